This is an optimization exercise on Yosys and OpenROAD, whose aim is small area, not a production implementation.
Only simulation tests tie the RTL to the original design; equivalence was not proved.
Order is by start time. A run may have started before the one above it ended, and the first run may already hold edits.
Some runs may be left out. An edit can pass the tests and still lose a function that they never use.
In runs 11 to 14 the design's own scripts or RTL, not TritonCTS, make the clock network.
No driver is modelled on the clock port, so clock power and skew are understated where the tree is cut down; a real chip needs a root buffer or a tree.
Power is estimated from default activity; no workload was simulated.

==> design/flow/design.v <==
module usart8251 (
    input  wire       clk,
    input  wire       rst,      
    input  wire       wr,       
    input  wire       rd,       
    input  wire       cd,       
    input  wire [7:0] din,
    output wire [7:0] dout,
    input  wire       txc,      
    input  wire       rxc,      
    input  wire       rxd,      
    input  wire       cts,      
    input  wire       dsr,      
    output wire       txd,
    output wire       rts_n,
    output wire       dtr_n
);
    localparam [1:0] ST_MODE  = 2'd0;
    localparam [1:0] ST_SYNC1 = 2'd1;
    localparam [1:0] ST_SYNC2 = 2'd2;
    localparam [1:0] ST_CMD   = 2'd3;
    reg        fmt_async_q;           
    reg  [1:0] stage_q;               
    reg  [7:0] mode_q;                
    reg        txen_q, dtr_q, rxe_q, sbrk_q, rts_q, eh_q;
    reg        tx_ready_q, tx_empty_q, rx_ready_q;
    reg        pe_q, oe_q, fe_q;
    reg  [7:0] tx_data_q, rx_data_q, sync1_q, sync2_q;
    reg [15:0] tx_bits_q;             
    reg  [4:0] tx_cnt_q;
    reg [15:0] rx_bits_q;             
    reg  [4:0] rx_cnt_q;
    reg        txd_q, rts_level_q, dtr_level_q;
    reg  [6:0] tx_div_q, rx_div_q;
    reg        rx_busy_q;
    reg        fmt_async_n;
    reg  [1:0] stage_n;
    reg  [7:0] mode_n;
    reg        txen_n, dtr_n_c, rxe_n, sbrk_n, rts_n_c, eh_n;
    reg        tx_ready_n, tx_empty_n, rx_ready_n;
    reg        pe_n, oe_n, fe_n;
    reg  [7:0] tx_data_n, rx_data_n, sync1_n, sync2_n;
    reg [15:0] tx_bits_n;
    reg  [4:0] tx_cnt_n;
    reg [15:0] rx_bits_n;
    reg  [4:0] rx_cnt_n;
    reg        txd_n, rts_level_n, dtr_level_n;
    reg  [6:0] tx_div_n, rx_div_n;
    reg        rx_busy_n;
    wire [3:0] len    = 4'd5 + {2'b00, mode_n[3:2]};       
    wire       pen    = mode_n[4];
    wire       even   = mode_n[5];
    wire [1:0] nstop  = mode_n[7] ? 2'd2 : 2'd1;            
    wire [6:0] div    = (mode_n[1:0] == 2'b01) ? 7'd1 :
                        (mode_n[1:0] == 2'b10) ? 7'd16 : 7'd64;
    wire [4:0] flen   = 5'd1 + {1'b0, len} + {4'b0, pen} + {3'b0, nstop};
    wire [7:0] lmask  = 8'hFF >> (4'd8 - len);
    wire [7:0] tx_char = din & lmask;
    wire       tx_par  = (^tx_char) ^ ~even;                
    reg  [7:0] rx_char;
    reg        rx_par, rx_stop_ok;
    reg  [3:0] stop_pos;
    reg  [6:0] div_inc;
    always @* begin
        fmt_async_n = fmt_async_q;  stage_n = stage_q;  mode_n = mode_q;
        txen_n = txen_q; dtr_n_c = dtr_q; rxe_n = rxe_q;
        sbrk_n = sbrk_q; rts_n_c = rts_q; eh_n = eh_q;
        tx_ready_n = tx_ready_q; tx_empty_n = tx_empty_q; rx_ready_n = rx_ready_q;
        pe_n = pe_q; oe_n = oe_q; fe_n = fe_q;
        tx_data_n = tx_data_q; rx_data_n = rx_data_q;
        sync1_n = sync1_q; sync2_n = sync2_q;
        tx_bits_n = tx_bits_q; tx_cnt_n = tx_cnt_q;
        rx_bits_n = rx_bits_q; rx_cnt_n = rx_cnt_q;
        txd_n = txd_q; rts_level_n = rts_level_q; dtr_level_n = dtr_level_q;
        tx_div_n = tx_div_q; rx_div_n = rx_div_q; rx_busy_n = rx_busy_q;
        rx_char = 8'd0; rx_par = 1'b0; rx_stop_ok = 1'b0; stop_pos = 4'd0;
        div_inc = 7'd0;
        if (wr && cd) begin
            case (stage_q)
                ST_MODE: begin
                    mode_n      = din;
                    fmt_async_n = (din[1:0] != 2'b00);
                    stage_n     = (din[1:0] != 2'b00) ? ST_CMD : ST_SYNC1;
                end
                ST_SYNC1: begin
                    sync1_n = din;
                    stage_n = mode_q[7] ? ST_CMD : ST_SYNC2;    
                end
                ST_SYNC2: begin
                    sync2_n = din;
                    stage_n = ST_CMD;
                end
                default: begin                                  
                    txen_n = din[0]; dtr_n_c = din[1]; rxe_n = din[2];
                    sbrk_n = din[3]; rts_n_c = din[5]; eh_n = din[7];
                    dtr_level_n = ~din[1];
                    rts_level_n = ~din[5];
                    if (din[4]) begin                           
                        pe_n = 1'b0; oe_n = 1'b0; fe_n = 1'b0;
                    end
                    if (din[6]) begin                           
                        stage_n = ST_MODE;
                        pe_n = 1'b0; oe_n = 1'b0; fe_n = 1'b0;
                        rx_ready_n = 1'b0;
                        tx_ready_n = 1'b1; tx_empty_n = 1'b1;
                        tx_bits_n = 16'd0; tx_cnt_n = 5'd0;
                        rx_bits_n = 16'd0; rx_cnt_n = 5'd0;
                        rx_busy_n = 1'b0; tx_div_n = 7'd0; rx_div_n = 7'd0;
                    end
                end
            endcase
        end else if (wr && !cd) begin
            tx_data_n = din;
            if (txen_q) begin
                if (fmt_async_q) begin
                    tx_bits_n = ({8'd0, tx_char} << 1)
                              | ({15'd0, tx_par & pen} << (len + 4'd1))
                              | ({14'd0, (nstop == 2'd2) ? 2'b11 : 2'b01}
                                 << (len + 4'd1 + {3'b0, pen}));
                    tx_cnt_n  = flen;
                end else begin
                    tx_bits_n = {8'd0, tx_char}
                              | ({15'd0, tx_par & pen} << len);
                    tx_cnt_n  = {1'b0, len} + {4'b0, pen};
                end
                tx_ready_n = 1'b0; tx_empty_n = 1'b0;
            end
        end else if (rd && !cd) begin
            rx_ready_n = 1'b0;                                  
        end
        if (txc) begin
            if (!txen_n) begin
                txd_n = 1'b1; tx_div_n = 7'd0;
            end else if (sbrk_n) begin
                txd_n = 1'b0; tx_ready_n = 1'b0; tx_empty_n = 1'b0;
                tx_div_n = 7'd0;
            end else if (fmt_async_n && !cts) begin
                txd_n = 1'b1; tx_ready_n = 1'b0; tx_empty_n = 1'b0;
            end else begin
                div_inc = tx_div_n + 7'd1;
                if (fmt_async_n && (div_inc < div)) begin
                    tx_div_n = div_inc;
                end else begin
                    if (fmt_async_n)
                        tx_div_n = 7'd0;
                    if (tx_cnt_n == 5'd0) begin
                        txd_n = 1'b1; tx_ready_n = 1'b1; tx_empty_n = 1'b1;
                    end else begin
                        txd_n     = tx_bits_n[0];
                        tx_bits_n = tx_bits_n >> 1;
                        tx_cnt_n  = tx_cnt_n - 5'd1;
                        if (tx_cnt_n == 5'd0) begin
                            tx_ready_n = 1'b1; tx_empty_n = 1'b1;
                        end
                    end
                end
            end
        end
        if (rxc) begin
            if (!rxe_n || !fmt_async_n) begin
                rx_busy_n = 1'b0; rx_div_n = 7'd0;
                rx_bits_n = 16'd0; rx_cnt_n = 5'd0;
            end else if (rx_busy_n || !rxd) begin
                if (!rx_busy_n) begin                           
                    rx_busy_n = 1'b1; rx_div_n = 7'd0;
                    rx_bits_n = 16'd0; rx_cnt_n = 5'd0;
                end
                div_inc = rx_div_n + 7'd1;
                if (div_inc < div) begin
                    rx_div_n = div_inc;
                end else begin
                    rx_div_n = 7'd0;
                    if (rx_cnt_n < 5'd16) begin                 
                        rx_bits_n = rx_bits_n | ({15'd0, rxd} << rx_cnt_n);
                        rx_cnt_n  = rx_cnt_n + 5'd1;
                    end
                    if (rx_cnt_n >= flen) begin
                        rx_char = rx_bits_n[8:1] & lmask;
                        rx_par  = rx_bits_n[len + 4'd1];
                        stop_pos = 4'd1 + len + {3'b0, pen};
                        rx_stop_ok = rx_bits_n[stop_pos] &&
                                     ((nstop == 2'd1) || rx_bits_n[stop_pos + 4'd1]);
                        if (rx_bits_n[0]) begin
                            fe_n = 1'b1;                        
                        end else if (rx_ready_n) begin
                            oe_n = 1'b1;                        
                        end else begin
                            rx_data_n  = rx_char;
                            rx_ready_n = 1'b1;
                            if (pen && (((^rx_char) ^ ~even) != rx_par))
                                pe_n = 1'b1;
                            if (!rx_stop_ok)
                                fe_n = 1'b1;
                        end
                        rx_busy_n = 1'b0;
                        rx_bits_n = 16'd0; rx_cnt_n = 5'd0;
                    end
                end
            end
        end
    end
    always @(posedge clk) begin
        mode_q    <= mode_n;
        tx_data_q <= tx_data_n;
        sync1_q   <= sync1_n;
        sync2_q   <= sync2_n;
        if (rst) begin
            fmt_async_q <= 1'b1;
            stage_q     <= ST_MODE;
            txen_q <= 1'b0; dtr_q <= 1'b0; rxe_q <= 1'b0;
            sbrk_q <= 1'b0; rts_q <= 1'b0; eh_q  <= 1'b0;
            tx_ready_q <= 1'b1; tx_empty_q <= 1'b1; rx_ready_q <= 1'b0;
            pe_q <= 1'b0; oe_q <= 1'b0; fe_q <= 1'b0;
            rx_data_q <= 8'd0;
            tx_bits_q <= 16'd0; tx_cnt_q <= 5'd0;
            rx_bits_q <= 16'd0; rx_cnt_q <= 5'd0;
            txd_q <= 1'b1; rts_level_q <= 1'b1; dtr_level_q <= 1'b1;
            tx_div_q <= 7'd0; rx_div_q <= 7'd0; rx_busy_q <= 1'b0;
        end else begin
            fmt_async_q <= fmt_async_n;
            stage_q     <= stage_n;
            txen_q <= txen_n; dtr_q <= dtr_n_c; rxe_q <= rxe_n;
            sbrk_q <= sbrk_n; rts_q <= rts_n_c; eh_q  <= eh_n;
            tx_ready_q <= tx_ready_n; tx_empty_q <= tx_empty_n;
            rx_ready_q <= rx_ready_n;
            pe_q <= pe_n; oe_q <= oe_n; fe_q <= fe_n;
            rx_data_q <= rx_data_n;
            tx_bits_q <= tx_bits_n; tx_cnt_q <= tx_cnt_n;
            rx_bits_q <= rx_bits_n; rx_cnt_q <= rx_cnt_n;
            txd_q <= txd_n; rts_level_q <= rts_level_n; dtr_level_q <= dtr_level_n;
            tx_div_q <= tx_div_n; rx_div_q <= rx_div_n; rx_busy_q <= rx_busy_n;
        end
    end
    wire [7:0] status = {dsr, 1'b0, fe_q, oe_q, pe_q,
                         tx_empty_q, rx_ready_q, tx_ready_q};
    assign dout  = cd ? status : rx_data_q;
    assign txd   = txd_q;
    assign rts_n = rts_level_q;
    assign dtr_n = dtr_level_q;
endmodule
==> design/flow/run.sh <==
#!/bin/bash
# synth_recipe.tcl (not shown) runs the flow's synth.tcl, then flattens the netlist and writes it again
# the make line also repeats each setting of config.mk as NAME=value (left out here)
make -C /OpenROAD-flow-scripts/flow DESIGN_CONFIG=/design/flow/config.mk WORK_HOME=/design/flow/orfs CLKGATE_MAP_FILE= SYNTH_SCRIPT=/design/flow/synth_recipe.tcl finish
==> design/flow/config.mk <==
export PLATFORM = sky130hd
export DESIGN_NAME = usart8251
export DESIGN_NICKNAME = usart8251
export VERILOG_FILES = /design/flow/design.v
export SDC_FILE = /design/flow/constraint.sdc
export NUM_CORES = 4
export LEC_CHECK = 0
export CAP_MARGIN = 20
export CORE_MARGIN = 2
export CORE_UTILIZATION = 40
export SLEW_MARGIN = 20
==> design/flow/constraint.sdc <==
create_clock -name core_clock -period 10.0 [get_ports {clk}]
set_input_delay 2.0000 -clock core_clock [delete_from_list [all_inputs] [get_ports {clk}]]
set_output_delay 2.0000 -clock core_clock [all_outputs]
set_load 0.01 [all_outputs]
==> impl_metrics.toml, run 1 <==
[power_and_ir_drop]
p_int_uw = 834
power_frac_comb = 0.413
power.leakage_uw = 0.00259
clkPwrFrac = 0.316
p_sw_uw = 500
power_density_nw_per_um2 = 183
switching_share = 0.375
pwr-share-seq = 0.271
ir_drop_v = 0.0000931

[sta]
worstMarginPinSlew_ns = 0.976
finalHoldViolCount = 0
fin_crit_sh = 0.743
setup-tns-final_ns = 0
post-route-min-period_ns = 7.43
fmax_mhz = 135
slew_viol_final = 0
setup_viol = 0
slew_headroom = 0.348
grt_setup_unrepaired = "no"
clock_skew_ns = 0.00955

[layout]
layout-drive-gt1-share = 0.0846
layout_common_cells = "nor2_1, dfxtp_1, nand2_1"
finalNetCount = 879
area_growth_pct = 10.8
final_core_util = 0.456
layout_commonest_cell = "nor2_1"
insertedDiodeCount = 0

[setup_path]
crit_end = "rx_data_q[4]"
worst_ep_arrival_time_ns = 7.65
crit_cells = 18
reg2regPathDepth = 19
slowest_delay_ns = 1.01
rrSetupSlack_ns = 4.59
crit_slowest_cell = "clkdlybuf4s50_1"
crit_start = "cd"
cp_top_family = "simple AND/OR/NAND/NOR gates"
timing.rr.end = "rx_data_q[4]"
path_class = "primary input to flop"
critPathLaunchType = "primary input"
path_buf_inv = 3
worst_path_most_repeated_cell = "ha_1"
cp_max_fo = 20
worstPathRequired_ns = 10.22
reg2reg_from = "stage_q[0]"
endpoint_kind = "flop"
cp_cell_sequence = "clkdlybuf4s50_1, nand3_2, mux2_2, ha_1, clkinv_1, ha_1, ha_1, a21oi_1, xnor2_1, inv_1, ha_1, o21ai_0, o21bai_1, a21oi_1, nand4b_1, nor2b_1, mux2i_1, nor2_1"

[route]
wirelength_um = 19000
wire_per_inst_um = 18.2
num_vias = 6115
viasPerCell = 5.86
first_pass_iters = 7
drtIter0Drc = 668
ant_nets = 0
drc = 0

[clocking]
clock_path_buffers = 2
post_cts.repair.setup_buffers = 0
clk_pin_slew_ns = 0.06
clock_sinks = 87
cts_tree = "done"
clkLatencyLatePin_ns = 0.35
cts_hold_repair.buffers = 0
post_cts_resized = 0
cts_root_buffer = "clkbuf_16"
numCtsBuffers = 9
htree_levels = 3

[worst_hold_path]
hold_path.class = "flop to flop"

[floorplan]
die_w_um = 132
io_pins = 29
die_area_sq_um = 17500
fp.dieH_um = 132
core-area_sq_um = 16000
rows = 46
initial_core_util = 0.411

[synth]
netlist_area_sq_um = 6580
synthCells = 831
syn_avg_cell_area_sq_um = 7.92
syn-num-nets = 888
ys_seq_area_frac = 0.265
yosysTopAreaCell = "dfxtp_1"
ys_top_cells_by_area = "dfxtp_1, ha_1, nor2_1"
synthArstFlopShare = 0
synth_edf_count = 0
synth_flop_cell = "dfxtp_1"
synth_cell_type_count = 84
synth_seq_cells = 87
synth-warning-count = 1
netlist.area_leader.share = 0.265

[placed_design]
finalWeightedCongestion = 0.925
io_buffers = 28
dp_hpwl_um = 14100

[grt]
grt_pass1_vias = 5653
gr-total-overflow = 0
grt_antenna_before_repair = 0
grt_max_degree = 38
grtUsageTotal = 0.216
grt_pass1_wl_um = 30400

[status]
outcome = "finished clean"

[job]
cap_violations = 0
## synthesized netlist by cell type, types with 11 or more instances
cell type and instances:
nor2_1 101, dfxtp_1 87, nand2_1 72, a21oi_1 57, ha_1 36, inv_1 36, o21ai_0 36, clkbuf_1 28
nand3_1 25, nor3_1 24, mux2i_1 19, buf_2 17, nor2b_1 17, xnor2_1 17, a31oi_1 16, mux2_2 14
o2bb2ai_1 14, nand2b_1 13, a211oi_1 11
## power by group through the flow
stage          Clock, uW  Sequential [uW]  Combinational [uW]
6_report             422              361                 550
5_1_grt              448              362                 606
4_1_cts              431              361                 543
3_5_place_dp           0              369                 540
3_3_place_gp           0              369                 541
2_1_floorplan          0              367                 422
## layout make-up
| class | count | area [sq um] |
|---|---|---|
| sequential | 87 | 1740 |
| timing repair buffer | 31 | 298 |
| tap | 216 | 270 |
| inverter | 38 | 143 |
| multi-input combinational | 655 | 4470 |
| clock buffer | 11 | 243 |
| fill | 1656 | 8710 |
| clock inverter | 5 | 129 |
## worst min-delay path by stage
stage / from / to / slack [ns] / cells past startpoint
floorplan: rx_bits_q[10] / rx_bits_q[10] / 0.43 / 1
global placement: rx_bits_q[8] / rx_bits_q[8] / 0.45 / 1
detailed placement: rx_bits_q[6] / rx_bits_q[6] / 0.45 / 1
CTS: rx_bits_q[7] / rx_bits_q[7] / 0.47 / 1
global route: rx_bits_q[6] / rx_bits_q[6] / 0.48 / 1
finish: rx_bits_q[7] / rx_bits_q[7] / 0.47 / 1
## through the flow
stage	power, uW	area (sq um)	setup WS, ns	std cells	hold slack, ns
2_1_floorplan	789	6580	4.08	831	0.433
3_3_place_gp	910	6920	2.24	1027	0.446
3_5_place_dp	909	6920	2.14	1027	0.448
4_1_cts	1340	7290	2.52	1043	0.468
5_1_grt	1420	7290	2.22	1043	0.482
6_report	1330	7290	2.57	1043	0.466
## sequential cells by signal (all words and copies together), names as in the netlist, 2 cells and up
register / count
rx_div_q: 7
mode_q: 7
rx_cnt_q: 5
tx_cnt_q: 5
tx_bits_q: 16
rx_data_q: 8
tx_div_q: 7
stage_q: 2
rx_bits_q: 16
## kinds of logic (layout without fill, tap and decap cells)
logic type / Yosys count / in the layout / share of synthesized area
buffers and inverters: 89 / 85 / 0.0568
DFF: 87 / 87 / 0.265
xor gates and xnor gates: 28 / 28 / 0.0479
muxes: 39 / 39 / 0.0716
adders and majority gates: 39 / 39 / 0.0775
and+or+nand+nor: 324 / 324 / 0.244
AOI/OAI and AO/OA: 225 / 225 / 0.238
## metal layers
metal | global-route usage | vias to the layer above | routed length, um
met1 | 0.307 | 2859 | 9000
met2 | 0.335 | 222 | 8360
li1 | - | 3004 | -
met5 | 0 | - | 0
met3 | 0.0381 | 30 | 1270
met4 | 0.0633 | 0 | 358
==> inputs of run 2 (changes only) <==
==> design/flow/design.v (replaced) <==
module usart8251 (
    input  wire       clk,
    input  wire       rst,
    input  wire       wr,
    input  wire       rd,
    input  wire       cd,
    input  wire [7:0] din,
    output wire [7:0] dout,
    input  wire       txc,
    input  wire       rxc,
    input  wire       rxd,
    input  wire       cts,
    input  wire       dsr,
    output wire       txd,
    output wire       rts_n,
    output wire       dtr_n
);
    reg  [1:0]  stage_q;             
    reg  [1:0]  m_div_q;             
    reg  [1:0]  m_len_q;             
    reg         m_pen_q, m_even_q, m_stop_q;    
    reg         txen_q, rxe_q, sbrk_q, rtsn_q, dtrn_q;
    reg         txrdy_q, rxrdy_q, pe_q, oe_q, fe_q;
    reg  [7:0]  rxdata_q;
    reg         ts_q;                
    reg  [11:0] t_q;                 
    reg         txd_q;
    reg  [5:0]  tdiv_q, rdiv_q;
    reg  [10:0] x_q;                 
    reg  [3:0]  k_q;                 
    wire wc    = wr & cd;
    wire wd    = wr & ~cd;
    wire rdd   = rd & ~cd;
    wire st0   = (stage_q == 2'd0);
    wire modew = wc & st0;
    wire cmdw  = wc & (stage_q == 2'd3);
    wire ir    = cmdw & din[6];
    wire eclr  = cmdw & (din[6] | din[4]);
    reg [1:0] stage_b;
    always @* begin
        stage_b = stage_q;
        if (wc) begin
            case (stage_q)
                2'd0: stage_b = (din[1:0] != 2'b00) ? 2'd3 : 2'd1;
                2'd1: stage_b = m_stop_q ? 2'd3 : 2'd2;
                2'd2: stage_b = 2'd3;
                default: stage_b = din[6] ? 2'd0 : 2'd3;
            endcase
        end
    end
    wire [1:0] md = modew ? din[1:0] : m_div_q;
    wire [1:0] ml = modew ? din[3:2] : m_len_q;
    wire       mp = modew ? din[4]   : m_pen_q;
    wire       me = modew ? din[5]   : m_even_q;
    wire       ms = modew ? din[7]   : m_stop_q;
    wire       async = md[1] | md[0];
    wire txen_b = cmdw ? din[0] : txen_q;
    wire rxe_b  = cmdw ? din[2] : rxe_q;
    wire sbrk_b = cmdw ? din[3] : sbrk_q;
    wire ld = wd & txen_q;
    wire l6 = m_len_q != 2'd0;       
    wire l7 = m_len_q[1];            
    wire l8 = m_len_q == 2'd3;       
    wire [7:0] dm = {din[7] & l8, din[6] & l7, din[5] & l6, din[4:0]};
    wire tpar  = ^{dm, ~m_even_q};
    wire fasync = m_div_q[1] | m_div_q[0];
    wire [3:0] tail = {fasync & m_pen_q & m_stop_q,
                       fasync & (m_pen_q | m_stop_q),
                       fasync | m_pen_q,
                       m_pen_q ? tpar : 1'b1};
    reg [11:0] frame;
    always @* begin
        case (m_len_q)
            2'd0: frame = {3'b000, tail, din[4:0]};
            2'd1: frame = {2'b00,  tail, din[5:0]};
            2'd2: frame = {1'b0,   tail, din[6:0]};
            default: frame = {tail, din[7:0]};
        endcase
    end
    wire        ts_b    = ir ? 1'b0 : ld ? fasync : ts_q;
    wire [11:0] t_b     = ir ? {11'd0, t_q[0]} : ld ? frame : t_q;
    wire        txrdy_b = ir ? 1'b1 : ld ? 1'b0 : txrdy_q;
    wire [5:0]  tdiv_b  = ir ? 6'd0 : tdiv_q;
    wire        rxrdy_b = (ir | rdd) ? 1'b0 : rxrdy_q;
    wire [3:0]  k_b     = ir ? 4'd0 : k_q;
    wire [5:0]  rdiv_b  = ir ? 6'd0 : rdiv_q;
    wire        pe_b    = eclr ? 1'b0 : pe_q;
    wire        oe_b    = eclr ? 1'b0 : oe_q;
    wire        fe_b    = eclr ? 1'b0 : fe_q;
    wire t_go   = txc & txen_b & ~sbrk_b & ~(async & ~cts);
    wire twrap  = ~md[1] ? 1'b1 :
                  ~md[0] ? (tdiv_b[5] | tdiv_b[4] | (&tdiv_b[3:0])) :
                           (&tdiv_b);
    wire t_step = t_go & twrap;                  
    wire t_empty = ~ts_b & (t_b[11:1] == 11'd0);
    reg        txd_n, txrdy_n, ts_n;
    reg [11:0] t_n;
    reg [5:0]  tdiv_n;
    always @* begin
        txd_n = txd_q; txrdy_n = txrdy_b; ts_n = ts_b; t_n = t_b; tdiv_n = tdiv_b;
        if (txc) begin
            if (!txen_b) begin
                txd_n = 1'b1; tdiv_n = 6'd0;
            end else if (sbrk_b) begin
                txd_n = 1'b0; txrdy_n = 1'b0; tdiv_n = 6'd0;
            end else if (async && !cts) begin
                txd_n = 1'b1; txrdy_n = 1'b0;
            end else if (!twrap) begin
                tdiv_n = tdiv_b + 6'd1;
            end else begin
                tdiv_n = 6'd0;
                if (t_empty) begin
                    txd_n = 1'b1; txrdy_n = 1'b1;
                end else if (ts_b) begin
                    txd_n = 1'b0; ts_n = 1'b0;
                end else begin
                    txd_n = t_b[0];
                    t_n = {1'b0, t_b[11:1]};
                    txrdy_n = (t_b[11:2] == 10'd0);
                end
            end
        end
    end
    wire r_on   = rxe_b & async;
    wire busy   = (k_b != 4'd0) | (rdiv_b != 6'd0);
    wire rwrap  = ~md[1] ? 1'b1 :
                  ~md[0] ? (rdiv_b[5] | rdiv_b[4] | (&rdiv_b[3:0])) :
                           (&rdiv_b);
    wire r_run  = rxc & r_on & (busy | ~rxd);
    wire sample = r_run & rwrap;
    reg [10:0] x_n;
    integer i;
    always @* begin
        for (i = 0; i <= 10; i = i + 1)
            x_n[i] = (k_b == i) ? rxd : x_q[i];
    end
    reg fend_k;
    always @* begin
        case ({ml, mp, ms})
            4'b0000: fend_k = k_b >= 4'd6;
            4'b0001, 4'b0010, 4'b0100: fend_k = k_b >= 4'd7;
            4'b0011, 4'b0101, 4'b0110, 4'b1000: fend_k = k_b >= 4'd8;
            4'b0111, 4'b1001, 4'b1010, 4'b1100: fend_k = k_b >= 4'd9;
            4'b1011, 4'b1101, 4'b1110: fend_k = k_b >= 4'd10;
            default: fend_k = k_b >= 4'd11;
        endcase
    end
    wire fend = sample & fend_k;
    wire r6 = ml != 2'd0, r7 = ml[1], r8 = ml == 2'd3;
    wire [7:0] rchar = {x_q[8] & r8, x_q[7] & r7, x_q[6] & r6, x_q[5:1]};
    wire [11:0] s = {rxd, x_n};
    reg  xpar, st1, st2;
    always @* begin
        case (ml)
            2'd0: begin xpar = ^x_q[6:1]; st1 = mp ? s[7]  : s[6];  st2 = mp ? s[8]  : s[7];  end
            2'd1: begin xpar = ^x_q[7:1]; st1 = mp ? s[8]  : s[7];  st2 = mp ? s[9]  : s[8];  end
            2'd2: begin xpar = ^x_q[8:1]; st1 = mp ? s[9]  : s[8];  st2 = mp ? s[10] : s[9];  end
            default: begin xpar = ^x_q[9:1]; st1 = mp ? s[10] : s[9]; st2 = mp ? s[11] : s[10]; end
        endcase
    end
    wire accept = ~x_q[0] & ~rxrdy_b;
    wire [3:0] k_n    = (rxc & ~r_on) | fend ? 4'd0 :
                        sample ? k_b + 4'd1 : k_b;
    wire [5:0] rdiv_n = (rxc & ~r_on) | sample ? 6'd0 :
                        r_run ? rdiv_b + 6'd1 : rdiv_b;
    wire rxrdy_n = rxrdy_b | (fend & accept);
    wire pe_n    = pe_b | (fend & accept & mp & ~(xpar ^ me));
    wire oe_n    = oe_b | (fend & ~x_q[0] & rxrdy_b);
    wire fe_n    = fe_b | (fend & (x_q[0] | (~rxrdy_b & ~(st1 & (~ms | st2)))));
    wire [7:0] rxdata_n = (fend & accept) ? rchar : rxdata_q;
    always @(posedge clk) begin
        if (modew) begin
            m_div_q <= din[1:0]; m_len_q <= din[3:2];
            m_pen_q <= din[4]; m_even_q <= din[5]; m_stop_q <= din[7];
        end
        x_q <= x_n;
        t_q[0] <= t_n[0];
        if (rst) begin
            stage_q <= 2'd0;
            txen_q <= 1'b0; rxe_q <= 1'b0; sbrk_q <= 1'b0;
            rtsn_q <= 1'b1; dtrn_q <= 1'b1;
            txrdy_q <= 1'b1; rxrdy_q <= 1'b0;
            pe_q <= 1'b0; oe_q <= 1'b0; fe_q <= 1'b0;
            rxdata_q <= 8'd0;
            ts_q <= 1'b0; t_q[11:1] <= 11'd0; txd_q <= 1'b1;
            tdiv_q <= 6'd0; rdiv_q <= 6'd0; k_q <= 4'd0;
        end else begin
            stage_q <= stage_b;
            txen_q <= txen_b; rxe_q <= rxe_b; sbrk_q <= sbrk_b;
            if (cmdw) begin
                rtsn_q <= ~din[5]; dtrn_q <= ~din[1];
            end
            txrdy_q <= txrdy_n; rxrdy_q <= rxrdy_n;
            pe_q <= pe_n; oe_q <= oe_n; fe_q <= fe_n;
            rxdata_q <= rxdata_n;
            ts_q <= ts_n; t_q[11:1] <= t_n[11:1]; txd_q <= txd_n;
            tdiv_q <= tdiv_n; rdiv_q <= rdiv_n; k_q <= k_n;
        end
    end
    assign dout  = cd ? {dsr, 1'b0, fe_q, oe_q, pe_q, txrdy_q, rxrdy_q, txrdy_q}
                      : rxdata_q;
    assign txd   = txd_q;
    assign rts_n = rtsn_q;
    assign dtr_n = dtrn_q;
endmodule
==> impl_metrics.toml, run 2 <==
[synth]
yosysTopAreaCell = "dfxtp_1"
synth_edf_count = 6
synthArstFlopShare = 0
synth_seq_cells = 68
ys_seq_area_frac = 0.324
synth.most_common_cell = "nand2_1"
synthTopCellsByCount = "nand2_1, dfxtp_1, nor2_1"
synth-warning-count = 1
ys_top_cells_by_area = "dfxtp_1, nand2_1, mux2i_1"
syn-num-nets = 560
synthCells = 529
netlist_area_sq_um = 4390
netlist.area_leader.share = 0.283
syn_avg_cell_area_sq_um = 8.30
synth_cell_type_count = 73
synth_flop_cell = "dfxtp_1"

[sta]
post-route-min-period_ns = 6.02
setup_viol = 0
slew_headroom = 0.472
worstMarginPinSlew_ns = 0.790
fmax_mhz = 166
setup_slack_ns = 3.98
slew_viol_final = 0
setup-tns-final_ns = 0
fin_crit_sh = 0.602
grt_setup_unrepaired = "no"
finalHoldViolCount = 0
clock_skew_ns = 0.0189

[power_and_ir_drop]
power_density_nw_per_um2 = 128
p_sw_uw = 201
pwr-share-seq = 0.484
power.leakage_uw = 0.00182
p_int_uw = 423
ir_drop_v = 0.0000489
clkPwrFrac = 0.302
switching_share = 0.322
power_frac_comb = 0.215

[grt]
grtUsageTotal = 0.207
grt_max_degree = 30
grt_pass1_wl_um = 19100
grt_pass1_vias = 3791
gr-total-overflow = 0
grt_antenna_before_repair = 0

[route]
ant_nets = 0
wirelength_um = 11400
first_pass_iters = 5
num_vias = 3961
drc = 0
wire_per_inst_um = 16.7
drtIter0Drc = 275
viasPerCell = 5.80

[setup_path]
critPathLaunchType = "primary input"
worstPathRequired_ns = 10.27
worst_ep_arrival_time_ns = 6.28
path_class = "primary input to flop"
reg2regPathDepth = 11
endpoint_kind = "flop"
cp_max_fo = 21

[clocking]
htree_levels = 3
cts_hold_repair.buffers = 0
clock_sinks = 68
cts_root_buffer = "clkbuf_8"
post_cts.repair.setup_buffers = 0
numCtsBuffers = 9
clk_pin_slew_ns = 0.07
post_cts_resized = 0
clkLatencyLatePin_ns = 0.35
clock_path_buffers = 2
cts_tree = "done"

[layout]
final_core_util = 0.451
multi_input_area_sq_um = 2730
area_growth_pct = 10.9
insertedDiodeCount = 0
layout_commonest_cell = "nand2_1"
top_register = "t_q"
final_area_sq_um = 4870
fillCellCount = 1066
regArea_sq_um = 1420
reg.largest.list = "t_q x12, x_q x11, rxdata_q x8"
layout_common_cells = "nand2_1, dfxtp_1, nor2_1"
layout-drive-gt1-share = 0.0829
largest_reg_flops = 12
finalNetCount = 572

[floorplan]
initial_core_util = 0.407
die_area_sq_um = 11800
rows = 38
io_pins = 29
fp.dieH_um = 109
core-area_sq_um = 10800
die_w_um = 109

[status]
outcome = "finished clean"

[placed_design]
dp_slack_ns = 3.67
io_buffers = 28
dp_hpwl_um = 8330
place_area_sq_um = 4730
finalWeightedCongestion = 0.886

[worst_hold_path]
whs_path_depth = 2
hold_path.class = "flop to flop"

[job]
cap_violations = 0
[run 2: metrics by stage]
stage / total power (uW) / std cells / hold slack (ns)
finish: 624 / 683 / 0.460
CTS: 626 / 683 / 0.462
global route: 657 / 683 / 0.484
detailed placement: 440 / 670 / 0.451
global placement: 439 / 670 / 0.440
floorplan: 403 / 529 / 0.430
[run 2: critical path, cell delays in order]
cell and delay (ns):
clkdlybuf4s50_1 0.98, nand4_1 0.70, and2_1 0.44, ha_1 0.23
nand3_1 0.15, a221oi_1 0.10, o221ai_1 0.25, nand2_1 0.20
a211oi_1 0.59, or3b_2 0.49, a31oi_1 0.13
[run 2: area by class of cell]
type	count	share of cell area
tap	140	0.0360
clock inverter	3	0.00360
sequential	68	0.292
clock buffer	10	0.0262
inverter	27	0.0208
timing repair buffer	30	0.0606
multi-input combinational	405	0.561
[run 2: logic make-up (layout without fill, tap and decap cells)]
family	Yosys count	after routing	synth area share
XOR/XNOR	25	25	0.0533
AND/OR/NAND/NOR	210	210	0.240
flip-flops	68	68	0.324
adder cells (fa/ha/maj)	14	14	0.0393
buffers and inverters	56	70	0.0538
AO/OA/AOI/OAI	116	116	0.189
multiplexers	40	40	0.100
[run 2: path summary, 6_finish.rpt]
kind / from / end / slack, ns
worst min-delay path: rxdata_q[6] / rxdata_q[6] / 0.46
worst min register to register: rxdata_q[6] / rxdata_q[6] / 0.46
worst max-delay path: cd / tdiv_q[5] / 3.98
worst max register to register: stage_q[1] / tdiv_q[5] / 6.10
[run 2: metal layers]
metal / wire, um / global-route usage
met5: 0 / 0
met2: 5060 / 0.326
met1: 5570 / 0.290
met4: 113 / 0.0623
met3: 689 / 0.0335
[run 2: power by group through the flow]
stage | clock network [uW] | registers (uW) | logic, uW
2_1_floorplan | 0 | 294 | 109
3_3_place_gp | 0 | 308 | 131
3_5_place_dp | 0 | 308 | 132
4_1_cts | 192 | 301 | 133
5_1_grt | 206 | 304 | 148
6_report | 188 | 302 | 134
==> inputs of run 3 (changes only) <==
--- a/design/flow/config.mk
+++ b/design/flow/config.mk
@@ -7,5 +7,6 @@
 export LEC_CHECK = 0
 export CAP_MARGIN = 20
 export CORE_MARGIN = 2
-export CORE_UTILIZATION = 40
+export CORE_UTILIZATION = 75
+export CTS_BUF_LIST = sky130_fd_sc_hd__clkbuf_4
 export SLEW_MARGIN = 20
==> impl_metrics.toml, run 3 <==
[floorplan]
initial_core_util = 0.788
core-area_sq_um = 5570
die_w_um = 80.5
fp.dieH_um = 80.5
die_area_sq_um = 6480
rows = 27
io_pins = 29

[clocking]
htree_levels = 3
clock_path_buffers = 2
clock_sinks = 68
post_cts_resized = 0
post_cts.repair.setup_buffers = 0
cts_root_buffer = "clkbuf_4"
cts_tree = "done"
clkLatencyLatePin_ns = 0.43
clk_pin_slew_ns = 0.11
cts_hold_repair.buffers = 0
numCtsBuffers = 9

[sta]
post-route-min-period_ns = 5.85
clock_skew_ns = 0.0181
setup-tns-final_ns = 0
fin_crit_sh = 0.585
grt_setup_unrepaired = "no"
slew_headroom = 0.502
slew_viol_final = 0
finalHoldViolCount = 0
holdWs_ns = 0.475
setup_viol = 0
worstMarginPinSlew_ns = 0.745
fmax_mhz = 171

[route]
num_vias = 4220
wire_per_inst_um = 18.4
ant_nets = 0
drc = 0
wirelength_um = 11300
drtIter0Drc = 682
first_pass_iters = 6
viasPerCell = 6.83

[layout]
reg.largest.list = "t_q x12, x_q x11, rxdata_q x8"
layout_common_cells = "nand2_1, dfxtp_1, nor2_1"
layout_commonest_cell = "nand2_1"
insertedDiodeCount = 0
top_register = "t_q"
fillCellCount = 334
layout-drive-gt1-share = 0.0861
finalNetCount = 572
area_growth_pct = 8.77
final_cells = 618
largest_reg_flops = 12

[synth]
synth_seq_cells = 68
synth.most_common_cell = "nand2_1"
ys_top_cells_by_area = "dfxtp_1, nand2_1, mux2i_1"
yosysTopAreaCell = "dfxtp_1"
syn-num-nets = 560
netlist.area_leader.share = 0.283
netlist_area_sq_um = 4390
syn_avg_cell_area_sq_um = 8.30
synth_flop_cell = "dfxtp_1"
synth_cell_type_count = 73
ys_seq_area_frac = 0.324
synth_edf_count = 6
synthArstFlopShare = 0
synthTopCellsByCount = "nand2_1, dfxtp_1, nor2_1"
synth-warning-count = 1
synthCells = 529

[grt]
grt_antenna_before_repair = 0
grt_max_degree = 30
grt_pass1_vias = 3834
gr-total-overflow = 0
grtUsageTotal = 0.365
grt_pass1_wl_um = 18200

[power_and_ir_drop]
clkPwrFrac = 0.294
ir_drop_v = 0.0000949
switching_share = 0.314
power_frac_comb = 0.219
power_density_nw_per_um2 = 129
p_int_uw = 424
p_sw_uw = 194
power.leakage_uw = 0.00183
pwr-share-seq = 0.487

[setup_path]
endpoint_kind = "output port"
crit_end = "dout[1]"
worst_path_most_repeated_cell = "clkdlybuf4s50_1"
reg2regPathDepth = 12
crit_start = "cd"
critPathLaunchType = "primary input"
crit_slowest_cell = "clkdlybuf4s50_1"
worstPathRequired_ns = 8.00
cp_max_fo = 21
slowest_delay_ns = 0.95
reg2reg_from = "stage_q[1]"
timing.rr.end = "tdiv_q[5]"
worst_ep_arrival_time_ns = 3.85
rrSetupSlack_ns = 6.27
path_class = "primary input to output port"
cp_cell_sequence = "clkdlybuf4s50_1, mux2_2, clkdlybuf4s50_1"

[worst_hold_path]
hold_path.class = "flop to flop"
whs_path_depth = 2

[placed_design]
finalWeightedCongestion = 0.968
dp_hpwl_um = 8230
io_buffers = 28
dpl.cell_count = 602

[status]
outcome = "finished clean"

[job]
cap_violations = 0
-- run 3: cell count changes in the layout (fill, tap and decap cells not counted) --
cell        change
clkbuf_4       +13
clkbuf_8        -9
clkinv_1        +2
clkinv_2        -2
bufinv_16       +1
clkbuf_1        -1
clkinvlp_4      -1
-- run 3: how the worst min path moves through the flow --
stage | end | slack [ns] | startpoint
floorplan | rxdata_q[6] | 0.43 | rxdata_q[6]
global placement | rxdata_q[6] | 0.44 | rxdata_q[6]
detailed placement | rxdata_q[3] | 0.46 | rxdata_q[3]
CTS | rxdata_q[3] | 0.48 | rxdata_q[3]
global route | rxdata_q[3] | 0.50 | rxdata_q[3]
finish | rxdata_q[3] | 0.47 | rxdata_q[3]
-- run 3: cells by family after synthesis --
logic type	share of synthesized area
and+or+nand+nor	0.240
xor gates and xnor gates	0.0533
DFF	0.324
buffers and inverters	0.0538
adders and majority gates	0.0393
muxes	0.100
AOI/OAI and AO/OA	0.189
-- run 3: routing by layer --
layer  track usage  part of all wire  vias to the layer above
li1              -                 -                     1933
met2         0.600              0.47                      302
met4         0.144             0.032                        0
met3        0.0854              0.11                       58
met5             0                 0                        -
met1         0.461              0.39                     1927
-- run 3: power groups by stage --
stage	Clock [uW]	Sequential (uW)	Combinational, uW
final	182	301	135
after global routing	191	303	146
after CTS	179	300	131
after detailed placement	0	307	130
after global placement	0	307	126
after floorplan	0	294	109
-- run 3: cell type report --
type / count / area [sq um] / area share
clock buffers: 13 / 97.6 / 0.0204
well taps: 72 / 90.1 / 0.0189
clock inverters: 3 / 37.5 / 0.00786
repair buffers: 30 / 295 / 0.0618
inverters: 27 / 101 / 0.0212
flip-flops and latches: 68 / 1420 / 0.298
multi-input cells: 405 / 2730 / 0.572
-- run 3: through the flow --
step	setup WS, ns	util	total power [uW]	instance area (sq um)
floorplan	4.99	-	403	4390
global placement	4.22	0.833	432	4640
detailed placement	4.09	0.833	437	4640
CTS	4.14	0.857	611	4780
global route	4.07	0.857	640	4780
finish	4.15	0.857	618	4780
-- run 3: critical path, delay by kind of cell --
kind	cells	cell delay [ns]
buffers and inverters	2	1.43
muxes	1	0.41
==> inputs of run 4 (changes only) <==
==> design/flow/flow/run.sh (new file) <==
#!/bin/bash
# Own layout flow: the standard ORFS flow (standard.sh) with
#  * an area-oriented ABC mapping script and no separate half/full-adder
#    cell mapping in synthesis (registers are untouched by either),
#  * minimum-size buffers on the ports,
#  * small clock buffers and no CTS dummy loads (settings in opts.sh).
# Each tool's output is kept in orfs/logs; make's own output in flow_make.log.
set -euo pipefail
here=$(pwd)
CTS_EXTRA=""
source "$here/flow/opts.sh"
rm -rf "$here/myscripts"
cp -r "$FLOW_HOME/scripts" "$here/myscripts"
cp "$here/flow/abc_area.script" "$here/myscripts/abc_speed.script"
bash standard.sh \
  SCRIPTS_DIR="$here/myscripts" \
  ADDER_MAP_FILE= \
  BUFFER_PORTS_ARGS="-buffer_cell sky130_fd_sc_hd__buf_1" \
  CTS_ARGS="-sink_clustering_enable -repair_clock_nets -buf_list $CTSBUF -dont_use_dummy_load $CTS_EXTRA" \
  finish > "$here/flow_make.log" 2>&1
==> design/flow/flow/abc_area.script (new file) <==
&get -n
&st
&syn2
&dch
&nf -a
&st
&syn2
&dch
&nf -a
&put
==> design/flow/flow/opts.sh (new file) <==
CTSBUF=sky130_fd_sc_hd__clkbuf_4
==> design/flow/standard.sh (new file) <==
#!/bin/bash
# synth_recipe.tcl (not shown) runs the flow's synth.tcl, then flattens the netlist and writes it again
# the make line also repeats each setting of config.mk as NAME=value (left out here)
make -C /OpenROAD-flow-scripts/flow DESIGN_CONFIG=/design/flow/config.mk WORK_HOME=/design/flow/orfs CLKGATE_MAP_FILE= SYNTH_SCRIPT=/design/flow/synth_recipe.tcl "${@:-finish}"
--- a/design/flow/config.mk
+++ b/design/flow/config.mk
@@ -7,6 +7,5 @@
 export LEC_CHECK = 0
 export CAP_MARGIN = 20
 export CORE_MARGIN = 2
-export CORE_UTILIZATION = 75
-export CTS_BUF_LIST = sky130_fd_sc_hd__clkbuf_4
+export CORE_UTILIZATION = 70
 export SLEW_MARGIN = 20
removed: design/flow/run.sh
==> impl_metrics.toml, run 4 <==
[status]
outcome = "finished clean"

[route]
num_vias = 3452
drc = 0
wire_per_inst_um = 15.6
dr.max_layer_used = "met4"
drtIter0Drc = 218
wirelength_um = 8460
wl_met2_um = 3790
viasPerCell = 6.36
ant_nets = 0
wl_met1_um = 3810
wl_met3_um = 691
first_pass_iters = 5

[setup_path]
endpoint_kind = "flop"
worstPathRequired_ns = 10.32
worst_ep_arrival_time_ns = 6.03
critPathLaunchType = "primary input"
path_class = "primary input to flop"
cp_max_fo = 18

[synth]
synth-warning-count = 1
synth_seq_cells = 68
synthCells = 437
ys_seq_area_frac = 0.406
ys_top_cells_by_area = "dfxtp_1, nor2_1, edfxtp_1"
synthTopCellsByCount = "nor2_1, dfxtp_1, nand2_1"
syn_avg_cell_area_sq_um = 8.01
yosysTopAreaCell = "dfxtp_1"
synthArstFlopShare = 0
netlist.area_leader.share = 0.354
syn-num-nets = 455
netlist_area_sq_um = 3500
synth_edf_count = 6
synth.most_common_cell = "nor2_1"
synth_flop_cell = "dfxtp_1"
synth_cell_type_count = 41

[clocking]
clkLatencyLatePin_ns = 0.42
clock_sinks = 68
cts_root_buffer = "clkbuf_4"
cts_tree = "done"
post_cts.repair.setup_buffers = 0
clk_pin_slew_ns = 0.09
htree_levels = 3
cts_hold_repair.buffers = 0
post_cts_resized = 0
numCtsBuffers = 9
clock_path_buffers = 2

[layout]
top_register = "t_q"
largest_reg_flops = 12
finalNetCount = 496
regArea_sq_um = 1420
multi_input_area_sq_um = 2010
reg.largest.list = "t_q x12, x_q x11, rxdata_q x8"
layout_common_cells = "nor2_1, dfxtp_1, nand2_1"
fillCellCount = 366
insertedDiodeCount = 0
final_cells = 543
area_growth_pct = 7.75
layout_commonest_cell = "nor2_1"
layout-drive-gt1-share = 0.0231

[job]
cap_violations = 0

[sta]
setup-tns-final_ns = 0
finalHoldViolCount = 0
setup_viol = 0
slew_headroom = 0.395
fmax_mhz = 175
slew_viol_final = 0
worstMarginPinSlew_ns = 0.905
clock_skew_ns = 0.0264
fin_crit_sh = 0.571
grt_setup_unrepaired = "no"
post-route-min-period_ns = 5.71

[power_and_ir_drop]
power_density_nw_per_um2 = 136
ir_drop_v = 0.0000990
power.leakage_uw = 0.00136

[grt]
grt_pass1_wl_um = 13800
grtUsageTotal = 0.323
gr-total-overflow = 0
grt_pass1_vias = 2957
grt_antenna_before_repair = 0
grt_max_degree = 38

[placed_design]
finalWeightedCongestion = 0.906
dpl.cell_count = 534
io_buffers = 28
dp_hpwl_um = 6220

[floorplan]
rows = 25
io_pins = 29
core-area_sq_um = 4790
initial_core_util = 0.732
die_area_sq_um = 5580
die_w_um = 74.7
fp.dieH_um = 74.7

[worst_hold_path]
hold_path.class = "flop to flop"
==> run 4: cell count changes after synthesis, moves of 8 or more <==
cell / before / now
mux2i_1: 24 / 15
clkinv_1: 2 / 18
mux2_1: 0 / 9
o21ai_0: 19 / 27
nand2_1: 66 / 47
nor3_1: 12 / 28
ha_1: 13 / 0
nor2_1: 46 / 68
mux2_2: 12 / 0
inv_1: 24 / 0
clkbuf_1: 21 / 0
==> run 4: report_power, final <==
group	total [uW]	leakage [uW]	internal [uW]	switching, uW
clock	123	0.0000414	41.8	81.3
sequential	296	0.000558	282	13.2
combinational	94.3	0.000758	33.3	61.1
total	513	0.00136	357	156
==> run 4: worst max-delay path: stages <==
cell and delay, ns:
buf_1 0.59, nand4_1 0.51, nor2_1 0.76, a21oi_1 0.17, or3_1 0.39, nor4_1 0.27, nand2_1 0.09, a211o_1 0.26
or3_1 0.41, and2_0 0.31, a211oi_1 0.26
==> run 4: layer usage <==
metal,vias to the layer above,GRT usage
met1,1584,0.449
met3,20,0.0964
met5,-,0
li1,1688,-
met2,160,0.485
met4,0,0.107
==> run 4: path summary, 6_finish.rpt <==
check	depth (start not counted)	slack, ns	endpoint	startpoint
worst max-delay path	11	4.29	t_q[4]	cd
worst min-delay path	2	0.45	rxdata_q[0]	rxdata_q[0]
worst max register to register	10	6.21	t_q[4]	stage_q[0]
worst min register to register	2	0.45	rxdata_q[0]	rxdata_q[0]
==> run 4: area by class of cell <==
| type | count | area share |
|---|---|---|
| timing repair buffer | 30 | 0.0318 |
| sequential | 68 | 0.377 |
| clock buffer | 9 | 0.0179 |
| inverter | 18 | 0.0179 |
| tap | 67 | 0.0222 |
| multi-input combinational | 351 | 0.533 |
==> run 4: kinds of logic after synthesis <==
family          share of synthesized area
flops                               0.406
compound gates                      0.189
simple gates                        0.262
buf+inv                            0.0193
xor+xnor                           0.0525
mux                                0.0718
==> run 4: through the flow <==
stage	power [uW]	utilization	hold slack [ns]	setup WS, ns	area (sq um)
4_1_cts	512	0.788	0.448	4.42	3770
5_1_grt	538	0.788	0.477	3.84	3770
3_3_place_gp	389	0.774	0.432	4.14	3710
3_5_place_dp	393	0.774	0.435	4.01	3710
2_1_floorplan	364	-	0.417	4.86	3500
6_report	513	0.788	0.449	4.29	3770
==> inputs of run 5 (changes only) <==
==> design/flow/flow/opts.sh (replaced) <==
CTSBUF=sky130_fd_sc_hd__clkbuf_8
CTS_EXTRA="-sink_clustering_size 30 -sink_clustering_max_diameter 100"
==> impl_metrics.toml, run 5 <==
[layout]
largest_reg_flops = 12
top_register = "t_q"
layout_commonest_cell = "nor2_1"
final_area_sq_um = 3830
final_cells = 543
finalNetCount = 496
layout-drive-gt1-share = 0.0231
final_core_util = 0.800
insertedDiodeCount = 0
reg.largest.list = "t_q x12, x_q x11, rxdata_q x8"
area_growth_pct = 9.36
layout_common_cells = "nor2_1, dfxtp_1, nand2_1"

[sta]
fin_crit_sh = 0.578
worstMarginPinSlew_ns = 0.908
holdWs_ns = 0.446
post-route-min-period_ns = 5.78
grt_setup_unrepaired = "no"
clock_skew_ns = 0.0138
setup-tns-final_ns = 0
fmax_mhz = 173
slew_viol_final = 0
finalHoldViolCount = 0
slew_headroom = 0.393
setup_viol = 0

[setup_path]
slowest_delay_ns = 0.69
path_buf_inv = 3
critPathLaunchType = "primary input"
cp_top_family = "simple AND/OR/NAND/NOR gates"
cp_max_fo = 18
worst_path_most_repeated_cell = "nand3_1"
cp_cell_sequence = "buf_1, nor4bb_1, buf_4, mux2i_1, clkinv_1, nand3_1, nand3_1, o31ai_1, nand2_1, nor3_1, nor2_1, a211oi_1"
endpoint_kind = "flop"
worstPathRequired_ns = 10.25
worst_ep_arrival_time_ns = 6.03
path_class = "primary input to flop"
crit_slowest_cell = "nor3_1"

[synth]
syn_avg_cell_area_sq_um = 8.01
synthTopCellsByCount = "nor2_1, dfxtp_1, nand2_1"
synth_flop_cell = "dfxtp_1"
synth_cell_type_count = 41
yosysTopAreaCell = "dfxtp_1"
synthCells = 437
netlist_area_sq_um = 3500
synth_seq_cells = 68
synthArstFlopShare = 0
ys_seq_area_frac = 0.406
netlist.area_leader.share = 0.354
synth-warning-count = 1
ys_top_cells_by_area = "dfxtp_1, nor2_1, edfxtp_1"
synth.most_common_cell = "nor2_1"
synth_edf_count = 6
syn-num-nets = 455

[job]
cap_violations = 0

[placed_design]
place_area_sq_um = 3710
io_buffers = 28
finalWeightedCongestion = 0.906
dp_hpwl_um = 6220
dpl.cell_count = 534

[route]
viasPerCell = 6.39
wire_per_inst_um = 16.0
num_vias = 3472
drc = 0
first_pass_iters = 5
drtIter0Drc = 287
ant_nets = 0
wirelength_um = 8690

[floorplan]
io_pins = 29
initial_core_util = 0.732
rows = 25
die_area_sq_um = 5580
die_w_um = 74.7
fp.dieH_um = 74.7
core-area_sq_um = 4790

[clocking]
cts_tree = "done"
clock_path_buffers = 2
clkLatencyLatePin_ns = 0.35
cts_hold_repair.buffers = 0
clk_pin_slew_ns = 0.08
post_cts_resized = 0
numCtsBuffers = 9
clock_sinks = 68
post_cts.repair.setup_buffers = 0
htree_levels = 3
cts_root_buffer = "clkbuf_8"

[power_and_ir_drop]
clkPwrFrac = 0.298
power_frac_comb = 0.171
p_sw_uw = 161
ir_drop_v = 0.000112
power_density_nw_per_um2 = 145
pwr-share-seq = 0.531
p_int_uw = 396
power.leakage_uw = 0.00138
switching_share = 0.289

[grt]
use_met3 = 0.0602
gr-total-overflow = 0
busiest_layer = "met2"
grt_antenna_before_repair = 0
gr-usage-met2 = 0.512
grt_max_degree = 38
gr-usage-met1 = 0.456
grt_pass1_wl_um = 14100
grt_pass1_vias = 3032
grtUsageTotal = 0.330

[status]
outcome = "finished clean"

[worst_hold_path]
hold_path.class = "flop to flop"
==> run 5: cell counts after synthesis <==
No cell type changed its count.
==> run 5: kinds of logic after synthesis <==
logic type	synth area share
AND/OR/NAND/NOR	0.262
AO/OA/AOI/OAI	0.189
XOR/XNOR	0.0525
buffers and inverters	0.0193
multiplexers	0.0718
flip-flops	0.406
==> run 5: metal layers <==
layer / share of wire / up-vias
li1: - / 1674
met1: 0.45 / 1617
met2: 0.46 / 161
met3: 0.073 / 20
met4: 0.021 / 0
met5: 0 / -
==> run 5: area by class of cell <==
cell class                      count  area (sq um)
Fill cell                         350           956
Clock buffer                        9           124
Inverter                           18          67.6
Tap cell                           67          83.8
Sequential cell                    68          1420
Timing Repair Buffer               30           120
Multi-Input combinational cell    351          2010
==> run 5: worst min-delay path: cells and delay by family, from the launching register on <==
| kind | cells | cell delay, ns |
|---|---|---|
| buf+inv | 1 | 0.04 |
| flops | 1 | 0.30 |
| compound gates | 1 | 0.05 |
==> run 5: path summary, 6_finish.rpt <==
| kind | from | endpoint | slack [ns] | cells past startpoint |
|---|---|---|---|---|
| max | cd | rxdata_q[5] | 4.22 | 12 |
| max reg2reg | stage_q[0] | rxdata_q[5] | 6.18 | 11 |
| min | rxdata_q[2] | rxdata_q[2] | 0.45 | 2 |
| min reg2reg | rxdata_q[2] | rxdata_q[2] | 0.45 | 2 |
==> run 5: stage by stage <==
step / worst slack (ns) / power, uW
final: 4.22 / 557
after CTS: 4.28 / 556
after floorplan: 4.86 / 364
after detailed placement: 4.01 / 393
after global routing: 3.77 / 580
after global placement: 4.14 / 389
==> run 5: power groups by stage <==
stage | combinational [uW] | clock (uW) | sequential [uW]
after floorplan | 66.7 | 0 | 297
after global placement | 88.1 | 0 | 301
after detailed placement | 91.8 | 0 | 301
after CTS | 92.7 | 168 | 295
after global routing | 105 | 178 | 297
final | 95.1 | 166 | 296
==> inputs of run 6 (changes only) <==
--- a/design/flow/design.v
+++ b/design/flow/design.v
@@ -131,8 +131,9 @@
     reg [10:0] x_n;
     integer i;
     always @* begin
-        for (i = 0; i <= 10; i = i + 1)
-            x_n[i] = (k_b == i) ? rxd : x_q[i];
+        x_n[0] = (k_b == 4'd0) ? rxd : x_q[0];
+        for (i = 1; i <= 10; i = i + 1)
+            x_n[i] = (k_q == i) ? rxd : x_q[i];
     end
     reg fend_k;
     always @* begin
==> design/flow/flow/run.sh (replaced) <==
#!/bin/bash
# Own layout flow: the standard ORFS flow (standard.sh) with
#  * area-oriented ABC scripts (flow/abc_*.script) in synthesis and no
#    separate half/full-adder cell mapping; each script is tried in its own
#    synthesis run and the one with the smallest cell area is used
#    (registers are untouched by ABC, so all runs keep the same flip-flops),
#  * minimum-size buffers on the ports,
#  * small clock buffers and no CTS dummy loads (settings in opts.sh).
# Each tool's output is kept in orfs/logs (and try_*/logs for the trial
# syntheses); make's own output in flow_make.log and try_*.log.
set -euo pipefail
here=$(pwd)
CTS_EXTRA=""
source "$here/flow/opts.sh"
best=""; best_area=""
pids=()
for s in "$here"/flow/abc_*.script; do
  n=$(basename "$s" .script)
  rm -rf "$here/ms_$n" "$here/try_$n"
  cp -r "$FLOW_HOME/scripts" "$here/ms_$n"
  cp "$s" "$here/ms_$n/abc_speed.script"
  make -C "$FLOW_HOME" DESIGN_CONFIG="$here/config.mk" WORK_HOME="$here/try_$n" \
    CLKGATE_MAP_FILE= SYNTH_SCRIPT="$here/synth_recipe.tcl" \
    SCRIPTS_DIR="$here/ms_$n" ADDER_MAP_FILE= synth > "$here/try_$n.log" 2>&1 &
  pids+=($!)
done
for p in "${pids[@]}"; do wait "$p" || true; done
for s in "$here"/flow/abc_*.script; do
  n=$(basename "$s" .script)
  st="$here/try_$n/reports/$FLOW_PLATFORM/usart8251/base/synth_stat.txt"
  [[ -f "$st" ]] || continue
  a=$(awk '/Chip area for module/ {print $NF}' "$st" | tail -1)
  echo "synthesis with $n: area $a" | tee -a "$here/synth_choice.log"
  if [[ -n "$a" ]] && { [[ -z "$best_area" ]] || awk -v a="$a" -v b="$best_area" 'BEGIN{exit !(a<b)}'; }; then
    best=$n; best_area=$a
  fi
done
[[ -n "$best" ]] || { echo "no synthesis run succeeded"; exit 1; }
echo "chosen: $best ($best_area)" | tee -a "$here/synth_choice.log"
bash standard.sh \
  SCRIPTS_DIR="$here/ms_$best" \
  ADDER_MAP_FILE= \
  BUFFER_PORTS_ARGS="-buffer_cell sky130_fd_sc_hd__buf_1" \
  CTS_ARGS="-sink_clustering_enable -repair_clock_nets -buf_list $CTSBUF -dont_use_dummy_load $CTS_EXTRA" \
  finish > "$here/flow_make.log" 2>&1
==> design/flow/flow/abc_a1.script (new file) <==
&get -n
&st
&deepsyn -I 1 -J 50 -S 1
&put
dch -f
amap
==> design/flow/flow/abc_s1.script (new file) <==
&get -n
&st
&deepsyn -I 1 -J 50 -S 1
&dch
&nf -R 1000 -p -F 8 -A 8
&put
==> design/flow/flow/abc_s2.script (new file) <==
&get -n
&st
&deepsyn -I 1 -J 50 -S 2
&dch
&nf -R 1000 -p -F 8 -A 8
&put
==> design/flow/flow/abc_s3.script (new file) <==
&get -n
&st
&deepsyn -I 1 -J 50 -S 3
&dch
&nf -R 1000 -p -F 8 -A 8
&put
==> design/flow/flow/opts.sh (replaced) <==
CTSBUF=sky130_fd_sc_hd__clkbuf_4
removed: design/flow/flow/abc_area.script
==> impl_metrics.toml, run 6 <==
[synth]
synth-warning-count = 1
netlist.area_leader.share = 0.398
ys_seq_area_frac = 0.456
synthCells = 417
synth_edf_count = 6
synth_cell_type_count = 34
syn-num-nets = 435
ys_top_cells_by_area = "dfxtp_1, nor2_1, clkinv_1"
syn_avg_cell_area_sq_um = 7.48
synth.most_common_cell = "nor2_1"
yosysTopAreaCell = "dfxtp_1"
synth_seq_cells = 68
netlist_area_sq_um = 3120
synthArstFlopShare = 0
synthTopCellsByCount = "nor2_1, clkinv_1, dfxtp_1"
synth_flop_cell = "dfxtp_1"

[placed_design]
dpl.cell_count = 497
io_buffers = 28
finalWeightedCongestion = 0.905
dp_hpwl_um = 5470

[clocking]
cts_hold_repair.buffers = 0
clk_pin_slew_ns = 0.10
cts_root_buffer = "clkbuf_4"
clock_path_buffers = 2
post_cts_resized = 0
htree_levels = 3
numCtsBuffers = 9
clock_sinks = 68
post_cts.repair.setup_buffers = 0
clkLatencyLatePin_ns = 0.40
cts_tree = "done"

[sta]
worstMarginPinSlew_ns = 0.925
setup_viol = 0
setup-tns-final_ns = 0
holdWs_ns = 0.466
slew_headroom = 0.377
clock_skew_ns = 0.0211
finalHoldViolCount = 0
grt_setup_unrepaired = "no"
fin_crit_sh = 0.599
post-route-min-period_ns = 5.99
slew_viol_final = 0
fmax_mhz = 167

[route]
num_vias = 3056
drtIter0Drc = 286
viasPerCell = 6.04
wirelength_um = 7220
dr.max_layer_used = "met4"
first_pass_iters = 5
wire_per_inst_um = 14.3
wl_met3_um = 488
wl_met1_um = 3350
wl_met2_um = 3180
drc = 0
ant_nets = 0

[layout]
final_core_util = 0.776
layout_common_cells = "nor2_1, clkinv_1, dfxtp_1"
final_cells = 506
largest_reg_flops = 12
layout_commonest_cell = "nor2_1"
top_register = "t_q"
finalNetCount = 474
layout-drive-gt1-share = 0.0198
reg.largest.list = "t_q x12, x_q x11, rxdata_q x8"
insertedDiodeCount = 0
area_growth_pct = 7.62

[worst_hold_path]
hold_path.class = "flop to flop"

[grt]
grt_pass1_vias = 2721
gr-total-overflow = 0
grtUsageTotal = 0.310
grt_max_degree = 13
grt_pass1_wl_um = 12300
grt_antenna_before_repair = 0

[setup_path]
cp_max_fo = 10
path_class = "primary input to flop"
endpoint_kind = "flop"
worstPathRequired_ns = 10.33
worst_ep_arrival_time_ns = 6.32
critPathLaunchType = "primary input"

[status]
outcome = "finished clean"

[floorplan]
die_w_um = 70.7
core-area_sq_um = 4320
die_area_sq_um = 5000
initial_core_util = 0.721
rows = 24
io_pins = 29
fp.dieH_um = 70.7

[power_and_ir_drop]
power_density_nw_per_um2 = 145
power.leakage_uw = 0.00113
ir_drop_v = 0.000119

[job]
cap_violations = 0
run 6: critical path, stage by stage:
cell	delay (ns)
buf_1	0.31
nand2_1	0.13
nor3_1	0.70
clkinv_1	0.40
o22ai_1	0.33
clkinv_1	0.30
nor2_1	0.38
clkinv_1	0.13
o221ai_1	0.15
a21boi_0	0.35
nand3_1	0.13
nand4b_1	0.25
nor2b_1	0.22
o21ai_0	0.28
o22ai_1	0.26
run 6: area by class of cell:
class | count | area, sq um
clock buffers | 9 | 67.6
fillers | 348 | 968
inverters | 66 | 248
flip-flops and latches | 68 | 1420
repair buffers | 28 | 105
multi-input cells | 283 | 1450
well taps | 52 | 65.1
run 6: kinds of logic after synthesis:
group	count (synthesis)	share of synthesized area
simple gates	161	0.215
compound gates	122	0.249
flops	68	0.456
buf+inv	66	0.0795
run 6: metrics by stage:
stage	worst slack (ns)	cell area [sq um]	total power, uW
after floorplan	5.00	3120	345
after global placement	3.93	3290	364
after detailed placement	3.76	3290	367
after CTS	4.15	3360	485
after global routing	3.47	3360	509
final	4.01	3360	486
run 6: worst paths after layout:
kind,depth (start not counted),slack (ns),end,from
hold reg to reg,2,0.47,rxdata_q[4],rxdata_q[4]
setup / recovery,15,4.01,t_q[2],cd
hold / removal,2,0.47,rxdata_q[4],rxdata_q[4]
setup reg to reg,13,5.73,t_q[2],stage_q[1]
run 6: power breakdown:
group	internal [uW]	switching, uW
Combinational	23.8	48.2
Sequential	282	8.21
Clock	41.8	81.3
run 6: per-layer routing:
layer / vias to the layer above / global-route usage
met3: 19 / 0.0670
met5: - / 0
li1: 1548 / -
met1: 1380 / 0.437
met4: 0 / 0.151
met2: 109 / 0.455
==> inputs of run 7 (changes only) <==
--- a/design/flow/design.v
+++ b/design/flow/design.v
@@ -131,9 +131,8 @@
     reg [10:0] x_n;
     integer i;
     always @* begin
-        x_n[0] = (k_b == 4'd0) ? rxd : x_q[0];
-        for (i = 1; i <= 10; i = i + 1)
-            x_n[i] = (k_q == i) ? rxd : x_q[i];
+        for (i = 0; i <= 10; i = i + 1)
+            x_n[i] = (k_b == i) ? rxd : x_q[i];
     end
     reg fend_k;
     always @* begin
==> design/flow/flow/run.sh (replaced) <==
#!/bin/bash
# Own layout flow: the standard ORFS flow (standard.sh) with
#  * an area-oriented ABC mapping script and no separate half/full-adder
#    cell mapping in synthesis (registers are untouched by either),
#  * minimum-size buffers on the ports,
#  * small clock buffers and no CTS dummy loads (settings in opts.sh).
# Each tool's output is kept in orfs/logs; make's own output in flow_make.log.
set -euo pipefail
here=$(pwd)
CTS_EXTRA=""
source "$here/flow/opts.sh"
rm -rf "$here/myscripts"
cp -r "$FLOW_HOME/scripts" "$here/myscripts"
cp "$here/flow/abc_area.script" "$here/myscripts/abc_speed.script"
bash standard.sh \
  SCRIPTS_DIR="$here/myscripts" \
  ADDER_MAP_FILE= \
  BUFFER_PORTS_ARGS="-buffer_cell sky130_fd_sc_hd__buf_1" \
  CTS_ARGS="-sink_clustering_enable -repair_clock_nets -buf_list $CTSBUF -dont_use_dummy_load $CTS_EXTRA" \
  finish > "$here/flow_make.log" 2>&1
==> design/flow/flow/abc_area.script (new file) <==
&get -n
&st
&syn2
&dch
&nf -a
&st
&syn2
&dch
&nf -a
&put
==> design/flow/flow/opts.sh (replaced) <==
CTSBUF=sky130_fd_sc_hd__clkbuf_16
CTS_EXTRA="-sink_clustering_size 80 -sink_clustering_max_diameter 300"
removed: design/flow/flow/abc_a1.script
removed: design/flow/flow/abc_s1.script
removed: design/flow/flow/abc_s2.script
removed: design/flow/flow/abc_s3.script
==> impl_metrics.toml, run 7 <==
[grt]
gr-total-overflow = 0
grt_pass1_vias = 3037
grt_antenna_before_repair = 0
grt_max_degree = 38
grtUsageTotal = 0.334
grt_pass1_wl_um = 14200

[placed_design]
finalWeightedCongestion = 0.906
place_area_sq_um = 3710
dpl.cell_count = 534
dp_hpwl_um = 6220
dp_slack_ns = 4.01
io_buffers = 28

[layout]
area_growth_pct = 12.3
top_register = "t_q"
final_area_sq_um = 3930
largest_reg_flops = 12
layout_commonest_cell = "nor2_1"
reg.largest.list = "t_q x12, x_q x11, rxdata_q x8"
finalNetCount = 496
layout_common_cells = "nor2_1, dfxtp_1, nand2_1"
fillCellCount = 330
insertedDiodeCount = 0
final_cells = 543
layout-drive-gt1-share = 0.0231
final_core_util = 0.821

[synth]
synth-warning-count = 1
netlist.area_leader.share = 0.354
netlist_area_sq_um = 3500
synthArstFlopShare = 0
synth_flop_cell = "dfxtp_1"
synth.most_common_cell = "nor2_1"
yosysTopAreaCell = "dfxtp_1"
synthCells = 437
ys_top_cells_by_area = "dfxtp_1, nor2_1, edfxtp_1"
syn-num-nets = 455
ys_seq_area_frac = 0.406
synth_edf_count = 6
synth_seq_cells = 68
synth_cell_type_count = 41
syn_avg_cell_area_sq_um = 8.01
synthTopCellsByCount = "nor2_1, dfxtp_1, nand2_1"

[route]
num_vias = 3473
drtIter0Drc = 349
wire_per_inst_um = 16.3
wirelength_um = 8850
first_pass_iters = 5
drc = 0
viasPerCell = 6.40
ant_nets = 0

[clocking]
post_cts.repair.setup_buffers = 0
cts_root_buffer = "clkbuf_16"
cts_tree = "done"
clock_path_buffers = 2
htree_levels = 3
clkLatencyLatePin_ns = 0.34
numCtsBuffers = 9
post_cts_resized = 0
clk_pin_slew_ns = 0.06
cts_hold_repair.buffers = 0
clock_sinks = 68

[power_and_ir_drop]
p_int_uw = 474
power_frac_comb = 0.147
ir_drop_v = 0.000139
power.leakage_uw = 0.00143
switching_share = 0.269
clkPwrFrac = 0.395
power_density_nw_per_um2 = 165
pwr-share-seq = 0.458
p_sw_uw = 174

[floorplan]
fp.dieH_um = 74.7
rows = 25
die_w_um = 74.7
die_area_sq_um = 5580
core-area_sq_um = 4790
initial_core_util = 0.732
io_pins = 29

[sta]
slew_viol_final = 0
clock_skew_ns = 0.00954
setup_viol = 0
fmax_mhz = 172
setup-tns-final_ns = 0
worstMarginPinSlew_ns = 0.937
setup_slack_ns = 4.18
fin_crit_sh = 0.582
grt_setup_unrepaired = "no"
slew_headroom = 0.374
finalHoldViolCount = 0
post-route-min-period_ns = 5.82

[setup_path]
worstPathRequired_ns = 10.25
path_class = "primary input to flop"
crit_slowest_cell = "nor2_1"
cp_max_fo = 18
cp_cell_sequence = "buf_1, nand4_1, nor2_1, a21oi_1, or3_1, nor4_1, nand2_1, a211o_1, or3_1, and2_0, a211oi_1"
worst_path_most_repeated_cell = "or3_1"
worst_ep_arrival_time_ns = 6.07
slowest_delay_ns = 0.80
critPathLaunchType = "primary input"
endpoint_kind = "flop"
cp_top_family = "simple AND/OR/NAND/NOR gates"
path_buf_inv = 1

[worst_hold_path]
hold_path.class = "flop to flop"

[status]
outcome = "finished clean"

[job]
cap_violations = 0
run 7: cell count changes in the layout (fill, tap and decap cells not counted), moves of 11 or more:
| cell | previous run | this run |
|---|---|---|
| nand2_1 | 36 | 47 |
| clkinv_1 | 66 | 18 |
| xnor2_1 | 0 | 16 |
| mux2i_1 | 0 | 15 |
| nand3_1 | 5 | 16 |
| nor3_1 | 14 | 28 |
| nor2_1 | 90 | 68 |
| o22ai_1 | 36 | 2 |
run 7: power groups by stage:
stage / combinational [uW] / clock, uW / sequential (uW)
after floorplan: 66.7 / 0 / 297
after global placement: 88.1 / 0 / 301
after detailed placement: 91.8 / 0 / 301
after CTS: 92.8 / 256 / 296
after global routing: 105 / 268 / 298
final: 95.2 / 256 / 297
run 7: worst paths after layout:
path	startpoint	end	slack [ns]	cells after the start
setup / recovery	cd	t_q[4]	4.18	11
hold / removal	rxdata_q[2]	rxdata_q[2]	0.44	2
setup reg to reg	stage_q[0]	t_q[4]	6.16	10
hold reg to reg	rxdata_q[2]	rxdata_q[2]	0.44	2
run 7: per-layer routing:
metal | wire length (um) | part of all wire | vias to the layer above | GRT usage
met2 | 4060 | 0.46 | 181 | 0.515
met4 | 178 | 0.020 | 0 | 0.125
li1 | - | - | 1668 | -
met5 | 0 | 0 | - | 0
met3 | 704 | 0.080 | 21 | 0.0803
met1 | 3910 | 0.44 | 1603 | 0.460
run 7: worst min-delay path, stage by stage (launching register included):
cell      delay [ns]
dfxtp_1         0.30
clkinv_1        0.04
a211oi_1        0.05
run 7: kinds of logic (layout without fill, tap and decap cells):
kind of cell              after synthesis  count (layout)  share of synthesized area
buffers and inverters                  18              57                     0.0193
DFF                                    68              68                      0.406
and+or+nand+nor                       198             198                      0.262
AOI/OAI and AO/OA                     108             108                      0.189
muxes                                  24              24                     0.0718
xor gates and xnor gates               21              21                     0.0525
run 7: cell type report:
type                            count  area [sq um]  area share
Timing Repair Buffer               30           120      0.0306
Sequential cell                    68          1420       0.362
Clock buffer                        9           225      0.0573
Inverter                           18          67.6      0.0172
Tap cell                           67          83.8      0.0213
Multi-Input combinational cell    351          2010       0.512
run 7: stage by stage:
step	total power (uW)	hold slack [ns]
floorplan	364	0.417
global placement	389	0.432
detailed placement	393	0.435
CTS	645	0.442
global route	671	0.467
finish	648	0.442
==> inputs of run 8 (changes only) <==
--- a/design/flow/design.v
+++ b/design/flow/design.v
@@ -131,8 +131,9 @@
     reg [10:0] x_n;
     integer i;
     always @* begin
-        for (i = 0; i <= 10; i = i + 1)
-            x_n[i] = (k_b == i) ? rxd : x_q[i];
+        x_n[0] = (k_b == 4'd0) ? rxd : x_q[0];
+        for (i = 1; i <= 10; i = i + 1)
+            x_n[i] = (k_q == i) ? rxd : x_q[i];
     end
     reg fend_k;
     always @* begin
==> design/flow/flow/run.sh (replaced) <==
#!/bin/bash
# Own layout flow: the standard ORFS flow (standard.sh) with
#  * area-oriented ABC scripts (flow/abc_*.script) in synthesis and no
#    separate half/full-adder cell mapping; each script is tried in its own
#    synthesis run and the one with the smallest cell area is used
#    (registers are untouched by ABC, so all runs keep the same flip-flops),
#  * minimum-size buffers on the ports,
#  * either ORFS CTS with small clock buffers and no dummy loads, or a single
#    clock buffer driving all registers (settings in opts.sh).
# Each tool's output is kept in orfs/logs (and try_*/logs for the trial
# syntheses); make's own output in flow_make.log and try_*.log.
set -euo pipefail
here=$(pwd)
CTS_EXTRA=""
source "$here/flow/opts.sh"
best=""; best_area=""
pids=()
for s in "$here"/flow/abc_*.script; do
  n=$(basename "$s" .script)
  rm -rf "$here/ms_$n" "$here/try_$n"
  cp -r "$FLOW_HOME/scripts" "$here/ms_$n"
  cp "$s" "$here/ms_$n/abc_speed.script"
  make -C "$FLOW_HOME" DESIGN_CONFIG="$here/config.mk" WORK_HOME="$here/try_$n" \
    CLKGATE_MAP_FILE= SYNTH_SCRIPT="$here/synth_recipe.tcl" \
    SCRIPTS_DIR="$here/ms_$n" ADDER_MAP_FILE= synth > "$here/try_$n.log" 2>&1 &
  pids+=($!)
done
for p in "${pids[@]}"; do wait "$p" || true; done
for s in "$here"/flow/abc_*.script; do
  n=$(basename "$s" .script)
  st="$here/try_$n/reports/$FLOW_PLATFORM/usart8251/base/synth_stat.txt"
  [[ -f "$st" ]] || continue
  a=$(awk '/Chip area for module/ {print $NF}' "$st" | tail -1)
  echo "synthesis with $n: area $a" | tee -a "$here/synth_choice.log"
  if [[ -n "$a" ]] && { [[ -z "$best_area" ]] || awk -v a="$a" -v b="$best_area" 'BEGIN{exit !(a<b)}'; }; then
    best=$n; best_area=$a
  fi
done
[[ -n "$best" ]] || { echo "no synthesis run succeeded"; exit 1; }
echo "chosen: $best ($best_area)" | tee -a "$here/synth_choice.log"
# clock tree: cts.tcl with a one-buffer option (used when MY_CTS_BUF is set)
cp "$here/flow/cts.tcl" "$here/ms_$best/cts.tcl"
if [[ -n "${MY_CTS_BUF:-}" ]]; then
  export MY_CTS_BUF MY_CTS_PORT="$(awk '/create_clock/ {for (i=1;i<=NF;i++) if ($i ~ /get_ports/) {gsub(/[{}\]\[]/,"",$(i+1)); print $(i+1)}}' "$here/constraint.sdc")"
fi
bash standard.sh \
  SCRIPTS_DIR="$here/ms_$best" \
  ADDER_MAP_FILE= \
  BUFFER_PORTS_ARGS="-buffer_cell sky130_fd_sc_hd__buf_1" \
  CTS_ARGS="-sink_clustering_enable -repair_clock_nets -buf_list $CTSBUF -dont_use_dummy_load $CTS_EXTRA" \
  finish > "$here/flow_make.log" 2>&1
==> design/flow/flow/abc_a1.script (new file) <==
&get -n
&st
&deepsyn -I 1 -J 50 -S 1
&put
dch -f
amap
==> design/flow/flow/abc_s1.script (new file) <==
&get -n
&st
&deepsyn -I 1 -J 50 -S 1
&dch
&nf -R 1000 -p -F 8 -A 8
&put
==> design/flow/flow/abc_s2.script (new file) <==
&get -n
&st
&deepsyn -I 1 -J 50 -S 2
&dch
&nf -R 1000 -p -F 8 -A 8
&put
==> design/flow/flow/abc_s3.script (new file) <==
&get -n
&st
&deepsyn -I 1 -J 50 -S 3
&dch
&nf -R 1000 -p -F 8 -A 8
&put
==> design/flow/flow/cts.tcl (new file) <==
utl::set_metrics_stage "cts__{}"
source $::env(SCRIPTS_DIR)/load.tcl
source $::env(SCRIPTS_DIR)/lec_check.tcl
erase_non_stage_variables cts
load_design 3_place.odb 3_place.sdc
source_step_tcl PRE CTS

# Clone clock tree inverters next to register loads
# so cts does not try to buffer the inverted clocks.
repair_clock_inverters

proc save_progress { stage } {
  puts "Run 'make gui_$stage.odb' to load progress snapshot"
  orfs_write_db $::env(RESULTS_DIR)/$stage.odb
  orfs_write_sdc $::env(RESULTS_DIR)/$stage.sdc
}

# Run CTS
set cts_args [list \
  -sink_clustering_enable \
  -repair_clock_nets]

append_env_var cts_args CTS_BUF_DISTANCE -distance_between_buffers 1
append_env_var cts_args CTS_CLUSTER_SIZE -sink_clustering_size 1
append_env_var cts_args CTS_CLUSTER_DIAMETER -sink_clustering_max_diameter 1
append_env_var cts_args CTS_BUF_LIST -buf_list 1
append_env_var cts_args CTS_LIB_NAME -library 1


if { [env_var_exists_and_non_empty CTS_ARGS] } {
  set cts_args $::env(CTS_ARGS)
}

set_dont_use $::env(DONT_USE_CELLS)

if { [env_var_exists_and_non_empty MY_CTS_BUF] } {
  # A one-level clock tree: a single clock buffer, placed at the centre of
  # the registers, drives every register clock pin, so all registers see
  # the same clock arrival.
  set block [ord::get_db_block]
  set sx 0.0
  set sy 0.0
  set n 0
  foreach inst [$block getInsts] {
    if { [[$inst getMaster] isSequential] } {
      set bb [$inst getBBox]
      set sx [expr { $sx + [$bb xCenter] }]
      set sy [expr { $sy + [$bb yCenter] }]
      incr n
    }
  }
  set dbu [$block getDbUnitsPerMicron]
  set cx [expr { $sx / $n / $dbu }]
  set cy [expr { $sy / $n / $dbu }]
  puts "clock buffer $::env(MY_CTS_BUF) at ($cx, $cy) for $n registers"
  set clk_net [get_nets -of_objects [get_ports $::env(MY_CTS_PORT)]]
  log_cmd insert_buffer -buffer_cell $::env(MY_CTS_BUF) -net [get_full_name $clk_net] \
    -location [list $cx $cy] -buffer_name clkbuf_0_clk -net_name clknet_0_clk
} else {
  log_cmd clock_tree_synthesis {*}$cts_args
}

utl::push_metrics_stage "cts__{}__pre_repair_timing"
log_cmd estimate_parasitics -placement
if { $::env(DETAILED_METRICS) } {
  report_metrics 4 "cts pre-repair-timing"
}
utl::pop_metrics_stage

set_placement_padding -global \
  -left $::env(CELL_PAD_IN_SITES_DETAIL_PLACEMENT) \
  -right $::env(CELL_PAD_IN_SITES_DETAIL_PLACEMENT)

set result [catch { detailed_placement } msg]
if { $result != 0 } {
  save_progress 4_1_error
  error "Detailed placement failed in CTS: $msg"
}

log_cmd estimate_parasitics -placement

if { $::env(CTS_SNAPSHOTS) } {
  save_progress 4_1_pre_repair_hold_setup
}

if { !$::env(SKIP_CTS_REPAIR_TIMING) } {
  if { $::env(EQUIVALENCE_CHECK) } {
    write_eqy_verilog 4_before_rsz.v
  }
  if { $::env(LEC_CHECK) } {
    write_lec_verilog 4_before_rsz_lec.v
  }

  repair_timing_helper

  if { $::env(EQUIVALENCE_CHECK) } {
    run_equivalence_test
  }
  if { $::env(LEC_CHECK) } {
    write_lec_verilog 4_after_rsz_lec.v
    run_lec_test 4_rsz 4_before_rsz_lec.v 4_after_rsz_lec.v
  }

  set result [catch { detailed_placement } msg]
  if { $result != 0 } {
    save_progress 4_1_error
    error "Detailed placement failed in CTS: $msg"
  }

  check_placement -verbose
}

report_metrics 4 "cts final"

source_step_tcl POST CTS

orfs_write_db $::env(RESULTS_DIR)/4_1_cts.odb
orfs_write_sdc $::env(RESULTS_DIR)/4_cts.sdc
==> design/flow/flow/opts.sh (replaced) <==
CTSBUF=sky130_fd_sc_hd__clkbuf_4
MY_CTS_BUF=sky130_fd_sc_hd__clkbuf_8
removed: design/flow/flow/abc_area.script
==> impl_metrics.toml, run 8 <==
[synth]
yosysTopAreaCell = "dfxtp_1"
synth_cell_type_count = 34
synth_flop_cell = "dfxtp_1"
netlist_area_sq_um = 3120
synth_seq_cells = 68
synth-warning-count = 1
synthArstFlopShare = 0
synthCells = 417
synthTopCellsByCount = "nor2_1, clkinv_1, dfxtp_1"
synth_edf_count = 6
syn-num-nets = 435
ys_seq_area_frac = 0.456
syn_avg_cell_area_sq_um = 7.48
ys_top_cells_by_area = "dfxtp_1, nor2_1, clkinv_1"
netlist.area_leader.share = 0.398
synth.most_common_cell = "nor2_1"

[placed_design]
finalWeightedCongestion = 0.905
place_area_sq_um = 3290
io_buffers = 28
dp_slack_ns = 3.76
dp_hpwl_um = 5470

[floorplan]
die_w_um = 70.7
io_pins = 29
fp.dieH_um = 70.7
initial_core_util = 0.721
rows = 24

[status]
outcome = "did not finish"
error = "Error: cts.tcl, 61 Invalid method. Must be one of: configure cget -acquire -disown -delete xMin yMin xMax yMax isVia getTechVia getBlockVia getViaXY getViaBoxes getVia..."
failing_step = "clock tree synthesis"
==> run 8: cell types whose count changed after synthesis, moves of 14 or more <==
cell / change
clkinv_1: +48
o22ai_1: +34
nor2_1: +22
xnor2_1: -16
mux2i_1: -15
nor3_1: -14
==> run 8: metrics by stage <==
step / hold WS, ns / instances
global placement: 0.448 / 497
detailed placement: 0.452 / 497
floorplan: 0.434 / 417
==> run 8: cells by family after synthesis <==
kind of cell           Yosys count  share of synthesized area
and+or+nand+nor                161                      0.215
AOI/OAI and AO/OA              122                      0.249
DFF                             68                      0.456
buffers and inverters           66                     0.0795
==> run 8: how the worst max path moves through the flow <==
| stage | from | cells past startpoint | endpoint |
|---|---|---|---|
| detailed placement | cd | 15 | t_q[2] |
| global placement | cd | 15 | t_q[2] |
| floorplan | wr | 14 | rxdata_q[5] |
==> run 8: power groups by stage <==
stage | combinational (uW) | sequential [uW] | clock [uW]
after detailed placement | 70.2 | 296 | 0
after global placement | 68.0 | 296 | 0
after floorplan | 51.1 | 294 | 0
==> inputs of run 9 (changes only) <==
==> design/flow/flow/opts.sh (replaced) <==
CTSBUF=sky130_fd_sc_hd__clkbuf_4
MY_CTS_BUF=sky130_fd_sc_hd__clkbuf_16
==> impl_metrics.toml, run 9 <==
[placed_design]
dp_hpwl_um = 5470
finalWeightedCongestion = 0.905
io_buffers = 28
place_area_sq_um = 3290

[synth]
synth_comb_area_leader = "compound AO/OA/AOI/OAI gates"
ys_top_cells_by_area = "dfxtp_1, nor2_1, clkinv_1"
yosysTopAreaCell = "dfxtp_1"
netlist.area_leader.share = 0.398
synth_cell_type_count = 34
synthTopCellsByCount = "nor2_1, clkinv_1, dfxtp_1"
synthCells = 417
synthArstFlopShare = 0
netlist_area_sq_um = 3120
synth-warning-count = 1
synth_flop_cell = "dfxtp_1"
synth_xor_area_frac = 0
synth_edf_count = 6
syn-num-nets = 435
synth.area.mux_share = 0
synth.most_common_cell = "nor2_1"
synth_seq_cells = 68
synth_compound_area_frac = 0.249
ys_seq_area_frac = 0.456
synthAdderAreaFrac = 0
synthSimpleGateAreaFrac = 0.215
syn_avg_cell_area_sq_um = 7.48

[floorplan]
io_pins = 29
rows = 24
fp.dieH_um = 70.7
initial_core_util = 0.721
die_w_um = 70.7

[status]
outcome = "did not finish"
error = "Error: cts.tcl, 61 Invalid method. Must be one of: configure cget -acquire -disown -delete xMin yMin xMax yMax isVia getTechVia getBlockVia getViaXY getViaBoxes getVia..."
failing_step = "clock tree synthesis"
run 9: stage by stage:
stage | instances | total power, uW | worst slack [ns]
2_1_floorplan | 417 | 345 | 5.00
3_3_place_gp | 497 | 364 | 3.93
3_5_place_dp | 497 | 367 | 3.76
run 9: worst min-delay path by stage:
stage | from | end | slack, ns | cells after the start
2_1_floorplan | rxdata_q[7] | rxdata_q[7] | 0.43 | 2
3_3_place_gp | rxdata_q[6] | rxdata_q[6] | 0.45 | 2
3_5_place_dp | rxdata_q[6] | rxdata_q[6] | 0.45 | 2
run 9: cell families after synthesis:
kind of cell	after synthesis
flops	68
buf+inv	66
compound gates	122
simple gates	161
run 9: power groups by stage:
stage,combinational (uW),sequential [uW],clock (uW)
detailed placement,70.2,296,0
floorplan,51.1,294,0
global placement,68.0,296,0
==> inputs of run 10 (changes only) <==
--- a/design/flow/flow/cts.tcl
+++ b/design/flow/flow/cts.tcl
@@ -44,8 +44,8 @@
   foreach inst [$block getInsts] {
     if { [[$inst getMaster] isSequential] } {
       set bb [$inst getBBox]
-      set sx [expr { $sx + [$bb xCenter] }]
-      set sy [expr { $sy + [$bb yCenter] }]
+      set sx [expr { $sx + ([$bb xMin] + [$bb xMax]) / 2.0 }]
+      set sy [expr { $sy + ([$bb yMin] + [$bb yMax]) / 2.0 }]
       incr n
     }
   }
==> design/flow/flow/opts.sh (replaced) <==
CTSBUF=sky130_fd_sc_hd__clkbuf_4
==> impl_metrics.toml, run 10 <==
[layout]
final_cells = 506
layout-drive-gt1-share = 0.0198
area_growth_pct = 7.62
regArea_sq_um = 1420
layout_commonest_cell = "nor2_1"
insertedDiodeCount = 0
top_register = "t_q"
multi_input_area_sq_um = 1450
largest_reg_flops = 12
finalNetCount = 474
reg.largest.list = "t_q x12, x_q x11, rxdata_q x8"
layout_common_cells = "nor2_1, clkinv_1, dfxtp_1"
fillCellCount = 348

[power_and_ir_drop]
power_density_nw_per_um2 = 145
fin_total_pwr_uw = 486
power.leakage_uw = 0.00113
ir_drop_v = 0.000119

[sta]
slew_viol_final = 0
finalHoldViolCount = 0
post-route-min-period_ns = 5.99
fin_crit_sh = 0.599
setup-tns-final_ns = 0
setup_viol = 0
fmax_mhz = 167
worstMarginPinSlew_ns = 0.925
setup_slack_ns = 4.01
grt_setup_unrepaired = "no"
clock_skew_ns = 0.0211
slew_headroom = 0.377

[synth]
synth-warning-count = 1
ys_top_cells_by_area = "dfxtp_1, nor2_1, clkinv_1"
syn-num-nets = 435
synth_seq_cells = 68
synthTopCellsByCount = "nor2_1, clkinv_1, dfxtp_1"
synth_flop_cell = "dfxtp_1"
yosysTopAreaCell = "dfxtp_1"
syn_avg_cell_area_sq_um = 7.48
synthArstFlopShare = 0
synth_edf_count = 6
ys_seq_area_frac = 0.456
synthCells = 417
netlist.area_leader.share = 0.398
synth.most_common_cell = "nor2_1"
netlist_area_sq_um = 3120
synth_cell_type_count = 34

[grt]
grt_antenna_before_repair = 0
grt_pass1_wl_um = 12300
grtUsageTotal = 0.310
grt_pass1_vias = 2721
gr-total-overflow = 0
grt_max_degree = 13

[floorplan]
die_area_sq_um = 5000
io_pins = 29
fp.dieH_um = 70.7
core-area_sq_um = 4320
initial_core_util = 0.721
rows = 24
die_w_um = 70.7

[clocking]
numCtsBuffers = 9
post_cts.repair.setup_buffers = 0
post_cts_resized = 0
clkLatencyLatePin_ns = 0.40
clk_pin_slew_ns = 0.10
cts_hold_repair.buffers = 0
cts_tree = "done"
clock_sinks = 68

[setup_path]
path_buf_inv = 4
worstPathRequired_ns = 10.33
path_class = "primary input to flop"
crit_slowest_cell = "nor3_1"
endpoint_kind = "flop"
worst_ep_arrival_time_ns = 6.32
rrSetupSlack_ns = 5.73
worst_path_most_repeated_cell = "clkinv_1"
critPathLaunchType = "primary input"
cp_max_fo = 10
cp_cell_sequence = "buf_1, nand2_1, nor3_1, clkinv_1, o22ai_1, clkinv_1, nor2_1, clkinv_1, o221ai_1, a21boi_0, nand3_1, nand4b_1, nor2b_1, o21ai_0, o22ai_1"
slowest_delay_ns = 0.70
cp_top_family = "simple AND/OR/NAND/NOR gates"

[placed_design]
dpl.cell_count = 497
dp_slack_ns = 3.76
io_buffers = 28
finalWeightedCongestion = 0.905
dp_hpwl_um = 5470

[route]
wirelength_um = 7220
wire_per_inst_um = 14.3
num_vias = 3056
drc = 0
first_pass_iters = 5
drtIter0Drc = 286
ant_nets = 0
viasPerCell = 6.04

[job]
cap_violations = 0

[status]
outcome = "finished clean"

[worst_hold_path]
hold_path.class = "flop to flop"
run 10: per-layer routing:
layer / track usage / up-vias / share of wire
li1: - / 1548 / -
met1: 0.437 / 1380 / 0.46
met2: 0.455 / 109 / 0.44
met3: 0.0670 / 19 / 0.068
met4: 0.151 / 0 / 0.026
met5: 0 / - / 0
run 10: final timing paths:
kind,end,startpoint,cells after the start
hold reg to reg,rxdata_q[4],rxdata_q[4],2
setup / recovery,t_q[2],cd,15
hold / removal,rxdata_q[4],rxdata_q[4],2
setup reg to reg,t_q[2],stage_q[1],13
run 10: metrics by stage:
step	area, sq um	hold slack [ns]	utilization
final	3360	0.466	0.776
after global placement	3290	0.448	0.760
after global routing	3360	0.479	0.776
after floorplan	3120	0.434	-
after detailed placement	3290	0.452	0.760
after CTS	3360	0.465	0.776
run 10: power breakdown:
| part | switching, uW | total, uW | internal, uW |
|---|---|---|---|
| Combinational | 48.2 | 72.0 | 23.8 |
| Sequential | 8.21 | 291 | 282 |
| Clock | 81.3 | 123 | 41.8 |
run 10: tightest hold or removal path: stages, from the launching register on:
cell and delay [ns]:
dfxtp_1 0.31, clkinv_1 0.05, o22ai_1 0.06
run 10: logic make-up (layout without fill, tap and decap cells):
kind of cell | Yosys count | count (layout) | synth area share
AOI/OAI and AO/OA | 122 | 122 | 0.249
DFF | 68 | 68 | 0.456
buffers and inverters | 66 | 103 | 0.0795
and+or+nand+nor | 161 | 161 | 0.215
run 10: area by class of cell, without the clock buffers:
cell class,count,share of cell area
Inverter,66,0.0738
Sequential cell,68,0.424
Timing Repair Buffer,28,0.0313
Tap cell,52,0.0194
Multi-Input combinational cell,283,0.432
==> inputs of run 11 (changes only) <==
--- a/design/flow/flow/run.sh
+++ b/design/flow/flow/run.sh
@@ -5,8 +5,9 @@
 #    synthesis run and the one with the smallest cell area is used
 #    (registers are untouched by ABC, so all runs keep the same flip-flops),
 #  * minimum-size buffers on the ports,
-#  * either ORFS CTS with small clock buffers and no dummy loads, or a single
-#    clock buffer driving all registers (settings in opts.sh).
+#  * either ORFS CTS with small clock buffers and no dummy loads, or one
+#    level of clock buffers, each driving a group of nearby registers
+#    (kcts.tcl; settings in opts.sh).
 # Each tool's output is kept in orfs/logs (and try_*/logs for the trial
 # syntheses); make's own output in flow_make.log and try_*.log.
 set -euo pipefail
@@ -24,6 +25,10 @@
     CLKGATE_MAP_FILE= SYNTH_SCRIPT="$here/synth_recipe.tcl" \
     SCRIPTS_DIR="$here/ms_$n" ADDER_MAP_FILE= synth > "$here/try_$n.log" 2>&1 &
   pids+=($!)
+  if (( ${#pids[@]} >= ${NUM_CORES:-4} )); then
+    for p in "${pids[@]}"; do wait "$p" || true; done
+    pids=()
+  fi
 done
 for p in "${pids[@]}"; do wait "$p" || true; done
 for s in "$here"/flow/abc_*.script; do
@@ -41,7 +46,7 @@
 # clock tree: cts.tcl with a one-buffer option (used when MY_CTS_BUF is set)
 cp "$here/flow/cts.tcl" "$here/ms_$best/cts.tcl"
 if [[ -n "${MY_CTS_BUF:-}" ]]; then
-  export MY_CTS_BUF MY_CTS_PORT="$(awk '/create_clock/ {for (i=1;i<=NF;i++) if ($i ~ /get_ports/) {gsub(/[{}\]\[]/,"",$(i+1)); print $(i+1)}}' "$here/constraint.sdc")"
+  export MY_CTS_BUF MY_CTS_GROUPS MY_CTS_TCL="$here/flow/kcts.tcl" MY_CTS_PORT="$(awk '/create_clock/ {for (i=1;i<=NF;i++) if ($i ~ /get_ports/) {gsub(/[{}\]\[]/,"",$(i+1)); print $(i+1)}}' "$here/constraint.sdc")"
 fi
 bash standard.sh \
   SCRIPTS_DIR="$here/ms_$best" \
==> design/flow/flow/abc_a2.script (new file) <==
&get -n
&st
&deepsyn -I 1 -J 50 -S 2
&put
dch -f
amap
==> design/flow/flow/abc_a3.script (new file) <==
&get -n
&st
&deepsyn -I 1 -J 50 -S 3
&put
dch -f
amap
==> design/flow/flow/abc_a4.script (new file) <==
&get -n
&st
&deepsyn -I 1 -J 50 -S 4
&put
dch -f
amap
==> design/flow/flow/abc_m1.script (new file) <==
&get -n
&st
&deepsyn -I 1 -J 50 -S 1
&dch
&nf -R 1000 -p -F 8 -A 8
&put
==> design/flow/flow/abc_m2.script (new file) <==
&get -n
&st
&deepsyn -I 1 -J 50 -S 2
&dch
&nf -R 1000 -p -F 8 -A 8
&put
==> design/flow/flow/abc_m3.script (new file) <==
&get -n
&st
&deepsyn -I 1 -J 50 -S 3
&dch
&nf -R 1000 -p -F 8 -A 8
&put
==> design/flow/flow/abc_m4.script (new file) <==
&get -n
&st
&deepsyn -I 1 -J 50 -S 4
&dch
&nf -R 1000 -p -F 8 -A 8
&put
--- a/design/flow/flow/cts.tcl
+++ b/design/flow/flow/cts.tcl
@@ -34,28 +34,11 @@
 set_dont_use $::env(DONT_USE_CELLS)
 
 if { [env_var_exists_and_non_empty MY_CTS_BUF] } {
-  # A one-level clock tree: a single clock buffer, placed at the centre of
-  # the registers, drives every register clock pin, so all registers see
-  # the same clock arrival.
-  set block [ord::get_db_block]
-  set sx 0.0
-  set sy 0.0
-  set n 0
-  foreach inst [$block getInsts] {
-    if { [[$inst getMaster] isSequential] } {
-      set bb [$inst getBBox]
-      set sx [expr { $sx + ([$bb xMin] + [$bb xMax]) / 2.0 }]
-      set sy [expr { $sy + ([$bb yMin] + [$bb yMax]) / 2.0 }]
-      incr n
-    }
-  }
-  set dbu [$block getDbUnitsPerMicron]
-  set cx [expr { $sx / $n / $dbu }]
-  set cy [expr { $sy / $n / $dbu }]
-  puts "clock buffer $::env(MY_CTS_BUF) at ($cx, $cy) for $n registers"
-  set clk_net [get_nets -of_objects [get_ports $::env(MY_CTS_PORT)]]
-  log_cmd insert_buffer -buffer_cell $::env(MY_CTS_BUF) -net [get_full_name $clk_net] \
-    -location [list $cx $cy] -buffer_name clkbuf_0_clk -net_name clknet_0_clk
+  # Clock buffering of flow/kcts.tcl: MY_CTS_GROUPS buffers of type
+  # MY_CTS_BUF, each driving one group of nearby register clock pins
+  # straight from the clock port, so every register sees one buffer delay.
+  source $::env(MY_CTS_TCL)
+  my_cts $::env(MY_CTS_PORT) $::env(MY_CTS_BUF) $::env(MY_CTS_GROUPS)
 } else {
   log_cmd clock_tree_synthesis {*}$cts_args
 }
==> design/flow/flow/kcts.tcl (new file) <==
# Clock buffering: the registers are split into $G groups by position
# (k-means), and one buffer of type $cell, placed at the centre of its
# group, drives each group's clock pins straight from the clock port.
proc my_cts { port cell G } {
  set block [ord::get_db_block]
  set dbu [$block getDbUnitsPerMicron]
  set pins {}
  set xs {}
  set ys {}
  set dbnet [[$block findBTerm $port] getNet]
  set netname [$dbnet getName]
  foreach it [$dbnet getITerms] {
    set inst [$it getInst]
    set bb [$inst getBBox]
    lappend pins [get_pins "[$inst getName]/[[$it getMTerm] getName]"]
    lappend xs [expr { ([$bb xMin] + [$bb xMax]) / 2.0 / $dbu }]
    lappend ys [expr { ([$bb yMin] + [$bb yMax]) / 2.0 / $dbu }]
  }
  set n [llength $pins]
  # initial centres: registers spread along x
  set order [lsort -real -indices $xs]
  set cx {}
  set cy {}
  for { set g 0 } { $g < $G } { incr g } {
    set i [lindex $order [expr { int(($g + 0.5) * $n / $G) }]]
    lappend cx [lindex $xs $i]
    lappend cy [lindex $ys $i]
  }
  for { set it 0 } { $it < 20 } { incr it } {
    set asg {}
    for { set i 0 } { $i < $n } { incr i } {
      set best 0
      set bd 1e30
      for { set g 0 } { $g < $G } { incr g } {
        set d [expr { abs([lindex $xs $i] - [lindex $cx $g]) + abs([lindex $ys $i] - [lindex $cy $g]) }]
        if { $d < $bd } { set bd $d; set best $g }
      }
      lappend asg $best
    }
    set ncx {}
    set ncy {}
    for { set g 0 } { $g < $G } { incr g } {
      set sx 0.0; set sy 0.0; set m 0
      for { set i 0 } { $i < $n } { incr i } {
        if { [lindex $asg $i] == $g } {
          set sx [expr { $sx + [lindex $xs $i] }]
          set sy [expr { $sy + [lindex $ys $i] }]
          incr m
        }
      }
      if { $m > 0 } {
        lappend ncx [expr { $sx / $m }]
        lappend ncy [expr { $sy / $m }]
      } else {
        lappend ncx [lindex $cx $g]
        lappend ncy [lindex $cy $g]
      }
    }
    set cx $ncx
    set cy $ncy
  }
  set cap [expr { ($n + $G - 1) / $G }]
  for { set guard 0 } { $guard < 1000 } { incr guard } {
    set cnt [lrepeat $G 0]
    foreach a $asg { lset cnt $a [expr { [lindex $cnt $a] + 1 }] }
    set over -1
    for { set g 0 } { $g < $G } { incr g } { if { [lindex $cnt $g] > $cap } { set over $g; break } }
    if { $over < 0 } { break }
    set bestc 1e30; set bi -1; set bg -1
    for { set i 0 } { $i < $n } { incr i } {
      if { [lindex $asg $i] != $over } { continue }
      set d0 [expr { abs([lindex $xs $i] - [lindex $cx $over]) + abs([lindex $ys $i] - [lindex $cy $over]) }]
      for { set g 0 } { $g < $G } { incr g } {
        if { $g == $over || [lindex $cnt $g] >= $cap } { continue }
        set d [expr { abs([lindex $xs $i] - [lindex $cx $g]) + abs([lindex $ys $i] - [lindex $cy $g]) - $d0 }]
        if { $d < $bestc } { set bestc $d; set bi $i; set bg $g }
      }
    }
    lset asg $bi $bg
  }
  # centres of the final groups
  for { set g 0 } { $g < $G } { incr g } {
    set sx 0.0; set sy 0.0; set m 0
    for { set i 0 } { $i < $n } { incr i } {
      if { [lindex $asg $i] == $g } {
        set sx [expr { $sx + [lindex $xs $i] }]
        set sy [expr { $sy + [lindex $ys $i] }]
        incr m
      }
    }
    if { $m > 0 } { lset cx $g [expr { $sx / $m }]; lset cy $g [expr { $sy / $m }] }
  }
  for { set g 0 } { $g < $G } { incr g } {
    set loads {}
    for { set i 0 } { $i < $n } { incr i } {
      if { [lindex $asg $i] == $g } { lappend loads [lindex $pins $i] }
    }
    if { [llength $loads] == 0 } { continue }
    puts "clock buffer $g: $cell at ([lindex $cx $g], [lindex $cy $g]) for [llength $loads] registers"
    insert_buffer -buffer_cell $cell -net $netname -load_pins $loads \
      -location [list [lindex $cx $g] [lindex $cy $g]] -buffer_name clkbuf_leaf_$g \
      -net_name clknet_leaf_$g
  }
}
==> design/flow/flow/opts.sh (replaced) <==
CTSBUF=sky130_fd_sc_hd__clkbuf_4
MY_CTS_BUF=sky130_fd_sc_hd__clkbuf_8
MY_CTS_GROUPS=4
removed: design/flow/flow/abc_s1.script
removed: design/flow/flow/abc_s2.script
removed: design/flow/flow/abc_s3.script
==> impl_metrics.toml, run 11 <==
[synth]
synth-warning-count = 1
yosysTopAreaCell = "dfxtp_1"
synth_cell_type_count = 34
syn_avg_cell_area_sq_um = 7.48
synth_seq_cells = 68
synthTopCellsByCount = "nor2_1, clkinv_1, dfxtp_1"
synth.area.mux_share = 0
synth_compound_area_frac = 0.249
synthSimpleGateAreaFrac = 0.215
synth_flop_cell = "dfxtp_1"
synth_edf_count = 6
ys_top_cells_by_area = "dfxtp_1, nor2_1, clkinv_1"
ys_seq_area_frac = 0.456
syn-num-nets = 435
netlist_area_sq_um = 3120
synthAdderAreaFrac = 0
synth_comb_area_leader = "compound AO/OA/AOI/OAI gates"
netlist.area_leader.share = 0.398
synth_xor_area_frac = 0
synthCells = 417
synthArstFlopShare = 0
synth.most_common_cell = "nor2_1"

[setup_path]
timing.rr.end = "t_q[2]"
cp_top_family = "simple AND/OR/NAND/NOR gates"
worst_ep_arrival_time_ns = 6.27
rrSetupSlack_ns = 5.77
critPathLaunchType = "primary input"
worstPathRequired_ns = 10.10
worst_path_most_repeated_cell = "clkinv_1"
crit_slowest_cell = "nor3_1"
reg2reg_from = "stage_q[1]"
path_class = "primary input to flop"
slowest_delay_ns = 0.70
path_buf_inv = 4
crit_start = "cd"
endpoint_kind = "flop"
cp_cell_sequence = "buf_1, nand2_1, nor3_1, clkinv_1, o22ai_1, clkinv_1, nor2_1, clkinv_1, o221ai_1, a21boi_0, nand3_1, nand4b_1, nor2b_1, o21ai_0, o22ai_1"
cp_max_fo = 10
reg2regPathDepth = 13

[sta]
setup_viol = 0
setup-tns-final_ns = 0
post-route-min-period_ns = 6.17
worstMarginPinSlew_ns = 0.932
clock_skew_ns = 0.0140
holdWs_ns = 0.468
fin_crit_sh = 0.617
slew_viol_final = 0
fmax_mhz = 162
grt_setup_unrepaired = "no"
slew_headroom = 0.372
finalHoldViolCount = 0

[route]
wirelength_um = 7060
first_pass_iters = 5
drc = 0
drtIter0Drc = 266
ant_nets = 0
num_vias = 3026
viasPerCell = 6.04
wire_per_inst_um = 14.1

[grt]
grtUsageTotal = 0.286
grt_pass1_wl_um = 12100
gr-total-overflow = 0
grt_pass1_vias = 2661
grt_antenna_before_repair = 0
grt_max_degree = 18

[layout]
finalNetCount = 469
final_area_sq_um = 3340
layout_commonest_cell = "nor2_1"
area_growth_pct = 7.22
top_register = "t_q"
final_core_util = 0.773
multi_input_area_sq_um = 1450
fillCellCount = 345
reg.largest.list = "t_q x12, x_q x11, rxdata_q x8"
insertedDiodeCount = 0
layout_common_cells = "nor2_1, clkinv_1, dfxtp_1"
layout-drive-gt1-share = 0.00891
regArea_sq_um = 1420
largest_reg_flops = 12

[clocking]
cts_hold_repair.buffers = 0
post_cts_resized = 0
post_cts.repair.setup_buffers = 0
clk_pin_slew_ns = 0.11
clkLatencyLatePin_ns = 0.17

[placed_design]
place_area_sq_um = 3290
finalWeightedCongestion = 0.905
io_buffers = 28
dp_hpwl_um = 5470

[floorplan]
rows = 24
die_area_sq_um = 5000
fp.dieH_um = 70.7
die_w_um = 70.7
io_pins = 29
core-area_sq_um = 4320
initial_core_util = 0.721

[job]
cap_violations = 0

[worst_hold_path]
hold_end = "rxdata_q[4]"
hold_path.class = "flop to flop"
min_from = "rxdata_q[4]"
whs_path_depth = 2

[power_and_ir_drop]
power.leakage_uw = 0.00112
fin_total_pwr_uw = 467
ir_drop_v = 0.0000992
power_density_nw_per_um2 = 140

[status]
outcome = "finished clean"
[run 11: how the worst max path moves through the flow]
stage	to	slack (ns)	cells past startpoint
after floorplan	rxdata_q[5]	5.00	14
after global placement	t_q[2]	3.93	15
after detailed placement	t_q[2]	3.76	15
after CTS	t_q[2]	3.75	15
after global routing	rxdata_q[2]	3.27	13
final	t_q[2]	3.83	15
[run 11: final cells by class, without the clock buffers]
class	count	share of cell area
Timing Repair Buffer	28	0.0314
Sequential cell	68	0.425
Inverter	66	0.0741
Tap cell	52	0.0195
Multi-Input combinational cell	283	0.433
[run 11: stage by stage]
step           setup WS [ns]  instances
2_1_floorplan           5.00        417
3_3_place_gp            3.93        497
3_5_place_dp            3.76        497
4_1_cts                 3.75        501
5_1_grt                 3.27        501
6_report                3.83        501
[run 11: cell families (layout without fill, tap and decap cells)]
kind of cell	after synthesis	in the layout
compound gates	122	122
buf+inv	66	98
flops	68	68
simple gates	161	161
[run 11: metal layers]
| layer | global-route usage | up-vias | wire length [um] |
|---|---|---|---|
| li1 | - | 1526 | - |
| met1 | 0.432 | 1378 | 3280 |
| met2 | 0.452 | 105 | 3150 |
| met3 | 0.0242 | 17 | 496 |
| met4 | 0.0629 | 0 | 137 |
| met5 | 0 | - | 0 |
[run 11: report_power, final]
part	leakage [uW]	switching [uW]	internal (uW)	total (uW)
Sequential	0.000558	8.19	282	291
Combinational	0.000531	48.1	23.8	71.9
Clock	0.0000288	67.5	37.2	105
Total	0.00112	124	343	467
[run 11: worst register-to-register path: stages (launching register included)]
cell and delay, ns:
dfxtp_1 0.34, nor3_1 0.70, clkinv_1 0.39, o22ai_1 0.33, clkinv_1 0.31, nor2_1 0.36, clkinv_1 0.12, o221ai_1 0.15
a21boi_0 0.35, nand3_1 0.11, nand4b_1 0.25, nor2b_1 0.22, o21ai_0 0.28, o22ai_1 0.26
==> inputs of run 12 (changes only) <==
--- a/design/flow/design.v
+++ b/design/flow/design.v
@@ -20,7 +20,7 @@
     reg  [1:0]  m_len_q;             
     reg         m_pen_q, m_even_q, m_stop_q;    
     reg         txen_q, rxe_q, sbrk_q, rtsn_q, dtrn_q;
-    reg         txrdy_q, rxrdy_q, pe_q, oe_q, fe_q;
+    reg         rxrdy_q, pe_q, oe_q, fe_q;
     reg  [7:0]  rxdata_q;
     reg         ts_q;                
     reg  [11:0] t_q;                 
@@ -78,8 +78,7 @@
         endcase
     end
     wire        ts_b    = ir ? 1'b0 : ld ? fasync : ts_q;
-    wire [11:0] t_b     = ir ? {11'd0, t_q[0]} : ld ? frame : t_q;
-    wire        txrdy_b = ir ? 1'b1 : ld ? 1'b0 : txrdy_q;
+    wire [11:0] t_b     = ir ? 12'd1 : ld ? frame : t_q;
     wire [5:0]  tdiv_b  = ir ? 6'd0 : tdiv_q;
     wire        rxrdy_b = (ir | rdd) ? 1'b0 : rxrdy_q;
     wire [3:0]  k_b     = ir ? 4'd0 : k_q;
@@ -93,30 +92,31 @@
                            (&tdiv_b);
     wire t_step = t_go & twrap;                  
     wire t_empty = ~ts_b & (t_b[11:1] == 11'd0);
-    reg        txd_n, txrdy_n, ts_n;
+    reg        txd_n, ts_n;
     reg [11:0] t_n;
     reg [5:0]  tdiv_n;
     always @* begin
-        txd_n = txd_q; txrdy_n = txrdy_b; ts_n = ts_b; t_n = t_b; tdiv_n = tdiv_b;
+        txd_n = txd_q; ts_n = ts_b; t_n = t_b; tdiv_n = tdiv_b;
         if (txc) begin
             if (!txen_b) begin
                 txd_n = 1'b1; tdiv_n = 6'd0;
             end else if (sbrk_b) begin
-                txd_n = 1'b0; txrdy_n = 1'b0; tdiv_n = 6'd0;
+                txd_n = 1'b0; tdiv_n = 6'd0;
+                if (t_empty) t_n[0] = 1'b0;
             end else if (async && !cts) begin
-                txd_n = 1'b1; txrdy_n = 1'b0;
+                txd_n = 1'b1;
+                if (t_empty) t_n[0] = 1'b0;
             end else if (!twrap) begin
                 tdiv_n = tdiv_b + 6'd1;
             end else begin
                 tdiv_n = 6'd0;
                 if (t_empty) begin
-                    txd_n = 1'b1; txrdy_n = 1'b1;
+                    txd_n = 1'b1; t_n[0] = 1'b1;
                 end else if (ts_b) begin
                     txd_n = 1'b0; ts_n = 1'b0;
                 end else begin
                     txd_n = t_b[0];
                     t_n = {1'b0, t_b[11:1]};
-                    txrdy_n = (t_b[11:2] == 10'd0);
                 end
             end
         end
@@ -175,15 +175,14 @@
             m_pen_q <= din[4]; m_even_q <= din[5]; m_stop_q <= din[7];
         end
         x_q <= x_n;
-        t_q[0] <= t_n[0];
         if (rst) begin
             stage_q <= 2'd0;
             txen_q <= 1'b0; rxe_q <= 1'b0; sbrk_q <= 1'b0;
             rtsn_q <= 1'b1; dtrn_q <= 1'b1;
-            txrdy_q <= 1'b1; rxrdy_q <= 1'b0;
+            rxrdy_q <= 1'b0;
             pe_q <= 1'b0; oe_q <= 1'b0; fe_q <= 1'b0;
             rxdata_q <= 8'd0;
-            ts_q <= 1'b0; t_q[11:1] <= 11'd0; txd_q <= 1'b1;
+            ts_q <= 1'b0; t_q <= 12'd1; txd_q <= 1'b1;
             tdiv_q <= 6'd0; rdiv_q <= 6'd0; k_q <= 4'd0;
         end else begin
             stage_q <= stage_b;
@@ -191,13 +190,14 @@
             if (cmdw) begin
                 rtsn_q <= ~din[5]; dtrn_q <= ~din[1];
             end
-            txrdy_q <= txrdy_n; rxrdy_q <= rxrdy_n;
+            rxrdy_q <= rxrdy_n;
             pe_q <= pe_n; oe_q <= oe_n; fe_q <= fe_n;
             rxdata_q <= rxdata_n;
-            ts_q <= ts_n; t_q[11:1] <= t_n[11:1]; txd_q <= txd_n;
+            ts_q <= ts_n; t_q <= t_n; txd_q <= txd_n;
             tdiv_q <= tdiv_n; rdiv_q <= rdiv_n; k_q <= k_n;
         end
     end
+    wire txrdy_q = ~ts_q & (t_q[11:1] == 11'd0) & t_q[0];
     assign dout  = cd ? {dsr, 1'b0, fe_q, oe_q, pe_q, txrdy_q, rxrdy_q, txrdy_q}
                       : rxdata_q;
     assign txd   = txd_q;
==> design/flow/flow/abc_b1.script (new file) <==
&get -n
&st
&deepsyn -I 1 -J 300 -S 1
&put
dch -f
amap
==> design/flow/flow/abc_b2.script (new file) <==
&get -n
&st
&deepsyn -I 1 -J 300 -S 2
&put
dch -f
amap
==> design/flow/flow/abc_b3.script (new file) <==
&get -n
&st
&deepsyn -I 1 -J 300 -S 3
&put
dch -f
amap
==> design/flow/flow/abc_b4.script (new file) <==
&get -n
&st
&deepsyn -I 1 -J 300 -S 4
&put
dch -f
amap
==> impl_metrics.toml, run 12 <==
[placed_design]
finalWeightedCongestion = 0.939
io_buffers = 28
dp_hpwl_um = 5700

[sta]
finalHoldViolCount = 0
fin_crit_sh = 0.651
fmax_mhz = 154
slew_headroom = 0.451
post-route-min-period_ns = 6.51
worstMarginPinSlew_ns = 0.820
grt_setup_unrepaired = "no"
setup-tns-final_ns = 0
clock_skew_ns = 0.00831
slew_viol_final = 0
setup_viol = 0

[synth]
synth_flop_cell = "dfxtp_1"
netlist.area_leader.share = 0.392
synth-warning-count = 1
synthArstFlopShare = 0
syn_avg_cell_area_sq_um = 7.47
synthTopCellsByCount = "nor2_1, clkinv_1, dfxtp_1"
synth_cell_type_count = 41
ys_seq_area_frac = 0.450
synth_seq_cells = 67
synth_edf_count = 6
netlist_area_sq_um = 3120
yosysTopAreaCell = "dfxtp_1"
ys_top_cells_by_area = "dfxtp_1, nor2_1, clkinv_1"
syn-num-nets = 435
synth.most_common_cell = "nor2_1"
synthCells = 417

[floorplan]
die_area_sq_um = 5000
rows = 24
io_pins = 29
die_w_um = 70.7
core-area_sq_um = 4320
initial_core_util = 0.720
fp.dieH_um = 70.7

[layout]
layout-drive-gt1-share = 0.00891
final_core_util = 0.773
largest_reg_flops = 12
layout_commonest_cell = "nor2_1"
layout_common_cells = "nor2_1, clkinv_1, dfxtp_1"
top_register = "t_q"
finalNetCount = 469
reg.largest.list = "t_q x12, x_q x11, rxdata_q x8"
insertedDiodeCount = 0
area_growth_pct = 7.23

[setup_path]
worst_ep_arrival_time_ns = 6.54
path_buf_inv = 4
cp_cell_sequence = "buf_1, clkinv_1, nor3_1, clkinv_1, o22ai_1, nand2_1, a21oi_1, nand2_1, a31oi_1, nand2_1, or3_1, a21oi_1, clkinv_1, nand2_1, o32ai_1"
path_class = "primary input to flop"
critPathLaunchType = "primary input"
cp_max_fo = 11
reg2reg_from = "stage_q[0]"
slowest_delay_ns = 0.72
worstPathRequired_ns = 10.04
cp_top_family = "simple AND/OR/NAND/NOR gates"
crit_slowest_cell = "nor3_1"
worst_path_most_repeated_cell = "nand2_1"
endpoint_kind = "flop"
crit_start = "cd"

[worst_hold_path]
hold_path.class = "flop to flop"
min_from = "tdiv_q[3]"

[route]
ant_nets = 0
drc = 0
wire_per_inst_um = 14.7
wirelength_um = 7380
drtIter0Drc = 326
first_pass_iters = 5
num_vias = 3078
viasPerCell = 6.14

[grt]
gr-total-overflow = 0
grt_max_degree = 18
grtUsageTotal = 0.297
grt_pass1_vias = 2719
grt_pass1_wl_um = 12500
grt_antenna_before_repair = 0

[clocking]
clk_pin_slew_ns = 0.10
clkLatencyLatePin_ns = 0.16
post_cts.repair.setup_buffers = 0
cts_hold_repair.buffers = 0
post_cts_resized = 0

[job]
cap_violations = 0

[status]
outcome = "finished clean"

[power_and_ir_drop]
power.leakage_uw = 0.00113
power_density_nw_per_um2 = 135
ir_drop_v = 0.000101
[run 12: cell types whose count changed after synthesis, moves of 4 or more]
cell / delta
nand2_1: +7
nor2_1: +7
clkinv_1: -5
o21ai_0: -5
nor2b_1: -4
[run 12: power by group]
| group | switching [uW] | total (uW) | internal, uW | leakage (uW) |
|---|---|---|---|---|
| logic | 45.1 | 63.8 | 18.7 | 0.000548 |
| clock network | 65.6 | 103 | 37.2 | 0.0000288 |
| registers | 7.10 | 284 | 277 | 0.000550 |
[run 12: per-layer routing]
layer	global-route usage	share of wire	up-vias
met1	0.449	0.47	1368
met4	0.0734	0.026	0
met2	0.457	0.44	140
met3	0.0356	0.069	23
li1	-	-	1547
met5	0	0	-
[run 12: kinds of logic after synthesis]
logic type,Yosys count,synth area share
and+or+nand+nor,172,0.230
AOI/OAI and AO/OA,117,0.247
buffers and inverters,61,0.0735
DFF,67,0.450
[run 12: worst reg2reg max path, cell delays in order (launching register included)]
cell	delay [ns]
dfxtp_1	0.32
nand2_1	0.09
nand2_1	0.07
nor3_1	0.58
clkinv_1	0.36
o22ai_1	0.44
nand2_1	0.20
a21oi_1	0.29
nand2_1	0.09
a31oi_1	0.24
nand2_1	0.14
or3_1	0.41
a21oi_1	0.30
clkinv_1	0.28
nand2_1	0.30
o32ai_1	0.14
[run 12: final cells by class, without the clock buffers]
class | count | area [sq um]
fillers | 329 | 983
inverters | 61 | 229
multi-input cells | 289 | 1490
flip-flops and latches | 67 | 1400
well taps | 52 | 65.1
repair buffers | 28 | 105
[run 12: metrics by stage]
stage          power [uW]  instance area (sq um)  hold WS, ns  setup slack (ns)  std cells
3_3_place_gp          350                   3290        0.449              3.90        497
5_1_grt               468                   3340        0.475              3.02        501
4_1_cts               430                   3340        0.450              3.40        501
3_5_place_dp          352                   3290        0.447              3.48        497
2_1_floorplan         332                   3120        0.428              4.54        417
6_report              451                   3340        0.463              3.49        501
[run 12: path summary, 6_finish.rpt]
path | cells after the start | end | slack, ns
setup reg to reg | 15 | rxdata_q[5] | 5.63
hold reg to reg | 1 | tdiv_q[3] | 0.46
hold / removal | 1 | tdiv_q[3] | 0.46
setup / recovery | 15 | rxdata_q[5] | 3.49
==> inputs of run 13 (changes only) <==
==> design/flow/flow/opts.sh (replaced) <==
CTSBUF=sky130_fd_sc_hd__clkbuf_4
MY_CTS_BUF=sky130_fd_sc_hd__clkbuf_16
MY_CTS_GROUPS=2
removed: design/flow/flow/abc_a1.script
removed: design/flow/flow/abc_a3.script
removed: design/flow/flow/abc_a4.script
removed: design/flow/flow/abc_b1.script
removed: design/flow/flow/abc_b2.script
removed: design/flow/flow/abc_b3.script
removed: design/flow/flow/abc_b4.script
removed: design/flow/flow/abc_m1.script
removed: design/flow/flow/abc_m2.script
removed: design/flow/flow/abc_m3.script
removed: design/flow/flow/abc_m4.script
==> impl_metrics.toml, run 13 <==
[power_and_ir_drop]
p_sw_uw = 117
clkPwrFrac = 0.226
ir_drop_v = 0.000134
fin_total_pwr_uw = 450
power_density_nw_per_um2 = 135
pwr-share-seq = 0.632
power.leakage_uw = 0.00112
switching_share = 0.259
p_int_uw = 333
power_frac_comb = 0.142

[grt]
grtUsageTotal = 0.291
grt_max_degree = 35
grt_pass1_vias = 2706
grt_pass1_wl_um = 12300
grt_antenna_before_repair = 0
gr-total-overflow = 0

[synth]
syn_avg_cell_area_sq_um = 7.47
netlist_area_sq_um = 3120
synth_edf_count = 6
ys_top_cells_by_area = "dfxtp_1, nor2_1, clkinv_1"
synth-warning-count = 1
netlist.area_leader.share = 0.392
synth_seq_cells = 67
synth_cell_type_count = 41
yosysTopAreaCell = "dfxtp_1"
synth.most_common_cell = "nor2_1"
ys_seq_area_frac = 0.450
synthTopCellsByCount = "nor2_1, clkinv_1, dfxtp_1"
synthArstFlopShare = 0
synthCells = 417
syn-num-nets = 435
synth_flop_cell = "dfxtp_1"

[route]
wirelength_um = 7300
viasPerCell = 6.08
drc = 0
first_pass_iters = 5
drtIter0Drc = 358
num_vias = 3034
wire_per_inst_um = 14.6
ant_nets = 0

[setup_path]
cp_top_family = "compound AO/OA/AOI/OAI gates"
crit_start = "cd"
endpoint_kind = "flop"
path_class = "primary input to flop"
cp_max_fo = 11
cp_cell_sequence = "buf_1, clkinv_1, nor3_1, clkinv_1, o22ai_1, nand2_1, a21oi_1, nand2_1, a31oi_1, nand2_1, or3_1, a21oi_1, clkinv_1, a2111oi_0, o21bai_1"
path_buf_inv = 4
critPathLaunchType = "primary input"
slowest_delay_ns = 0.72
crit_slowest_cell = "nor3_1"
reg2reg_from = "stage_q[0]"
worstPathRequired_ns = 10.12
worst_ep_arrival_time_ns = 6.55

[layout]
layout_common_cells = "nor2_1, clkinv_1, dfxtp_1"
layout-drive-gt1-share = 0.00447
fillCellCount = 338
largest_reg_flops = 12
layout_commonest_cell = "nor2_1"
reg.largest.list = "t_q x12, x_q x11, rxdata_q x8"
multi_input_area_sq_um = 1490
insertedDiodeCount = 0
finalNetCount = 467
regArea_sq_um = 1400
area_growth_pct = 7.07
final_core_util = 0.771
top_register = "t_q"

[worst_hold_path]
min_from = "tdiv_q[3]"
hold_path.class = "flop to flop"

[floorplan]
initial_core_util = 0.720
fp.dieH_um = 70.7
rows = 24
io_pins = 29
core-area_sq_um = 4320
die_area_sq_um = 5000
die_w_um = 70.7

[sta]
worstMarginPinSlew_ns = 0.791
post-route-min-period_ns = 6.43
slew_headroom = 0.471
setup_viol = 0
fmax_mhz = 156
grt_setup_unrepaired = "no"
slew_viol_final = 0
finalHoldViolCount = 0
setup-tns-final_ns = 0
clock_skew_ns = 0.00930
fin_crit_sh = 0.643
setup_slack_ns = 3.57

[status]
outcome = "finished clean"

[clocking]
post_cts_resized = 0
cts_hold_repair.buffers = 0
post_cts.repair.setup_buffers = 0
clk_pin_slew_ns = 0.12
clkLatencyLatePin_ns = 0.18

[placed_design]
dp_hpwl_um = 5700
io_buffers = 28
finalWeightedCongestion = 0.939
dp_slack_ns = 3.48

[job]
cap_violations = 0
==> run 13: cell types whose count changed in the layout (fill, tap and decap cells not counted) <==
cell / delta
clkbuf_8: -4
clkbuf_16: +2
==> run 13: worst paths after layout <==
check                    to  slack [ns]  cells past startpoint
setup / recovery       pe_q        3.57                     15
hold reg to reg   tdiv_q[3]        0.46                      1
hold / removal    tdiv_q[3]        0.46                      1
setup reg to reg       pe_q        5.70                     15
==> run 13: kinds of logic (layout without fill, tap and decap cells) <==
group,Yosys count,count (layout),synth area share
buffers and inverters,61,91,0.0735
DFF,67,67,0.450
AOI/OAI and AO/OA,117,117,0.247
and+or+nand+nor,172,172,0.230
==> run 13: layer usage <==
layer  global-route usage  part of all wire  up-vias
li1                     -                 -     1539
met1                0.441              0.48     1359
met2                0.456              0.44      124
met3               0.0299             0.066       12
met4               0.0629             0.016        0
met5                    0                 0        -
==> run 13: layout make-up, without the clock buffers <==
cell class,count,share of cell area
Inverter,61,0.0686
Timing Repair Buffer,28,0.0315
Sequential cell,67,0.420
Multi-Input combinational cell,289,0.445
Tap cell,52,0.0195
==> run 13: stage by stage <==
step | cell area (sq um) | cells | hold slack (ns)
after CTS | 3340 | 499 | 0.450
after floorplan | 3120 | 417 | 0.428
after global placement | 3290 | 497 | 0.449
after global routing | 3340 | 499 | 0.477
final | 3340 | 499 | 0.465
after detailed placement | 3290 | 497 | 0.447
==> run 13: power by group through the flow <==
stage	Combinational (uW)	Sequential, uW	Clock [uW]
6_report	64.1	284	102
5_1_grt	71.8	285	110
2_1_floorplan	43.7	288	0
3_5_place_dp	62.2	290	0
4_1_cts	62.7	290	77.1
3_3_place_gp	60.2	290	0
==> inputs of run 14 (changes only) <==
--- a/design/flow/design.v
+++ b/design/flow/design.v
@@ -20,9 +20,12 @@
     reg  [1:0]  m_len_q;             
     reg         m_pen_q, m_even_q, m_stop_q;    
     reg         txen_q, rxe_q, sbrk_q, rtsn_q, dtrn_q;
-    reg         rxrdy_q, pe_q, oe_q, fe_q;
-    reg  [7:0]  rxdata_q;
-    reg         ts_q;                
+    reg         rxrdy_q;
+    reg         pe_nq, oe_nq, fe_nq;    
+    reg  [7:0]  rxdata_q;            
+    wire        pe_q = ~pe_nq, oe_q = ~oe_nq, fe_q = ~fe_nq;
+    reg         tsn_q;               
+    wire        ts_q = ~tsn_q;
     reg  [11:0] t_q;                 
     reg         txd_q;
     reg  [5:0]  tdiv_q, rdiv_q;
@@ -133,7 +136,7 @@
     always @* begin
         x_n[0] = (k_b == 4'd0) ? rxd : x_q[0];
         for (i = 1; i <= 10; i = i + 1)
-            x_n[i] = (k_q == i) ? rxd : x_q[i];
+            x_n[i] = (k_q <= i) ? rxd : x_q[i];
     end
     reg fend_k;
     always @* begin
@@ -180,9 +183,9 @@
             txen_q <= 1'b0; rxe_q <= 1'b0; sbrk_q <= 1'b0;
             rtsn_q <= 1'b1; dtrn_q <= 1'b1;
             rxrdy_q <= 1'b0;
-            pe_q <= 1'b0; oe_q <= 1'b0; fe_q <= 1'b0;
+            pe_nq <= 1'b1; oe_nq <= 1'b1; fe_nq <= 1'b1;
             rxdata_q <= 8'd0;
-            ts_q <= 1'b0; t_q <= 12'd1; txd_q <= 1'b1;
+            tsn_q <= 1'b1; t_q <= 12'd1; txd_q <= 1'b1;
             tdiv_q <= 6'd0; rdiv_q <= 6'd0; k_q <= 4'd0;
         end else begin
             stage_q <= stage_b;
@@ -191,9 +194,9 @@
                 rtsn_q <= ~din[5]; dtrn_q <= ~din[1];
             end
             rxrdy_q <= rxrdy_n;
-            pe_q <= pe_n; oe_q <= oe_n; fe_q <= fe_n;
+            pe_nq <= ~pe_n; oe_nq <= ~oe_n; fe_nq <= ~fe_n;
             rxdata_q <= rxdata_n;
-            ts_q <= ts_n; t_q <= t_n; txd_q <= txd_n;
+            tsn_q <= ~ts_n; t_q <= t_n; txd_q <= txd_n;
             tdiv_q <= tdiv_n; rdiv_q <= rdiv_n; k_q <= k_n;
         end
     end
==> design/flow/flow/abc_a1.script (new file) <==
&get -n
&st
&deepsyn -I 1 -J 50 -S 1
&put
dch -f
amap
==> design/flow/flow/abc_a3.script (new file) <==
&get -n
&st
&deepsyn -I 1 -J 50 -S 3
&put
dch -f
amap
==> design/flow/flow/abc_a4.script (new file) <==
&get -n
&st
&deepsyn -I 1 -J 50 -S 4
&put
dch -f
amap
==> design/flow/flow/abc_b1.script (new file) <==
&get -n
&st
&deepsyn -I 1 -J 300 -S 1
&put
dch -f
amap
==> design/flow/flow/abc_b2.script (new file) <==
&get -n
&st
&deepsyn -I 1 -J 300 -S 2
&put
dch -f
amap
==> design/flow/flow/abc_b3.script (new file) <==
&get -n
&st
&deepsyn -I 1 -J 300 -S 3
&put
dch -f
amap
==> design/flow/flow/abc_b4.script (new file) <==
&get -n
&st
&deepsyn -I 1 -J 300 -S 4
&put
dch -f
amap
==> design/flow/flow/abc_m1.script (new file) <==
&get -n
&st
&deepsyn -I 1 -J 50 -S 1
&dch
&nf -R 1000 -p -F 8 -A 8
&put
==> design/flow/flow/abc_m2.script (new file) <==
&get -n
&st
&deepsyn -I 1 -J 50 -S 2
&dch
&nf -R 1000 -p -F 8 -A 8
&put
==> design/flow/flow/abc_m3.script (new file) <==
&get -n
&st
&deepsyn -I 1 -J 50 -S 3
&dch
&nf -R 1000 -p -F 8 -A 8
&put
==> design/flow/flow/abc_m4.script (new file) <==
&get -n
&st
&deepsyn -I 1 -J 50 -S 4
&dch
&nf -R 1000 -p -F 8 -A 8
&put
==> design/flow/flow/opts.sh (replaced) <==
CTSBUF=sky130_fd_sc_hd__clkbuf_4
MY_CTS_BUF=sky130_fd_sc_hd__clkbuf_8
MY_CTS_GROUPS=4
==> impl_metrics.toml, run 14 <==
[route]
wirelength_um = 6970
first_pass_iters = 5
wire_per_inst_um = 16.2
drc = 0
ant_nets = 0
viasPerCell = 6.54
num_vias = 2812
drtIter0Drc = 356

[floorplan]
rows = 24
fp.dieH_um = 70.3
core-area_sq_um = 4290
initial_core_util = 0.716
die_area_sq_um = 4940
die_w_um = 70.3
io_pins = 29

[synth]
synthAdderAreaFrac = 0
synth-warning-count = 1
syn-num-nets = 364
synthArstFlopShare = 0
synth_edf_count = 6
netlist_area_sq_um = 3070
synth_cell_type_count = 48
synthTopCellsByCount = "dfxtp_1, nor2_1, a21oi_1"
synth_compound_area_frac = 0.224
synth_xor_area_frac = 0.0427
synth.area.mux_share = 0.0639
syn_avg_cell_area_sq_um = 8.88
ys_top_cells_by_area = "dfxtp_1, edfxtp_1, nor2_1"
yosysTopAreaCell = "dfxtp_1"
synth.most_common_cell = "dfxtp_1"
synthSimpleGateAreaFrac = 0.202
synth_comb_area_leader = "compound AO/OA/AOI/OAI gates"
synth_flop_cell = "dfxtp_1"
netlist.area_leader.share = 0.397
synthCells = 346
synth_seq_cells = 67
ys_seq_area_frac = 0.456

[grt]
use_met3 = 0.0202
grtUsageTotal = 0.284
grt_pass1_wl_um = 11700
grt_pass1_vias = 2488
gr-usage-met1 = 0.429
busiest_layer = "met2"
gr-usage-met2 = 0.455
gr-total-overflow = 0
grt_max_degree = 20
grt_antenna_before_repair = 0

[setup_path]
path_class = "primary input to flop"
reg2regPathDepth = 10
cp_max_fo = 19
critPathLaunchType = "primary input"
rrSetupSlack_ns = 5.81
timing.rr.end = "rxdata_q[6]"
crit_slowest_cell = "nor3_1"
cp_cell_sequence = "buf_1, nand2_1, nor3_1, mux2_1, and2_0, nand2_1, o31ai_1, o221ai_1, nand4_1, nor3_1, nor2_1, a32o_1"
reg2reg_from = "stage_q[0]"
crit_start = "cd"
worst_ep_arrival_time_ns = 6.41
endpoint_kind = "flop"
crit_end = "rxdata_q[6]"
slowest_delay_ns = 0.86
worstPathRequired_ns = 10.06

[layout]
insertedDiodeCount = 0
largest_reg_flops = 12
reg.largest.list = "t_q x12, x_q x11, rxdata_q x8"
finalNetCount = 398
top_register = "t_q"
layout_common_cells = "dfxtp_1, nor2_1, a21oi_1"
layout-drive-gt1-share = 0.0106
final_core_util = 0.768
area_growth_pct = 7.33
final_cells = 430
fillCellCount = 349
layout_commonest_cell = "dfxtp_1"

[power_and_ir_drop]
power.leakage_uw = 0.00117
ir_drop_v = 0.000113
power_density_nw_per_um2 = 146

[sta]
post-route-min-period_ns = 6.35
worstMarginPinSlew_ns = 0.977
holdWs_ns = 0.443
setup_viol = 0
fmax_mhz = 158
slew_viol_final = 0
finalHoldViolCount = 0
fin_crit_sh = 0.635
grt_setup_unrepaired = "no"
clock_skew_ns = 0.00638
setup-tns-final_ns = 0
slew_headroom = 0.344

[clocking]
cts_hold_repair.buffers = 0
clkLatencyLatePin_ns = 0.16
post_cts_resized = 0
clk_pin_slew_ns = 0.10
post_cts.repair.setup_buffers = 0

[worst_hold_path]
hold_path.class = "flop to flop"

[status]
outcome = "finished clean"

[placed_design]
io_buffers = 28
finalWeightedCongestion = 0.873
dp_hpwl_um = 5220
dpl.cell_count = 426

[job]
cap_violations = 0
-- run 14: changes by cell type in the layout (fill, tap and decap cells not counted), sizes merged, moves of 5 or more --
cell / change
nand2: -19
nor2: -54
clkinv: -52
a211oi: -6
mux2: +13
xnor2: +13
nand3: +6
a22o: +5
and2: +5
mux2i: +5
a21oi: +7
o22ai: -21
-- run 14: layer usage --
layer	wire, um	up-vias
met5	0	-
met4	128	0
met3	468	15
met2	3120	128
met1	3250	1291
li1	-	1378
-- run 14: worst min path at each step --
stage	from	cells after the start	end
finish	rxdata_q[7]	2	rxdata_q[7]
CTS	rxdata_q[7]	2	rxdata_q[7]
floorplan	rxdata_q[7]	2	rxdata_q[7]
global placement	rxdata_q[7]	2	rxdata_q[7]
global route	rxdata_q[5]	2	rxdata_q[5]
detailed placement	rxdata_q[7]	2	rxdata_q[7]
-- run 14: final cells by class, without the clock buffers --
cell class | count | area (sq um) | area share
Inverter | 9 | 33.8 | 0.0102
Multi-Input combinational cell | 270 | 1640 | 0.497
Sequential cell | 67 | 1400 | 0.425
Tap cell | 52 | 65.1 | 0.0197
Timing Repair Buffer | 28 | 105 | 0.0319
-- run 14: cell families after synthesis --
logic type	count (synthesis)
AND/OR/NAND/NOR	129
multiplexers	18
AO/OA/AOI/OAI	108
XOR/XNOR	15
buffers and inverters	9
flip-flops	67
-- run 14: critical path, delay by kind of cell --
kind            cells  cell delay [ns]
compound gates      3             0.68
simple gates        7             2.66
mux                 1             0.50
buf+inv             1             0.55
-- run 14: stage by stage --
step / area (sq um) / setup WS (ns) / total power [uW]
detailed placement: 3240 / 3.51 / 381
floorplan: 3070 / 4.88 / 356
global route: 3300 / 3.19 / 502
CTS: 3300 / 3.50 / 458
global placement: 3240 / 3.74 / 377
finish: 3300 / 3.65 / 480
-- run 14: power breakdown --
part	switching, uW	leakage [uW]	total [uW]	internal (uW)
Clock	66.6	0.0000288	104	37.2
Sequential	13.0	0.000560	293	280
Combinational	50.7	0.000580	83.4	32.7
Total	130	0.00117	480	350
==> inputs of run 15 (changes only) <==
==> design/flow/flow/opts.sh (replaced) <==
CTSBUF=sky130_fd_sc_hd__clkbuf_4
MY_CTS_BUF=sky130_fd_sc_hd__clkbuf_8
MY_CTS_GROUPS=3
--- a/design/flow/config.mk
+++ b/design/flow/config.mk
@@ -7,5 +7,6 @@
 export LEC_CHECK = 0
 export CAP_MARGIN = 20
 export CORE_MARGIN = 2
-export CORE_UTILIZATION = 70
+export CORE_UTILIZATION = 85
+export PLACE_DENSITY = 0.9
 export SLEW_MARGIN = 20
removed: design/flow/flow/abc_a1.script
removed: design/flow/flow/abc_a2.script
removed: design/flow/flow/abc_a3.script
removed: design/flow/flow/abc_a4.script
removed: design/flow/flow/abc_b1.script
removed: design/flow/flow/abc_b2.script
removed: design/flow/flow/abc_b3.script
removed: design/flow/flow/abc_b4.script
removed: design/flow/flow/abc_m1.script
removed: design/flow/flow/abc_m3.script
removed: design/flow/flow/abc_m4.script
==> impl_metrics.toml, run 15 <==
[floorplan]
rows = 21
fp.dieH_um = 64.1
initial_core_util = 0.900
die_w_um = 64.1

[synth]
synth_edf_count = 6
synth_cell_type_count = 48
netlist_area_sq_um = 3070
syn_avg_cell_area_sq_um = 8.88
synth-warning-count = 1
ys_seq_area_frac = 0.456
netlist.area_leader.share = 0.397
ys_top_cells_by_area = "dfxtp_1, edfxtp_1, nor2_1"
synth.most_common_cell = "dfxtp_1"
synthTopCellsByCount = "dfxtp_1, nor2_1, a21oi_1"
yosysTopAreaCell = "dfxtp_1"
syn-num-nets = 364
synth_flop_cell = "dfxtp_1"
synthArstFlopShare = 0
synthCells = 346
synth_seq_cells = 67

[status]
error = "[ERROR GPL-0301] Utilization 102.364 % exceeds 100%."
outcome = "did not finish"
failing_step = "global placement without I/O"
==> run 15: cell counts after synthesis <==
Identical to the previous run, type by type.
==> run 15: kinds of logic after synthesis <==
group | after synthesis | synth area share
XOR/XNOR | 15 | 0.0427
AO/OA/AOI/OAI | 108 | 0.224
AND/OR/NAND/NOR | 129 | 0.202
flip-flops | 67 | 0.456
buffers and inverters | 9 | 0.0110
multiplexers | 18 | 0.0639

static timing again, ports no longer ideal:
The flow's constraints put no driver on any port. The routed layouts listed below were extracted and timed again, unchanged, in two steps.
Step 1: set_driving_cell puts a clkbuf_16 on clk and a buf_2 on each other input, an assumption about the parent block.
Step 2 adds t to the input delays and takes it off the output delays; t is the mean of the earliest and latest rising clock arrival at the registers after step 1. Input paths then give back, and output paths get back, about the clock's delay inside the block.
Three values: ideal ports, drivers, drivers and shift; two values: the first two.
| run | shift t [ns] | setup WS [ns] | worst setup path after step 2 | worst slew at a driven data input, ns |
|---|---|---|---|---|
| run 1 | 0.387 | 2.568 / 2.584 / 2.197 | input to register | 0.03 |
| run 2 | 0.375 | 3.981 / 3.988 / 3.613 | input to register | 0.03 |
| run 3 | 0.441 | 4.150 / 4.124 / 3.965 | input to register | 0.04 |
| run 4 | 0.426 | 4.291 / 4.292 / 3.866 | input to register | 0.05 |
| run 5 | 0.362 | 4.219 / 4.221 / 3.859 | input to register | 0.05 |
| run 6 | 0.415 | 4.006 / 4.009 / 3.594 | input to register | 0.03 |
| run 7 | 0.361 | 4.179 / 4.184 / 3.823 | input to register | 0.05 |
| run 10 | 0.415 | 4.006 / 4.009 / 3.594 | input to register | 0.03 |
| run 11 | 0.218 | 3.829 / 3.867 / 3.649 | input to register | 0.03 |
| run 12 | 0.211 | 3.493 / 3.527 / 3.315 | input to register | 0.03 |
| run 13 | 0.218 | 3.570 / 3.595 / 3.377 | input to register | 0.03 |
| run 14 | 0.215 | 3.654 / 3.688 / 3.473 | input to register | 0.03 |
After both steps every run listed still meets setup and hold. For run 4, which loses most, drivers alone change the setup slack by +0.001 ns; drivers and shift together by -0.425 ns.
